This is an optimization exercise on Yosys and OpenROAD, whose aim is small area, a short achievable clock period and few clock cycles, not a production implementation. In this exercise RTL edits were held to simulation tests only and were not proved equivalent to the original. Order is by start time. A run may have started before the one above it ended, and the first run may already hold edits. Some runs may be left out. An edit can pass the tests and still lose a function that they never use.

<file path="design/flow/config.mk">
export PLATFORM = sky130hd
export DESIGN_NAME = pll_solver
export DESIGN_NICKNAME = pll_solver
export VERILOG_FILES = /design/flow/design.v
export SDC_FILE = /design/flow/constraint.sdc
export NUM_CORES = 4
export LEC_CHECK = 0
export CAP_MARGIN = 20
export CORE_MARGIN = 2
export CORE_UTILIZATION = 40
export SLEW_MARGIN = 20
</file>
<file path="design/flow/run.sh">
#!/bin/bash
# synth_recipe.tcl (not shown) runs the flow's synth.tcl, then flattens the netlist and writes it again
# the make line also repeats each setting of config.mk as NAME=value (left out here)
make -C /OpenROAD-flow-scripts/flow DESIGN_CONFIG=/design/flow/config.mk WORK_HOME=/design/flow/orfs CLKGATE_MAP_FILE= SYNTH_SCRIPT=/design/flow/synth_recipe.tcl finish
</file>
<file path="design/flow/constraint.sdc">
create_clock -name core_clock -period 200.0 [get_ports {clk}]
set_input_delay 40.0000 -clock core_clock [delete_from_list [all_inputs] [get_ports {clk}]]
set_output_delay 40.0000 -clock core_clock [all_outputs]
set_load 0.01 [all_outputs]
</file>
<file path="design/flow/design.v">
module pll_solver (
    input  wire        clk,
    input  wire        rst,
    input  wire        start,
    input  wire [31:0] pclk,
    input  wire [31:0] refclk,
    input  wire [7:0]  dpi_lanes,
    input  wire [7:0]  dsi_lanes,
    input  wire [15:0] hsw,
    input  wire [15:0] hbp,
    input  wire [15:0] vsw,
    input  wire [15:0] vbp,
    output wire        ready,
    output reg         done,
    output reg  [2:0]  err,
    output reg         valid,
    output reg  [8:0]  fbd,
    output reg  [3:0]  prd,
    output reg  [1:0]  frs,
    output reg  [31:0] pll_freq,
    output reg  [31:0] bitclk,
    output reg  [31:0] target,
    output reg  [31:0] hsync,
    output reg  [16:0] vsync
);
    localparam [2:0] ERR_NONE         = 3'd0;
    localparam [2:0] ERR_OUT_OF_RANGE = 3'd1;
    localparam [2:0] ERR_NO_SOLUTION  = 3'd2;
    localparam [2:0] ERR_BAD_CONFIG   = 3'd4;
    localparam [42:0] FRS_LIMIT0 = 43'd1000000000;
    localparam [42:0] FRS_LIMIT1 = 43'd500000000;
    localparam [42:0] FRS_LIMIT2 = 43'd250000000;
    localparam [42:0] FRS_LIMIT3 = 43'd125000000;
    localparam [42:0] FRS_LIMIT4 = 43'd62500000;
    localparam [2:0] S_IDLE   = 3'd0;
    localparam [2:0] S_TDIV   = 3'd1;
    localparam [2:0] S_RANGE  = 3'd2;
    localparam [2:0] S_SEARCH = 3'd3;
    localparam [2:0] S_DDIV   = 3'd4;
    localparam [2:0] S_FINISH = 3'd5;
    reg [2:0] state;
    assign ready = (state == S_IDLE);
    reg [31:0] c_pclk;
    reg [31:0] c_refclk;
    reg [7:0]  c_dsi;
    reg [16:0] c_hsum;
    reg [16:0] c_vsum;
    reg [63:0] dv_quo;       
    reg [31:0] dv_rem;
    reg [31:0] dv_den;
    reg [6:0]  dv_cnt;
    wire [32:0] dv_shift = {dv_rem[31:0], dv_quo[63]};
    wire        dv_ge    = (dv_shift >= {1'b0, dv_den});
    wire [31:0] dv_next  = dv_ge ? (dv_shift[31:0] - dv_den) : dv_shift[31:0];
    reg  [42:0] tgt;
    wire [42:0] tgt_next = {dv_quo[39:0], 3'b000};
    reg  [42:0] lo;
    reg  [42:0] hi;
    reg  [1:0]  s_frs;
    reg  [3:0]  s_prd;
    reg  [8:0]  s_fbd;
    reg         found;
    reg  [8:0]  best_fbd;
    reg  [3:0]  best_prd;
    reg  [31:0] best_pll;
    reg  [42:0] best_d;
    wire [9:0]  fbd_p1  = {1'b0, s_fbd} + 10'd1;
    wire [41:0] prod    = {10'd0, c_refclk} * {32'd0, fbd_p1};
    wire [7:0]  divisor = ({4'd0, s_prd} + 8'd1) << s_frs;
    wire [41:0] cand    = prod / {34'd0, divisor};
    wire        in_brk  = ({1'b0, cand} >= lo) && ({1'b0, cand} < hi);
    wire [42:0] d       = ({1'b0, cand} >= tgt) ? ({1'b0, cand} - tgt)
                                                : (tgt - {1'b0, cand});
    wire        better  = in_brk && (!found || d < best_d);
    wire        exact   = in_brk && (d == 43'd0);
    wire        last    = (s_prd == 4'd15) && (s_fbd == 9'd511);
    wire        cfg_ok  = (pclk != 32'd0) && (refclk != 32'd0) &&
                          (dpi_lanes != 8'd0) && (dsi_lanes != 8'd0);
    always @(posedge clk) begin
        if (rst) begin
            state    <= S_IDLE;
            done     <= 1'b0;
            err      <= ERR_NONE;
            valid    <= 1'b0;
            fbd      <= 9'd0;
            prd      <= 4'd0;
            frs      <= 2'd0;
            pll_freq <= 32'd0;
            bitclk   <= 32'd0;
            target   <= 32'd0;
            hsync    <= 32'd0;
            vsync    <= 17'd0;
        end else begin
            done <= 1'b0;
            case (state)
                S_IDLE: begin
                    if (start) begin
                        if (!cfg_ok) begin
                            err  <= ERR_BAD_CONFIG;
                            done <= 1'b1;
                        end else begin
                            valid    <= 1'b0;
                            c_pclk   <= pclk;
                            c_refclk <= refclk;
                            c_dsi    <= dsi_lanes;
                            c_hsum   <= {1'b0, hsw} + {1'b0, hbp};
                            c_vsum   <= {1'b0, vsw} + {1'b0, vbp};
                            dv_quo   <= {24'd0, pclk * {32'd0, dpi_lanes}};
                            dv_rem   <= 32'd0;
                            dv_den   <= {21'd0, dsi_lanes, 3'b000};
                            dv_cnt   <= 7'd0;
                            state    <= S_TDIV;
                        end
                    end
                end
                S_TDIV: begin
                    dv_rem <= dv_next;
                    dv_quo <= {dv_quo[62:0], dv_ge};
                    dv_cnt <= dv_cnt + 7'd1;
                    if (dv_cnt == 7'd63)
                        state <= S_RANGE;
                end
                S_RANGE: begin
                    tgt    <= tgt_next;
                    target <= (tgt_next[42:32] != 11'd0) ? 32'hFFFFFFFF
                                                         : tgt_next[31:0];
                    s_prd  <= 4'd0;
                    s_fbd  <= 9'd0;
                    found  <= 1'b0;
                    best_d <= 43'd0;
                    state  <= S_SEARCH;
                    if (tgt_next < FRS_LIMIT0 && tgt_next >= FRS_LIMIT1) begin
                        s_frs <= 2'd0; lo <= FRS_LIMIT1; hi <= FRS_LIMIT0;
                    end else if (tgt_next < FRS_LIMIT1 && tgt_next >= FRS_LIMIT2) begin
                        s_frs <= 2'd1; lo <= FRS_LIMIT2; hi <= FRS_LIMIT1;
                    end else if (tgt_next < FRS_LIMIT2 && tgt_next >= FRS_LIMIT3) begin
                        s_frs <= 2'd2; lo <= FRS_LIMIT3; hi <= FRS_LIMIT2;
                    end else if (tgt_next < FRS_LIMIT3 && tgt_next >= FRS_LIMIT4) begin
                        s_frs <= 2'd3; lo <= FRS_LIMIT4; hi <= FRS_LIMIT3;
                    end else begin
                        err   <= ERR_OUT_OF_RANGE;
                        done  <= 1'b1;
                        state <= S_IDLE;
                    end
                end
                S_SEARCH: begin
                    if (better) begin
                        found    <= 1'b1;
                        best_fbd <= s_fbd;
                        best_prd <= s_prd;
                        best_pll <= cand[31:0];
                        best_d   <= d;
                    end
                    if (exact || last) begin
                        state <= S_FINISH;
                    end else begin
                        s_fbd <= s_fbd + 9'd1;
                        if (s_fbd == 9'd511)
                            s_prd <= s_prd + 4'd1;
                    end
                end
                S_FINISH: begin
                    if (!found) begin
                        err   <= ERR_NO_SOLUTION;
                        done  <= 1'b1;
                        state <= S_IDLE;
                    end else begin
                        fbd      <= best_fbd;
                        prd      <= best_prd;
                        frs      <= s_frs;
                        pll_freq <= best_pll;
                        bitclk   <= {1'b0, best_pll[31:1]};
                        dv_quo   <= c_hsum * {32'd0, best_pll[31:3]} * {56'd0, c_dsi};
                        dv_rem   <= 32'd0;
                        dv_den   <= c_pclk;
                        dv_cnt   <= 7'd0;
                        state    <= S_DDIV;
                    end
                end
                S_DDIV: begin
                    dv_rem <= dv_next;
                    dv_quo <= {dv_quo[62:0], dv_ge};
                    dv_cnt <= dv_cnt + 7'd1;
                    if (dv_cnt == 7'd63) begin
                        hsync <= {dv_quo[30:0], dv_ge};
                        vsync <= c_vsum;
                        valid <= 1'b1;
                        err   <= ERR_NONE;
                        done  <= 1'b1;
                        state <= S_IDLE;
                    end
                end
                default: state <= S_IDLE;
            endcase
        end
    end
endmodule
</file>
==> results of run 1 <==
[stage by stage]
step                hold WS, ns  utilization  cells  instance area (sq um)
CTS                       0.456        0.434  15900                 112000
global placement          0.441        0.425  15800                 110000
global route              0.472        0.434  15900                 112000
finish                    0.454        0.434  15900                 112000
detailed placement        0.449        0.425  15800                 110000
floorplan                 0.421            -  12500                 104000
[cell families (layout without fill, tap and decap cells)]
family,Yosys count,in the layout,share of synthesized area
AO/OA/AOI/OAI,2708,2708,0.180
multiplexers,127,127,0.0134
AND/OR/NAND/NOR,4622,4622,0.224
adder cells (fa/ha/maj),1973,1973,0.316
other,1,5,0.0000360
buffers and inverters,1982,1985,0.0767
XOR/XNOR,586,586,0.0495
flip-flops,532,532,0.141
[placed cells by master (no fill, tap or decap), types with 25 or more instances in the layout]
cell and instances:
a211o_1 25, a211oi_1 66, a21boi_0 30, a21o_1 256, a21oi_1 754, a22oi_1 42
a31oi_1 67, and2_1 613, and3_1 109, and4_1 31, buf_4 156, clkbuf_16 72
clkdlybuf4s50_1 307, dfxtp_1 134, edfxtp_1 398, fa_1 1090, ha_1 877, inv_1 1364
mux2_2 49, mux2i_1 58, nand2_1 1576, nand2b_1 135, nand3_1 168, nand4_1 145
nor2_1 765, nor2b_1 162, nor3_1 394, nor4_1 99, o211ai_1 59, o21a_1 237
o21ai_0 325, o21ai_1 52, o21bai_1 154, o22ai_1 30, o31ai_1 120, or2_2 56
or3_1 73, or4_1 28, xnor2_1 375, xor2_1 202
[final cells by class]
class,count,area (sq um)
sequential,532,14600
fill,25900,147000
clock inverter,38,485
timing repair buffer,467,4270
clock buffer,84,1880
inverter,1396,5260
tap,3402,4260
antenna,4,10.0
multi-input combinational,10000,81700
[sequential cells by signal (all words and copies together) (netlist names), 9 cells and up]
name      count
vsync        17
c_hsum       17
c_pclk       32
lo           14
pll_freq     32
c_vsum       17
best_pll     32
target       30
tgt          40
fbd           9
s_fbd         9
best_fbd      9
c_refclk     32
dv_quo       64
best_d       43
dv_den       32
dv_rem       32
hsync        32
[metal layers]
metal,track usage,vias up
met1,0.352,45000
li1,-,42800
met4,0.0874,8
met3,0.0393,536
met5,0,-
met2,0.420,3068
==> results.cfg, run 1 <==
[yosys]
netlist_area_sq_um = 104000
yosysTopAreaCellShare = 0.210
synth_edf_count = 398
yosysUniqueCellTypes = 174
synthCells = 12500
yosysMostFrequentCell = nand2_1
synth_area_leaders = fa_1 21%, edfxtp_1 11%, ha_1 11%
synth.avg_cell_area_sq_um = 8.31
dominantRegCellSynth = edfxtp_1
synth_area_leader_cell = fa_1
synth.cells.most_frequent = 1580 x nand2_1, 1364 x inv_1, 1090 x fa_1
yosysSeqAreaShare = 0.141
synth-seq-cells = 532
yosys_warnings = 1
synth-async-reset-ratio = 0

[floorplanning]
start_util = 0.402
die_h_um = 514
dieWidth_um = 514
ios = 313
rows = 187
die_area_sq_um = 264000
coreArea_sq_um = 259000

[global_route]
grt_pass1_vias = 91200
grt_max_degree = 73
grt_pass1_wl_um = 542000
track_usage = 0.260
antenna_found_initial = 12
grt-ovfl-total = 0

[sta]
max_freq_mhz = 6.56
fin_ws_ns = 47.45
setup_viol = 0
relSlewSlack = 0.243
fin_setup_tns_ns = 0
fin_crit_sh = 0.763
period_needed_ns = 152.55
finClkSkew_ns = 0.0672
slew_viol_final = 0
hold_viol_final = 0
worst_slew_pin_slew_ns = 1.13
rsz0062_at_grt = false

[placed_design]
place_congestion = 0.982
portBuffers = 311
hpwlAfterDp_um = 273000
place_ws_ns = 50.24

[detailed_routing]
vias = 91500
drtIter0Drc = 7402
drtAntennaViolNets = 0
firstDrtPassIters = 8
drc_errors = 0
wl_met1_um = 151000
wl_met2_um = 157000
dr.max_layer_used = met5
viasPerCell = 5.74
wl_met3_um = 24700
drt-wirelength-per-cell_um = 21.7
wl_um = 345000

[setup_path]
reg2reg_to = best_d[31]
worst-path-stages = 633
worstPathRequired_ns = 200.30
cp_slowest_cell = ha_1
regToRegSetupSlack_ns = 47.45
crit_start = s_fbd[4]
cp_num_buf_inv = 57
critPathArrivalTime_ns = 152.86
path_max_fanout = 44
slowest_delay_ns = 0.96
start_kind = register
critical_path_class = reg -> reg
crit_end = best_d[31]
reg2regPathDepth = 633
critPathTopFamily = compound AO/OA/AOI/OAI gates
r2r-start = s_fbd[4]
critPathMostFrequentCell = o21a_1
cp-end-kind = register

[clock_tree]
clk_pin_slew_ns = 0.06
cts-root-buf = clkbuf_16
htreeDepth = 3
numCtsBuffers = 68
ctsHoldBuffers = 0
clock_path_buffers = 3
cts_tree = done
clkSinkCount = 532
postCtsSetupRepairBufs = 0
clk_latency_ns = 0.72
ctsResizeCount = 0

[layout]
final_layout_size_suffix_gt1_frac = 0.0567
area_delta_synth_final_pct = 8.03
final_nets = 14600

[hold_path]
hold_depth = 2
min_to = hsync[29]
worstHoldPathType = reg -> reg
holdCritStartpoint = hsync[29]

[job]
maxCapViolCount = 0

[status]
outcome = complete, no violations
Testbench counts, summed over its fixed seeds: cycles 1,356,678.
Power of run 1 is not shown: the default activity estimate is doubtful for this run.
==> inputs of run 2 (changes only) <==
==> design/flow/design.v (replaced) <==
module pll_solver (
    input  wire        clk,
    input  wire        rst,
    input  wire        start,
    input  wire [31:0] pclk,
    input  wire [31:0] refclk,
    input  wire [7:0]  dpi_lanes,
    input  wire [7:0]  dsi_lanes,
    input  wire [15:0] hsw,
    input  wire [15:0] hbp,
    input  wire [15:0] vsw,
    input  wire [15:0] vbp,
    output wire        ready,
    output reg         done,
    output reg  [2:0]  err,
    output reg         valid,
    output reg  [8:0]  fbd,
    output reg  [3:0]  prd,
    output reg  [1:0]  frs,
    output reg  [31:0] pll_freq,
    output wire [31:0] bitclk,
    output reg  [31:0] target,
    output reg  [31:0] hsync,
    output reg  [16:0] vsync
);
    localparam integer K = 4;    
    localparam integer J = 4;    
    localparam [2:0] ERR_NONE         = 3'd0;
    localparam [2:0] ERR_OUT_OF_RANGE = 3'd1;
    localparam [2:0] ERR_NO_SOLUTION  = 3'd2;
    localparam [2:0] ERR_BAD_CONFIG   = 3'd4;
    localparam [3:0] S_IDLE   = 4'd0;
    localparam [3:0] S_SETUP  = 4'd1;    
    localparam [3:0] S_MULX   = 4'd2;    
    localparam [3:0] S_TDIV   = 4'd3;    
    localparam [3:0] S_TDIVW  = 4'd4;    
    localparam [3:0] S_RANGE  = 4'd5;    
    localparam [3:0] S_QS     = 4'd6;    
    localparam [3:0] S_SEARCH = 4'd7;    
    localparam [3:0] S_SPEC   = 4'd8;    
    localparam [3:0] S_SPECB  = 4'd9;    
    localparam [3:0] S_FIN    = 4'd10;   
    localparam [3:0] S_MULP   = 4'd11;   
    localparam [3:0] S_HDIV   = 4'd12;   
    localparam [3:0] S_HDIVW  = 4'd13;   
    reg [3:0] state;
    assign ready  = (state == S_IDLE);
    assign bitclk = {1'b0, pll_freq[31:1]};
    reg [31:0] c_pclk;
    reg [31:0] c_ref;
    reg [7:0]  c_dpi;
    reg [7:0]  c_dsi;
    reg [24:0] h_a;      
    reg [15:0] h_b;      
    reg [16:0] v_a;      
    reg [15:0] v_b;      
    function [32:0] sdiv;    
        input [3:0]  r0;
        input [28:0] y;
        input [4:0]  v;
        reg   [3:0]  rr;
        reg   [5:0]  t;
        reg   [28:0] q;
        integer i;
        begin
            rr = r0;
            for (i = 28; i >= 0; i = i - 1) begin
                t    = {1'b0, rr, y[i]} - {1'b0, v};
                q[i] = !t[5];
                rr   = t[5] ? {rr[2:0], y[i]} : t[3:0];
            end
            sdiv = {rr, q};
        end
    endfunction
    reg  [31:0] dv_r;
    reg  [31:0] dv_z;
    reg  [31:0] dvi_r;
    reg  [31:0] dvi_z;
    reg  [31:0] dvi_v;
    reg  [31:0] dvo_r;
    reg  [31:0] dvo_z;
    always @(*) begin : wide_div
        reg [33:0] t;
        integer k;
        dvo_r = dvi_r;
        dvo_z = dvi_z;
        for (k = 0; k < K; k = k + 1) begin
            t     = {1'b0, dvo_r, dvo_z[31]} - {2'b0, dvi_v};
            dvo_r = t[33] ? {dvo_r[30:0], dvo_z[31]} : t[31:0];
            dvo_z = {dvo_z[30:0], !t[33]};
        end
    end
    reg  [32:0] mu_acc;
    reg  [27:0] mu_b;
    reg  [32:0] mui_acc;
    reg  [27:0] mui_b;
    reg  [31:0] mui_mc;
    reg  [32:0] muo_acc;
    reg  [27:0] muo_b;
    always @(*) begin : mult
        reg [33:0] s;
        integer j;
        muo_acc = mui_acc;
        muo_b   = mui_b;
        for (j = 0; j < J; j = j + 1) begin
            s = {1'b0, muo_acc} + (muo_b[0] ? {2'b0, mui_mc} : 34'd0);
            muo_acc = s[33:1];
            muo_b   = {s[0], muo_b[27:1]};
        end
    end
    reg [4:0]  cnt;       
    reg [1:0]  mjob;      
    reg [3:0]  mcnt;
    reg  [1:0]  s_frs;
    reg  [3:0]  p;
    reg  [11:0] q;
    reg  [31:0] r;
    reg         found;
    reg         best_sgn;           
    reg         hslow;              
    wire [11:0] qs = dv_z[11:0];    
    wire [31:0] rs = dv_r;          
    wire [29:0] lo_c = (s_frs == 2'd0) ? 30'd500000000 :
                       (s_frs == 2'd1) ? 30'd250000000 :
                       (s_frs == 2'd2) ? 30'd125000000 : 30'd62500000;
    wire [29:0] tgt   = target[29:0];
    wire [29:0] wa    = {lo_c[28:0], 1'b0} - tgt;    
    wire [29:0] wb    = tgt - lo_c;                  
    wire [29:0] best_d = pll_freq[29:0];
    wire        rz    = (r == 32'd0);
    wire [12:0] na    = {1'b0, q} + {12'd0, ~rz};
    wire        spec  = (na >= 13'd513);
    wire [4:0]  pp1   = {1'b0, p} + 5'd1;
    wire [31:0] xa    = rz ? 32'd0 : (c_ref - r);
    wire [31:0] ya    = xa >> s_frs;
    wire        a_ovf = ({2'b0, ya[31:29]} >= pp1);
    wire [32:0] sda   = sdiv(ya[32-1:29] & 4'hF, ya[28:0], pp1);
    wire [28:0] da    = sda[28:0];
    wire        a_ok  = !spec && !a_ovf && ({1'b0, da} < wa);
    wire [43:0] xb    = (state == S_SPECB) ? {mu_acc[31:0], mu_b[27:16]}
                                           : {12'd0, rz ? c_ref : r};
    wire [43:0] yb    = xb >> s_frs;
    wire        b_low = (s_frs == 2'd0) ? 1'b0 :
                        (s_frs == 2'd1) ? xb[0] :
                        (s_frs == 2'd2) ? (xb[1:0] != 2'd0) : (xb[2:0] != 3'd0);
    wire        b_ovf = (yb[43:29] >= {10'd0, pp1});
    wire [39:0] xprod = {mu_acc[31:0], mu_b[27:20]};
    wire        t_sat = (xprod[39:32] >= c_dsi);
    wire        sdb_t = (state == S_TDIV);
    wire [32:0] sdb   = sdiv(sdb_t ? xprod[35:32] : yb[32:29],
                             sdb_t ? xprod[31:3]  : yb[28:0],
                             sdb_t ? c_dsi[4:0]   : pp1);
    wire [29:0] db    = {1'b0, sdb[28:0]} + {29'd0, (sdb[32:29] != 4'd0) | b_low};
    wire        nb_ok = (state == S_SPECB) || (na >= 13'd2);
    wire        b_ok  = (state == S_SPECB || !spec) && !b_ovf && nb_ok && (db <= wb);
    wire        b_better = b_ok && (!found || db < best_d);
    wire        a_better = a_ok && (!(found || b_ok) ||
                                    (b_better ? ({1'b0, da} < db) : ({1'b0, da} < best_d)));
    wire        found_n  = found | a_ok | b_ok;
    wire        exact    = a_ok && (da == 29'd0);
    wire [11:0] fbd_a  = rz ? q - 12'd1 : q;
    wire [11:0] fbd_b  = (state == S_SPECB) ? 12'd511 : (rz ? q - 12'd2 : q - 12'd1);
    wire [32:0] rsum  = {1'b0, r} + {1'b0, rs};
    wire [33:0] rdif  = {1'b0, rsum} - {2'b0, c_ref};
    wire        cy    = !rdif[33];
    wire [31:0] r_n   = cy ? rdif[31:0] : rsum[31:0];
    wire [11:0] q_n   = q + qs + {11'd0, cy};
    wire [29:0] c_fin = tgt + (best_sgn ? best_d : ~best_d) + {29'd0, ~best_sgn};
    wire [19:0] p_hi  = mu_acc[23:4];
    wire [31:0] p_lo  = {mu_acc[3:0], mu_b};
    wire        h_fast = ({12'd0, p_hi} < c_pclk);
    wire        cfg_ok = (c_pclk != 32'd0) && (c_ref != 32'd0) &&
                         (c_dpi != 8'd0) && (c_dsi != 8'd0);
    wire        in0 = (target < 32'd1000000000) && (target >= 32'd500000000);
    wire        in1 = (target < 32'd500000000)  && (target >= 32'd250000000);
    wire        in2 = (target < 32'd250000000)  && (target >= 32'd125000000);
    wire        in3 = (target < 32'd125000000)  && (target >= 32'd62500000);
    wire [1:0]  frs_r = in0 ? 2'd0 : in1 ? 2'd1 : in2 ? 2'd2 : 2'd3;
    wire [29:0] s_val = tgt << frs_r;
    always @(*) begin
        dvi_r = dv_r;
        dvi_z = dv_z;
        dvi_v = c_ref;
        case (state)
            S_TDIV: begin
                dvi_r = {27'd0, xprod[39:35]};
                dvi_z = xprod[34:3];
                dvi_v = {24'd0, c_dsi};
            end
            S_TDIVW: dvi_v = {24'd0, c_dsi};
            S_RANGE: begin
                dvi_r = {14'd0, s_val[29:12]};
                dvi_z = {s_val[11:0], 20'd0};
            end
            S_HDIV: begin
                dvi_r = h_fast ? {12'd0, p_hi} : 32'd0;
                dvi_z = h_fast ? p_lo : {p_hi, 12'd0};
                dvi_v = c_pclk;
            end
            S_HDIVW: begin
                dvi_v = c_pclk;
                if (cnt == 5'd0) dvi_z = p_lo;    
            end
            default: ;
        endcase
    end
    always @(*) begin
        mui_acc = mu_acc;
        mui_b   = mu_b;
        mui_mc  = c_pclk;
        case (state)
            S_SETUP: begin
                mui_acc = 33'd0;
                mui_b   = {20'd0, c_dpi};
            end
            S_MULX: ;
            S_SEARCH: begin    
                mui_acc = {1'b0, r};
                mui_b   = {16'd0, q - 12'd512};
                mui_mc  = c_ref;
            end
            S_SPEC: mui_mc = c_ref;
            S_FIN: begin
                mui_acc = 33'd0;
                mui_b   = {1'b0, c_fin[29:3]};
                mui_mc  = {7'd0, h_a};
            end
            S_MULP: mui_mc = {7'd0, h_a};
            default: begin
                mui_mc = {15'd0, h_a[16:0]};
                if (mcnt == 4'd0) begin
                    mui_acc = 33'd0;
                    mui_b   = {20'd0, c_dsi};
                end
            end
        endcase
    end
    always @(posedge clk) begin
        if (rst) begin
            state    <= S_IDLE;
            done     <= 1'b0;
            err      <= ERR_NONE;
            valid    <= 1'b0;
            fbd      <= 9'd0;
            prd      <= 4'd0;
            frs      <= 2'd0;
            pll_freq <= 32'd0;
            target   <= 32'd0;
            hsync    <= 32'd0;
            vsync    <= 17'd0;
        end else begin
            done <= 1'b0;
            case (state)
                S_IDLE: begin
                    c_pclk <= pclk;
                    c_ref  <= refclk;
                    c_dpi  <= dpi_lanes;
                    c_dsi  <= dsi_lanes;
                    h_a    <= {9'd0, hsw};
                    h_b    <= hbp;
                    v_a    <= {1'b0, vsw};
                    v_b    <= vbp;
                    if (start)
                        state <= S_SETUP;
                end
                S_SETUP: begin
                    if (!cfg_ok) begin
                        err   <= ERR_BAD_CONFIG;
                        done  <= 1'b1;
                        state <= S_IDLE;
                    end else begin
                        h_a    <= {8'd0, h_a[16:0] + {1'b0, h_b}};
                        v_a    <= v_a + {1'b0, v_b};
                        mu_acc <= muo_acc;
                        mu_b   <= muo_b;
                        cnt    <= J;
                        mcnt   <= 4'd0;
                        state  <= (J >= 8) ? S_TDIV : S_MULX;
                    end
                end
                S_MULX: begin
                    mu_acc <= muo_acc;
                    mu_b   <= muo_b;
                    cnt    <= cnt + J;
                    if (cnt + J >= 8)
                        state <= S_TDIV;
                end
                S_TDIV: begin
                    if (t_sat) begin
                        target <= 32'hFFFFFFFF;
                        err    <= ERR_OUT_OF_RANGE;
                        valid  <= 1'b0;
                        done   <= 1'b1;
                        state  <= S_IDLE;
                    end else if (c_dsi <= 8'd16) begin
                        target <= {sdb[28:0], 3'b000};
                        state  <= S_RANGE;
                    end else begin
                        dv_r  <= dvo_r;
                        dv_z  <= dvo_z;
                        cnt   <= K;
                        state <= S_TDIVW;
                    end
                end
                S_TDIVW: begin
                    dv_r <= dvo_r;
                    dv_z <= dvo_z;
                    cnt  <= cnt + K;
                    if (cnt + K >= 32) begin
                        target <= {dvo_z[28:0], 3'b000};
                        state  <= S_RANGE;
                    end
                end
                S_RANGE: begin
                    s_frs <= frs_r;
                    found <= 1'b0;
                    p     <= 4'd0;
                    if (!(in0 || in1 || in2 || in3)) begin
                        err   <= ERR_OUT_OF_RANGE;
                        valid <= 1'b0;
                        done  <= 1'b1;
                        state <= S_IDLE;
                    end else if (s_val[29:12] >= c_ref) begin
                        err   <= ERR_NO_SOLUTION;
                        valid <= 1'b0;
                        done  <= 1'b1;
                        state <= S_IDLE;
                    end else begin
                        dv_r  <= dvo_r;
                        dv_z  <= dvo_z;
                        cnt   <= K;
                        if (K >= 12) begin
                            q     <= dvo_z[11:0];
                            r     <= dvo_r;
                            state <= S_SEARCH;
                        end else
                            state <= S_QS;
                    end
                end
                S_QS: begin
                    dv_r <= dvo_r;
                    dv_z <= dvo_z;
                    cnt  <= cnt + K;
                    if (cnt + K >= 12) begin
                        q     <= dvo_z[11:0];
                        r     <= dvo_r;
                        state <= S_SEARCH;
                    end
                end
                S_SEARCH: begin
                    if (spec) begin
                        mu_acc <= muo_acc;
                        mu_b   <= muo_b;
                        cnt    <= J;
                        state  <= (J >= 12) ? S_SPECB : S_SPEC;
                    end else begin
                        found <= found_n;
                        if (a_better) begin
                            fbd      <= fbd_a[8:0];
                            prd      <= p;
                            frs      <= s_frs;
                            pll_freq <= {3'd0, da};
                            best_sgn <= 1'b1;
                        end else if (b_better) begin
                            fbd      <= fbd_b[8:0];
                            prd      <= p;
                            frs      <= s_frs;
                            pll_freq <= {2'd0, db};
                            best_sgn <= 1'b0;
                        end
                        p <= p + 4'd1;
                        q <= q_n;
                        r <= r_n;
                        if (exact || p == 4'd15)
                            state <= found_n ? S_FIN : S_IDLE;
                        if (!exact && p == 4'd15 && !found_n) begin
                            err   <= ERR_NO_SOLUTION;
                            valid <= 1'b0;
                            done  <= 1'b1;
                        end
                    end
                end
                S_SPEC: begin
                    mu_acc <= muo_acc;
                    mu_b   <= muo_b;
                    cnt    <= cnt + J;
                    if (cnt + J >= 12)
                        state <= S_SPECB;
                end
                S_SPECB: begin
                    found <= found_n;
                    if (b_better) begin
                        fbd      <= fbd_b[8:0];
                        prd      <= p;
                        frs      <= s_frs;
                        pll_freq <= {2'd0, db};
                        best_sgn <= 1'b0;
                    end
                    if (found_n)
                        state <= S_FIN;
                    else begin
                        err   <= ERR_NO_SOLUTION;
                        valid <= 1'b0;
                        done  <= 1'b1;
                        state <= S_IDLE;
                    end
                end
                S_FIN: begin
                    pll_freq <= {2'd0, c_fin};
                    mu_acc   <= muo_acc;
                    mu_b     <= muo_b;
                    cnt      <= J;
                    state    <= S_MULP;
                end
                S_MULP: begin
                    mu_acc <= muo_acc;
                    mu_b   <= muo_b;
                    cnt    <= cnt + J;
                    if (cnt + J >= 28)
                        state <= S_HDIV;
                end
                S_HDIV: begin
                    dv_r  <= dvo_r;
                    dv_z  <= dvo_z;
                    hslow <= !h_fast;
                    cnt   <= K;
                    state <= S_HDIVW;
                end
                S_HDIVW: begin
                    dv_r <= dvo_r;
                    dv_z <= dvo_z;
                    if (hslow && cnt + K >= 20) begin
                        hslow <= 1'b0;
                        cnt   <= 5'd0;
                    end else begin
                        cnt <= cnt + K;
                    end
                    if (!hslow && cnt + K >= 32) begin
                        hsync <= dvo_z;
                        vsync <= v_a;
                        err   <= ERR_NONE;
                        valid <= 1'b1;
                        done  <= 1'b1;
                        state <= S_IDLE;
                    end
                end
                default: state <= S_IDLE;
            endcase
            if (state == S_TDIV || state == S_TDIVW || state == S_RANGE || state == S_QS) begin
                if (mcnt < 4'd8) begin
                    mu_acc <= muo_acc;
                    mu_b   <= muo_b;
                    mcnt   <= mcnt + J;
                    if (mcnt + J >= 8)
                        h_a <= {muo_acc[16:0], muo_b[27:20]};
                end
            end
        end
    end
endmodule
==> run 2 against run 1 <==
Against the previous run: critical path depth shrank 395; global-route usage grew 8.9 points; sequential share of layout area grew 4.1 points; synthesized area shrank 36%; cell count shrank 33%; clock skew shrank 0.0048 ns; first-iteration DRC count grew 16%; cell area shrank 33%; wire length shrank 11%; non-clock buffer count grew 23.
==> results.cfg, run 2 <==
[hold_path]
worstHoldPathType = reg -> reg

[floorplanning]
die_h_um = 413
start_util = 0.404
rows = 149
coreArea_sq_um = 165000
dieWidth_um = 413
die_area_sq_um = 170000
ios = 313

[yosys]
synthCells = 8238
netlist_area_sq_um = 66800
yosysUniqueCellTypes = 103
yosysMostFrequentCell = ha_1
synth_edf_count = 339
synth-async-reset-ratio = 0
yosysSeqAreaShare = 0.193
yosysTopAreaCellShare = 0.182
synth_area_leader_cell = ha_1
synth.cells.most_frequent = 971 x ha_1, 775 x a21oi_1, 751 x nand2_1
synth.avg_cell_area_sq_um = 8.11
yosys_warnings = 1
dominantRegCellSynth = edfxtp_1
synth_area_leaders = ha_1 18%, edfxtp_1 15%, a21oi_1 5.8%
synth-seq-cells = 474

[global_route]
grt_max_degree = 73
track_usage = 0.349
grt_pass1_wl_um = 439000
antenna_found_initial = 11
grt_pass1_vias = 63500
grt-ovfl-total = 0

[detailed_routing]
vias = 67700
drt-wirelength-per-cell_um = 28.6
drc_errors = 0
firstDrtPassIters = 10
viasPerCell = 6.33
drtIter0Drc = 8550
drtAntennaViolNets = 0
wl_um = 306000

[clock_tree]
clk_pin_slew_ns = 0.07
clock_path_buffers = 3
numCtsBuffers = 68
clkSinkCount = 474
cts-root-buf = clkbuf_16
ctsHoldBuffers = 0
postCtsSetupRepairBufs = 0
htreeDepth = 3
clk_latency_ns = 0.74
cts_tree = done
ctsResizeCount = 0

[sta]
hold_viol_final = 0
max_freq_mhz = 16.6
fin_crit_sh = 0.302
finClkSkew_ns = 0.0624
whs_ns = 0.455
setup_viol = 0
fin_setup_tns_ns = 0
period_needed_ns = 60.41
slew_viol_final = 0
relSlewSlack = 0.144
worst_slew_pin_slew_ns = 1.27
rsz0062_at_grt = false

[setup_path]
worstPathRequired_ns = 200.61
critPathArrivalTime_ns = 61.02
start_kind = register
critPathMostFrequentCell = o21ai_0
regToRegSetupSlack_ns = 139.59
path_max_fanout = 43
critical_path_class = reg -> reg
cp_slowest_cell = xnor2_1
cp-end-kind = register
slowest_delay_ns = 0.97

[layout]
largest_register = mu_acc
mostFrequentLayoutCells = 970 x ha_1, 766 x a21oi_1, 746 x nand2_1
final_common_cell = ha_1
largest_reg_flops = 33
final_nets = 9631
area_delta_synth_final_pct = 12.4
final_layout_size_suffix_gt1_frac = 0.0732
fillers = 16500

[job]
maxCapViolCount = 0

[placed_design]
portBuffers = 311
place_congestion = 1.06
hpwlAfterDp_um = 244000

[status]
outcome = complete, no violations
run 2: cell families after synthesis:
group | share of synthesized area
AO/OA/AOI/OAI | 0.242
XOR/XNOR | 0.0690
adder cells (fa/ha/maj) | 0.204
buffers and inverters | 0.0535
flip-flops | 0.193
multiplexers | 0.0763
other | 0.0000561
AND/OR/NAND/NOR | 0.162
run 2: per-layer routing:
layer / global-route usage / vias to the layer above / share of wire
met5: 0 / - / 0.00030
met4: 0.220 / 10 / 0.077
met3: 0.0809 / 976 / 0.099
met2: 0.544 / 3596 / 0.43
met1: 0.432 / 32400 / 0.39
li1: - / 30700 / -
run 2: path summary, 6_finish.rpt:
path,end,cells past startpoint,start
worst max-delay path,pll_freq[30],238,r[3]
worst min-delay path,vsync[1],2,vsync[1]
worst max register to register,pll_freq[30],238,r[3]
worst min register to register,vsync[1],2,vsync[1]
run 2: critical path, delay by kind of cell (launching register included):
| kind | cells | cell delay [ns] |
|---|---|---|
| compound gates | 102 | 21.01 |
| xor+xnor | 1 | 0.97 |
| fa+ha+maj | 32 | 9.19 |
| buf+inv | 7 | 1.91 |
| flops | 1 | 0.49 |
| mux | 29 | 11.35 |
| simple gates | 67 | 15.23 |
run 2: metrics by stage:
step	instance area [sq um]	cells	utilization	setup slack [ns]
after global placement	72700	10600	0.440	140.01
after detailed placement	72700	10600	0.440	139.85
after floorplan	66800	8238	-	151.33
final	75100	10700	0.454	139.59
after global routing	75100	10700	0.454	133.28
after CTS	75000	10700	0.454	139.67
run 2: layout make-up:
cell class                 instances  area [sq um]  share of cell area
clock inverter                    37           415             0.00553
tap                             2189          2740              0.0365
clock buffer                      86          1920              0.0255
inverter                         546          2050              0.0273
sequential                       474         12900               0.171
timing repair buffer             490          4480              0.0597
multi-input combinational       6859         50600               0.674
antenna                            6          15.0            0.000200
Testbench counts for the RTL of run 2, summed over its fixed seeds: cycles 6,770.
Power of run 2 is not shown: default switching activity piles up to over one toggle a cycle in this logic, so the estimate is an artifact.
==> inputs of run 3 (changes only) <==
==> design/flow/design.v (replaced) <==
module pll_solver (
    input  wire        clk,
    input  wire        rst,
    input  wire        start,
    input  wire [31:0] pclk,
    input  wire [31:0] refclk,
    input  wire [7:0]  dpi_lanes,
    input  wire [7:0]  dsi_lanes,
    input  wire [15:0] hsw,
    input  wire [15:0] hbp,
    input  wire [15:0] vsw,
    input  wire [15:0] vbp,
    output wire        ready,
    output reg         done,
    output reg  [2:0]  err,
    output reg         valid,
    output reg  [8:0]  fbd,
    output reg  [3:0]  prd,
    output reg  [1:0]  frs,
    output reg  [31:0] pll_freq,
    output wire [31:0] bitclk,
    output reg  [31:0] target,
    output reg  [31:0] hsync,
    output reg  [16:0] vsync
);
    localparam integer K = 6;    
    localparam integer J = 8;    
    localparam [2:0] ERR_NONE         = 3'd0;
    localparam [2:0] ERR_OUT_OF_RANGE = 3'd1;
    localparam [2:0] ERR_NO_SOLUTION  = 3'd2;
    localparam [2:0] ERR_BAD_CONFIG   = 3'd4;
    localparam [3:0] S_IDLE   = 4'd0;
    localparam [3:0] S_SETUP  = 4'd1;    
    localparam [3:0] S_TDIV1  = 4'd2;    
    localparam [3:0] S_TDIV2  = 4'd3;    
    localparam [3:0] S_TDIVW  = 4'd4;    
    localparam [3:0] S_RANGE  = 4'd5;    
    localparam [3:0] S_QS     = 4'd6;    
    localparam [3:0] S_SEARCH = 4'd7;    
    localparam [3:0] S_SPEC   = 4'd8;    
    localparam [3:0] S_SPECB  = 4'd9;    
    localparam [3:0] S_SPECE  = 4'd10;   
    localparam [3:0] S_FIN    = 4'd11;   
    localparam [1:0] H_IDLE   = 2'd0;
    localparam [1:0] H_MUL    = 2'd1;    
    localparam [1:0] H_DIV    = 2'd2;    
    localparam [1:0] H_DIVW   = 2'd3;    
    reg [3:0] state;
    reg       idle_r;                 
    assign ready  = idle_r;
    assign bitclk = {1'b0, pll_freq[31:1]};
    reg [31:0] c_pclk;
    reg [31:0] c_ref;
    reg [7:0]  c_dpi;
    reg [7:0]  c_dsi;
    reg [24:0] h_a;      
    reg [15:0] h_b;      
    reg [16:0] v_a;      
    reg [15:0] v_b;      
    function [17:0] sdiv_h1;     
        input [3:0]  r0;
        input [13:0] y;
        input [4:0]  v;
        reg   [3:0]  rr;
        reg   [5:0]  t;
        reg   [13:0] q;
        integer i;
        begin
            rr = r0;
            for (i = 13; i >= 0; i = i - 1) begin
                t    = {1'b0, rr, y[i]} - {1'b0, v};
                q[i] = !t[5];
                rr   = t[5] ? {rr[2:0], y[i]} : t[3:0];
            end
            sdiv_h1 = {rr, q};
        end
    endfunction
    function [18:0] sdiv_h2;     
        input [3:0]  r0;
        input [14:0] y;
        input [4:0]  v;
        reg   [3:0]  rr;
        reg   [5:0]  t;
        reg   [14:0] q;
        integer i;
        begin
            rr = r0;
            for (i = 14; i >= 0; i = i - 1) begin
                t    = {1'b0, rr, y[i]} - {1'b0, v};
                q[i] = !t[5];
                rr   = t[5] ? {rr[2:0], y[i]} : t[3:0];
            end
            sdiv_h2 = {rr, q};
        end
    endfunction
    reg  [31:0] dv_r;
    reg  [31:0] dv_z;
    reg  [31:0] dvi_r;
    reg  [31:0] dvi_z;
    reg  [31:0] dvi_v;
    reg  [31:0] dvo_r;
    reg  [31:0] dvo_z;
    always @(*) begin : wide_div
        reg [33:0] t;
        integer k;
        dvo_r = dvi_r;
        dvo_z = dvi_z;
        for (k = 0; k < K; k = k + 1) begin
            t     = {1'b0, dvo_r, dvo_z[31]} - {2'b0, dvi_v};
            dvo_r = t[33] ? {dvo_r[30:0], dvo_z[31]} : t[31:0];
            dvo_z = {dvo_z[30:0], !t[33]};
        end
    end
    reg  [32:0] mu_acc;
    reg  [31:0] mu_b;
    reg  [32:0] mui_acc;
    reg  [31:0] mui_b;
    reg  [31:0] mui_mc;
    wire [32:0] mu_a  [0:J];
    wire [31:0] mu_bb [0:J];
    assign mu_a[0]  = mui_acc;
    assign mu_bb[0] = mui_b;
    genvar gj;
    generate
        for (gj = 0; gj < J; gj = gj + 1) begin : mstep
            wire [33:0] s;
            wire        co;
            pll_rca #(.W(34)) add (
                .a  ({1'b0, mu_a[gj]}),
                .b  (mu_bb[gj][0] ? {2'b0, mui_mc} : 34'd0),
                .ci (1'b0),
                .s  (s),
                .co (co)
            );
            assign mu_a[gj+1]  = s[33:1];
            assign mu_bb[gj+1] = {s[0], mu_bb[gj][31:1]};
        end
    endgenerate
    wire [32:0] muo_acc = mu_a[J];
    wire [31:0] muo_b   = mu_bb[J];
    reg [4:0]  cnt;       
    reg [1:0]  hj;        
    reg [4:0]  hcnt;      
    reg        hj_done;   
    reg        restart;   
    reg  [1:0]  s_frs;
    reg  [3:0]  p;
    reg         p_end;              
    reg  [11:0] q;
    reg  [31:0] r;
    reg         found;
    reg         best_sgn;           
    reg         pv;                 
    reg  [3:0]  pl_p;
    reg  [4:0]  pl_v;               
    reg         pa_ok, pb_ok;
    reg  [8:0]  pa_f, pb_f;         
    reg  [3:0]  pa_r, pb_r;
    reg  [13:0] pa_qh, pb_qh;
    reg  [14:0] pa_yl, pb_yl;
    reg  [11:0] qs;                 
    reg  [31:0] rs;                 
    wire        rz    = (r == 32'd0);
    wire        spec  = (q[11:9] != 3'd0) && !(q == 12'd512 && rz);
    wire        nb_ok = (q[11:1] != 11'd0) || (q[0] && !rz);
    wire [4:0]  pp1   = {1'b0, p} + 5'd1;
    wire [6:0]  fmask = (s_frs == 2'd0) ? 7'd0 : (s_frs == 2'd1) ? 7'd1 :
                        (s_frs == 2'd2) ? 7'd3 : 7'd7;
    wire [6:0]  dm1   = ({3'd0, p} << s_frs) | fmask;           
    wire [31:0] xa    = rz ? 32'd0 : (c_ref - r);
    wire [31:0] ya    = xa >> s_frs;
    wire        a_ovf = ({2'b0, ya[31:29]} >= pp1);
    wire        in_spec = (state == S_SPECB);
    wire [43:0] xb    = in_spec ? {mu_acc[27:0], mu_b[31:16]}
                                : {12'd0, rz ? c_ref : r};
    wire [7:0]  xb_lo = {1'b0, xb[6:0]} + {1'b0, dm1};
    wire [37:0] xb_hi;
    pll_inc #(.W(37)) inc_b (.a(xb[43:7]), .ci(xb_lo[7]), .s(xb_hi));
    wire [44:0] xb1   = {xb_hi, xb_lo[6:0]};
    wire [44:0] yb    = xb1 >> s_frs;
    wire        b_ovf = (yb[44:33] != 12'd0) || (yb[32:29] >= pp1);
    wire [39:0] xprod = {mu_acc[31:0], mu_b[31:24]};
    wire        t_sat = (xprod[39:32] >= c_dsi);
    wire        in_t  = (state == S_TDIV1);
    wire [4:0]  h1_v  = in_t ? c_dsi[4:0] : pp1;
    wire [17:0] h1a   = sdiv_h1(ya[32-1:29] & 4'hF, ya[28:15], pp1);
    wire [17:0] h1b   = sdiv_h1(in_t ? xprod[35:32] : yb[32:29],
                                in_t ? xprod[31:18] : yb[28:15], h1_v);
    wire [8:0]  fa_n  = rz ? (q[8:0] - 9'd1) : q[8:0];
    wire [8:0]  fb_n  = in_spec ? 9'd511 : (rz ? (q[8:0] - 9'd2) : (q[8:0] - 9'd1));
    wire [31:0] rsum, rdif;
    wire        rs_co, rd_co;
    pll_rca #(.W(32)) add_r (.a(r), .b(rs), .ci(1'b0), .s(rsum), .co(rs_co));
    pll_rca #(.W(32)) sub_r (.a(rsum), .b(~c_ref), .ci(1'b1), .s(rdif), .co(rd_co));
    wire        cy    = rs_co | rd_co;              
    wire [31:0] r_n   = cy ? rdif : rsum;
    wire [11:0] q_n   = q + qs + {11'd0, cy};
    wire [29:0] lo_c = (s_frs == 2'd0) ? 30'd500000000 :
                       (s_frs == 2'd1) ? 30'd250000000 :
                       (s_frs == 2'd2) ? 30'd125000000 : 30'd62500000;
    wire [29:0] tgt   = target[29:0];
    wire [29:0] best_d = pll_freq[29:0];
    wire [29:0] wa, wb;                          
    wire        wa_co, wb_co;
    pll_rca #(.W(30)) sub_wa (.a({lo_c[28:0], 1'b0}), .b(~tgt), .ci(1'b1), .s(wa), .co(wa_co));
    pll_rca #(.W(30)) sub_wb (.a(tgt), .b(~lo_c), .ci(1'b1), .s(wb), .co(wb_co));
    wire [18:0] h2a   = sdiv_h2(pa_r, pa_yl, pl_v);
    wire [18:0] h2b   = sdiv_h2(pb_r, pb_yl, pl_v);
    wire [29:0] da    = {1'b0, pa_qh, h2a[14:0]};
    wire [29:0] db    = {1'b0, pb_qh, h2b[14:0]};
    wire        da_lt_wa, wb_lt_db, db_lt_best, da_lt_best, da_lt_db;
    pll_lt #(.W(30)) c0 (.a(da), .b(wa),     .lt(da_lt_wa));
    pll_lt #(.W(30)) c1 (.a(wb), .b(db),     .lt(wb_lt_db));
    pll_lt #(.W(30)) c2 (.a(db), .b(best_d), .lt(db_lt_best));
    pll_lt #(.W(30)) c3 (.a(da), .b(best_d), .lt(da_lt_best));
    pll_lt #(.W(30)) c4 (.a(da), .b(db),     .lt(da_lt_db));
    wire        a_ok     = pa_ok && da_lt_wa;
    wire        b_ok     = pb_ok && !wb_lt_db;
    wire        b_better = b_ok && (!found || db_lt_best);
    wire        a_better = a_ok && (!(found || b_ok) ||
                                    (b_better ? da_lt_db : da_lt_best));
    wire        found_n  = found | a_ok | b_ok;
    wire        exact    = a_ok && (da == 30'd0);
    wire [29:0] c_fin, c_dis;
    wire        c_co;
    pll_rca #(.W(30)) add_c (.a(tgt), .b(best_sgn ? best_d : ~best_d), .ci(~best_sgn),
                             .s(c_fin), .co(c_co));
    wire        upd = (state == S_SEARCH || state == S_SPECE) && pv && (a_better || b_better);
    wire [2:0]  m_n   = h_a[24] ? 3'd4 : (h_a[23:16] != 8'd0) ? 3'd3 :
                        (h_a[15:8] != 8'd0) ? 3'd2 : 3'd1;
    wire [51:0] p_val = (m_n == 3'd4) ? {mu_acc[19:0], mu_b} :
                        (m_n == 3'd3) ? {mu_acc[27:0], mu_b[31:8]} :
                        (m_n == 3'd2) ? {3'd0, mu_acc, mu_b[31:16]} :
                                        {11'd0, mu_acc, mu_b[31:24]};
    wire        h_short = (p_val[51:44] == 8'd0) && (p_val[43:12] < c_pclk);
    reg         hshort;
    wire [16:0] hsum, vsum;
    wire        hs_co, vs_co;
    pll_rca #(.W(17)) add_h (.a(h_a[16:0]), .b({1'b0, h_b}), .ci(1'b0), .s(hsum), .co(hs_co));
    pll_rca #(.W(17)) add_v (.a(v_a), .b({1'b0, v_b}), .ci(1'b0), .s(vsum), .co(vs_co));
    wire        cfg_ok = (c_pclk != 32'd0) && (c_ref != 32'd0) &&
                         (c_dpi != 8'd0) && (c_dsi != 8'd0);
    wire        ge0 = (target >= 32'd1000000000);
    wire        ge1 = (target >= 32'd500000000);
    wire        ge2 = (target >= 32'd250000000);
    wire        ge3 = (target >= 32'd125000000);
    wire        ge4 = (target >= 32'd62500000);
    wire        in0 = !ge0 && ge1;
    wire        in1 = !ge1 && ge2;
    wire        in2 = !ge2 && ge3;
    wire        in3 = !ge3 && ge4;
    wire [1:0]  frs_r = in0 ? 2'd0 : in1 ? 2'd1 : in2 ? 2'd2 : 2'd3;
    wire [29:0] s_val = tgt << frs_r;
    wire [31:0] sv_dif;
    wire        sv_ge_ref;
    pll_rca #(.W(32)) cmp_sv (.a({14'd0, s_val[29:12]}), .b(~c_ref), .ci(1'b1),
                              .s(sv_dif), .co(sv_ge_ref));
    wire        spec_go = (state == S_SEARCH) && spec && !p_end;
    wire        mac     = spec_go || state == S_SPEC;      
    wire        h_last  = (hj == H_DIVW) && (hcnt + K >= (hshort ? 12 : 24));
    always @(*) begin
        dvi_r = dv_r;
        dvi_z = dv_z;
        dvi_v = c_pclk;
        if (state == S_TDIV1) begin
            dvi_r = {25'd0, xprod[39:33]};
            dvi_z = {xprod[32:3], 2'd0};
            dvi_v = {24'd0, c_dsi};
        end else if (state == S_TDIVW) begin
            dvi_v = {24'd0, c_dsi};
        end else if (state == S_RANGE) begin
            dvi_r = {14'd0, s_val[29:12]};
            dvi_z = {s_val[11:0], 20'd0};
            dvi_v = c_ref;
        end else if (state == S_QS) begin
            dvi_v = c_ref;
        end else if (hj == H_DIV) begin
            dvi_r = h_short ? p_val[43:12] : {4'd0, p_val[51:24]};
            dvi_z = h_short ? {p_val[11:0], 20'd0} : {p_val[23:0], 8'd0};
        end
    end
    always @(*) begin
        mui_acc = mu_acc;
        mui_b   = mu_b;
        mui_mc  = {5'd0, c_fin[29:3]};
        if (state == S_SETUP) begin
            mui_acc = 33'd0;
            mui_b   = {24'd0, c_dpi};
            mui_mc  = c_pclk;
        end else if (state == S_TDIV1) begin     
            mui_acc = 33'd0;
            mui_b   = {24'd0, c_dsi};
            mui_mc  = {15'd0, h_a[16:0]};
        end else if (spec_go) begin              
            mui_acc = {1'b0, r};
            mui_b   = {20'd0, q[11:9] - 3'd1, q[8:0]};
            mui_mc  = c_ref;
        end else if (state == S_SPEC) begin
            mui_mc  = c_ref;
        end else if (restart) begin              
            mui_acc = 33'd0;
            mui_b   = {7'd0, h_a};
        end
    end
    always @(posedge clk) begin
        if (rst) begin
            state    <= S_IDLE;
            idle_r <= 1'b1;
            done     <= 1'b0;
            err      <= ERR_NONE;
            valid    <= 1'b0;
            fbd      <= 9'd0;
            prd      <= 4'd0;
            frs      <= 2'd0;
            pll_freq <= 32'd0;
            target   <= 32'd0;
            hsync    <= 32'd0;
            vsync    <= 17'd0;
        end else begin
            done <= 1'b0;
            if (upd) begin
                prd <= pl_p;
                frs <= s_frs;
                if (a_better) begin
                    fbd      <= pa_f;
                    pll_freq <= {2'd0, da};
                end else begin
                    fbd      <= pb_f;
                    pll_freq <= {2'd0, db};
                end
            end
            case (state)
                S_IDLE: begin
                    if (start) begin
                        state  <= S_SETUP;
                        idle_r <= 1'b0;
                    end
                end
                S_SETUP: begin
                    if (!cfg_ok) begin
                        err   <= ERR_BAD_CONFIG;
                        done  <= 1'b1;
                        state <= S_IDLE;
                        idle_r <= 1'b1;
                    end else begin
                        state <= S_TDIV1;
                    end
                end
                S_TDIV1: begin
                    if (t_sat) begin
                        target <= 32'hFFFFFFFF;
                        err    <= ERR_OUT_OF_RANGE;
                        valid  <= 1'b0;
                        done   <= 1'b1;
                        state  <= S_IDLE;
                        idle_r <= 1'b1;
                    end else if (c_dsi <= 8'd16) begin
                        state  <= S_TDIV2;
                    end else begin
                        state  <= S_TDIVW;
                    end
                end
                S_TDIV2: begin
                    target <= {db[28:0], 3'b000};
                    state  <= S_RANGE;
                end
                S_TDIVW: begin
                    if (cnt + K >= 30) begin
                        target <= {dvo_z[28:0], 3'b000};
                        state  <= S_RANGE;
                    end
                end
                S_RANGE: begin
                    if (!(in0 || in1 || in2 || in3)) begin
                        err   <= ERR_OUT_OF_RANGE;
                        valid <= 1'b0;
                        done  <= 1'b1;
                        state <= S_IDLE;
                        idle_r <= 1'b1;
                    end else if (sv_ge_ref) begin
                        err   <= ERR_NO_SOLUTION;
                        valid <= 1'b0;
                        done  <= 1'b1;
                        state <= S_IDLE;
                        idle_r <= 1'b1;
                    end else begin
                        state <= S_QS;
                    end
                end
                S_QS: begin
                    if (cnt + K >= 12)
                        state <= S_SEARCH;
                end
                S_SEARCH: begin
                    if (pv && exact) begin
                        state <= S_FIN;
                    end else if (pv && pl_p == 4'd15) begin
                        if (found_n)
                            state <= S_FIN;
                        else begin
                            err   <= ERR_NO_SOLUTION;
                            valid <= 1'b0;
                            done  <= 1'b1;
                            state <= S_IDLE;
                            idle_r <= 1'b1;
                        end
                    end else if (spec) begin
                        state <= S_SPEC;
                    end
                end
                S_SPEC:  state <= S_SPECB;
                S_SPECB: state <= S_SPECE;
                S_SPECE: begin
                    if (found_n)
                        state <= S_FIN;
                    else begin
                        err   <= ERR_NO_SOLUTION;
                        valid <= 1'b0;
                        done  <= 1'b1;
                        state <= S_IDLE;
                        idle_r <= 1'b1;
                    end
                end
                S_FIN: begin
                    if (!restart && (hj_done || h_last)) begin
                        pll_freq <= {2'd0, c_fin};
                        hsync    <= hj_done ? {8'd0, dv_z[23:0]} : {8'd0, dvo_z[23:0]};    
                        vsync    <= v_a;
                        err      <= ERR_NONE;
                        valid    <= 1'b1;
                        done     <= 1'b1;
                        state    <= S_IDLE;
                        idle_r <= 1'b1;
                    end
                end
                default: begin
                    state  <= S_IDLE;
                    idle_r <= 1'b1;
                end
            endcase
        end
    end
    always @(posedge clk) begin
        pl_p  <= p;
        pl_v  <= h1_v;
        pa_ok <= !spec && !a_ovf;
        pb_ok <= (in_spec || !spec) && !b_ovf && (in_spec || nb_ok);
        pa_f  <= fa_n;
        pb_f  <= fb_n;
        pa_r  <= h1a[17:14];
        pa_qh <= h1a[13:0];
        pa_yl <= ya[14:0];
        pb_r  <= h1b[17:14];
        pb_qh <= h1b[13:0];
        pb_yl <= in_t ? xprod[17:3] : yb[14:0];
        if (upd) begin
            found    <= 1'b1;
            best_sgn <= a_better;
        end else if (pv && (state == S_SEARCH || state == S_SPECE)) begin
            found    <= found_n;
        end
        restart <= upd || (state == S_SPECE && found_n);
        case (state)
            S_IDLE: begin
                c_pclk <= pclk;
                c_ref  <= refclk;
                c_dpi  <= dpi_lanes;
                c_dsi  <= dsi_lanes;
                h_a    <= {9'd0, hsw};
                h_b    <= hbp;
                v_a    <= {1'b0, vsw};
                v_b    <= vbp;
                hj     <= H_IDLE;
                restart <= 1'b0;
            end
            S_SETUP: begin
                h_a    <= {8'd0, hsum};
                v_a    <= vsum;
                mu_acc <= muo_acc;
                mu_b   <= muo_b;
            end
            S_TDIV1: begin
                mu_acc <= muo_acc;
                mu_b   <= muo_b;
                h_a    <= {muo_acc[16:0], muo_b[31:24]};
                dv_r   <= dvo_r;
                dv_z   <= dvo_z;
                cnt    <= K;
            end
            S_TDIVW: begin
                dv_r <= dvo_r;
                dv_z <= dvo_z;
                cnt  <= cnt + K;
            end
            S_RANGE: begin
                s_frs <= frs_r;
                found <= 1'b0;
                p     <= 4'd0;
                p_end <= 1'b0;
                pv    <= 1'b0;
                dv_r  <= dvo_r;
                dv_z  <= dvo_z;
                cnt   <= K;
                hj    <= H_IDLE;
            end
            S_QS: begin
                dv_r <= dvo_r;
                dv_z <= dvo_z;
                cnt  <= cnt + K;
                q    <= dvo_z[11:0];
                r    <= dvo_r;
                qs   <= dvo_z[11:0];
                rs   <= dvo_r;
            end
            S_SEARCH: begin
                pv <= !spec && !p_end;
                if (!spec && !p_end) begin
                    p <= p + 4'd1;
                    q <= q_n;
                    r <= r_n;
                    if (p == 4'd15)
                        p_end <= 1'b1;
                end
            end
            S_SPECB: pv <= 1'b1;
            default: ;
        endcase
        if (mac) begin
            mu_acc  <= muo_acc;
            mu_b    <= muo_b;
            hj      <= H_IDLE;
            hj_done <= 1'b0;
        end else if (state == S_SEARCH || state == S_SPECB || state == S_SPECE || state == S_FIN) begin
            if (restart) begin
                mu_acc  <= muo_acc;
                mu_b    <= muo_b;
                hcnt    <= J;
                hj      <= (m_n == 3'd1) ? H_DIV : H_MUL;
                hj_done <= 1'b0;
            end else begin
                case (hj)
                    H_MUL: begin
                        mu_acc <= muo_acc;
                        mu_b   <= muo_b;
                        hcnt   <= hcnt + J;
                        if (hcnt + J >= {m_n, 3'b000})
                            hj <= H_DIV;
                    end
                    H_DIV: begin
                        dv_r   <= dvo_r;
                        dv_z   <= dvo_z;
                        hshort <= h_short;
                        hcnt   <= K;
                        hj     <= H_DIVW;
                    end
                    H_DIVW: begin
                        dv_r <= dvo_r;
                        dv_z <= dvo_z;
                        hcnt <= hcnt + K;
                        if (hcnt + K >= (hshort ? 12 : 24)) begin
                            hj      <= H_IDLE;
                            hj_done <= 1'b1;
                        end
                    end
                    default: ;
                endcase
            end
        end
    end
endmodule
module pll_rca #(
    parameter integer W = 8
) (
    input  wire [W-1:0] a,
    input  wire [W-1:0] b,
    input  wire         ci,
    output wire [W-1:0] s,
    output wire         co
);
    wire [W:0] c;
    assign c[0] = ci;
    genvar i;
    generate
        for (i = 0; i < W; i = i + 1) begin : bitc
            wire x = a[i] ^ b[i];
            assign s[i]   = x ^ c[i];
            assign c[i+1] = (a[i] & b[i]) | (x & c[i]);
        end
    endgenerate
    assign co = c[W];
endmodule
module pll_inc #(
    parameter integer W = 8
) (
    input  wire [W-1:0] a,
    input  wire         ci,
    output wire [W:0]   s
);
    wire [W:0] c;
    assign c[0] = ci;
    genvar i;
    generate
        for (i = 0; i < W; i = i + 1) begin : bitc
            assign s[i]   = a[i] ^ c[i];
            assign c[i+1] = a[i] & c[i];
        end
    endgenerate
    assign s[W] = c[W];
endmodule
module pll_lt #(
    parameter integer W = 8
) (
    input  wire [W-1:0] a,
    input  wire [W-1:0] b,
    output wire         lt
);
    wire [W:0] l;
    wire [W:0] e;
    assign l[W] = 1'b0;
    assign e[W] = 1'b1;
    genvar i;
    generate
        for (i = W - 1; i >= 0; i = i - 1) begin : bitc
            assign l[i] = l[i+1] | (e[i+1] & ~a[i] & b[i]);
            assign e[i] = e[i+1] & ~(a[i] ^ b[i]);
        end
    endgenerate
    assign lt = l[0];
endmodule
==> run 3 against run 2 <==
Against the previous run: maximum frequency is 43% higher; hold slack worse by 0.0037 ns; first-iteration DRC count is 4.2% lower; sequential share of layout area is 1.3 points higher; synthesized area is 9.4% higher; global-route usage is 1.1 points lower; highest routed layer unchanged.
==> results.cfg, run 3 <==
[layout]
area_delta_synth_final_pct = 11.2
fillers = 17900
final_layout_size_suffix_gt1_frac = 0.0704
final_common_cell = nand2_1
final_area_sq_um = 81300
largest_reg_flops = 33
final_nets = 10100
mostFrequentLayoutCells = 949 x nand2_1, 841 x nor2_1, 679 x ha_1
largest_register = mu_acc

[floorplanning]
ios = 313
rows = 156
start_util = 0.403
die_area_sq_um = 186000
dieWidth_um = 431
die_h_um = 431
coreArea_sq_um = 181000

[clock_tree]
cts-root-buf = clkbuf_16
clock_path_buffers = 3
postCtsSetupRepairBufs = 0
clk_pin_slew_ns = 0.05
cts_tree = done
numCtsBuffers = 82
clk_latency_ns = 0.78
htreeDepth = 3
ctsHoldBuffers = 0
ctsResizeCount = 0
clkSinkCount = 618

[sta]
fin_setup_tns_ns = 0
setup_viol = 0
max_freq_mhz = 23.7
period_needed_ns = 42.22
finClkSkew_ns = 0.0786
worst_slew_pin_slew_ns = 1.30
rsz0062_at_grt = false
relSlewSlack = 0.120
fin_crit_sh = 0.211
slew_viol_final = 0
hold_viol_final = 0

[yosys]
synth-async-reset-ratio = 0
synthCells = 8790
yosysTopAreaCellShare = 0.132
synth_area_leaders = fa_1 13%, ha_1 12%, edfxtp_1 11%
yosys_warnings = 1
netlist_area_sq_um = 73100
synth_edf_count = 261
yosysUniqueCellTypes = 98
synth-seq-cells = 618
dominantRegCellSynth = dfxtp_1
yosysMostFrequentCell = nand2_1
synth_area_leader_cell = fa_1
synth.cells.most_frequent = 952 x nand2_1, 848 x nor2_1, 679 x ha_1
synth.avg_cell_area_sq_um = 8.31
yosysSeqAreaShare = 0.205

[setup_path]
slowest_delay_ns = 0.80
cp_cell_sequence = clkdlybuf4s50_1
worstPathRequired_ns = 160.00
reg2reg_to = r[19]
crit_start = target[17]
cp-end-kind = output pin
critical_path_class = reg -> out
path_max_fanout = 14
worst-path-stages = 1
cp_num_buf_inv = 1
regToRegSetupSlack_ns = 165.38
reg2regPathDepth = 99
r2r-start = h_a[16]
start_kind = register
critPathArrivalTime_ns = 2.22
crit_end = target[17]
cp_slowest_cell = dfxtp_1
critPathTopFamily = flip-flops

[global_route]
grt_max_degree = 97
grt_pass1_vias = 66200
grt-ovfl-total = 0
grt_pass1_wl_um = 461000
antenna_found_initial = 17
track_usage = 0.337

[detailed_routing]
firstDrtPassIters = 8
drtAntennaViolNets = 0
drtIter0Drc = 8188
wl_um = 324000
drt-wirelength-per-cell_um = 28.7
vias = 70200
viasPerCell = 6.23
drc_errors = 0

[placed_design]
place_congestion = 1.06
place_area_sq_um = 78300
portBuffers = 303
hpwlAfterDp_um = 259000

[status]
outcome = complete, no violations

[hold_path]
worstHoldPathType = reg -> reg
holdCritStartpoint = dv_z[30]

[job]
maxCapViolCount = 0
==> run 3: cell count changes after synthesis, sizes merged, moves of 179 or more <==
cell   before  now
ha        971  679
a21oi     777  598
nor2      581  849
dfxtp     135  357
fa         74  480
nand2     752  953
==> run 3: through the flow <==
stage	util	hold WS [ns]	std cells	worst slack (ns)
2_1_floorplan	-	0.416	8798	158.73
3_3_place_gp	0.432	0.426	11100	157.46
3_5_place_dp	0.432	0.437	11100	157.42
4_1_cts	0.448	0.446	11300	157.77
5_1_grt	0.449	0.464	11300	157.73
6_report	0.449	0.451	11300	157.78
==> run 3: kinds of logic after synthesis <==
group	Yosys count	share of synthesized area
flops	618	0.205
simple gates	2640	0.163
fa+ha+maj	1191	0.252
mux	380	0.0582
compound gates	2427	0.213
other cells	1	0.0000513
buf+inv	1145	0.0621
xor+xnor	388	0.0465
==> run 3: cell type report <==
class | count | area, sq um | share of cell area
Multi-Input combinational cell | 7035 | 53800 | 0.662
Tap cell | 2370 | 2970 | 0.0365
Clock buffer | 113 | 2320 | 0.0286
Timing Repair Buffer | 468 | 4260 | 0.0525
Inverter | 605 | 2280 | 0.0280
Clock inverter | 41 | 614 | 0.00756
Antenna cell | 11 | 27.5 | 0.000339
Sequential cell | 618 | 15000 | 0.184
==> run 3: worst min path at each step <==
| stage | endpoint | slack [ns] | cells after the start |
|---|---|---|---|
| after floorplan | pl_p[1] | 0.42 | 0 |
| after global placement | dv_z[24] | 0.43 | 2 |
| after detailed placement | dv_z[24] | 0.44 | 2 |
| after CTS | dv_z[24] | 0.45 | 2 |
| after global routing | dv_z[24] | 0.46 | 2 |
| final | dv_z[30] | 0.45 | 2 |
==> run 3: per-layer routing <==
| layer | track usage | vias up | wire [um] |
|---|---|---|---|
| met5 | 0 | - | 47 |
| met2 | 0.527 | 3810 | 142000 |
| met1 | 0.419 | 34200 | 124000 |
| met4 | 0.242 | 8 | 27900 |
| met3 | 0.0625 | 929 | 29300 |
| li1 | - | 31300 | - |
Testbench counts for the RTL of run 3, summed over its fixed seeds: cycles 4,380.
Power of run 3 is left out for the same reason.
==> inputs of run 4 (changes only) <==
--- a/design/flow/design.v
+++ b/design/flow/design.v
@@ -52,46 +52,7 @@
     reg [31:0] c_pclk;
     reg [31:0] c_ref;
-    reg [7:0]  c_dpi;
     reg [7:0]  c_dsi;
     reg [24:0] h_a;      
-    reg [15:0] h_b;      
     reg [16:0] v_a;      
-    reg [15:0] v_b;      
-    function [17:0] sdiv_h1;     
-        input [3:0]  r0;
-        input [13:0] y;
-        input [4:0]  v;
-        reg   [3:0]  rr;
-        reg   [5:0]  t;
-        reg   [13:0] q;
-        integer i;
-        begin
-            rr = r0;
-            for (i = 13; i >= 0; i = i - 1) begin
-                t    = {1'b0, rr, y[i]} - {1'b0, v};
-                q[i] = !t[5];
-                rr   = t[5] ? {rr[2:0], y[i]} : t[3:0];
-            end
-            sdiv_h1 = {rr, q};
-        end
-    endfunction
-    function [18:0] sdiv_h2;     
-        input [3:0]  r0;
-        input [14:0] y;
-        input [4:0]  v;
-        reg   [3:0]  rr;
-        reg   [5:0]  t;
-        reg   [14:0] q;
-        integer i;
-        begin
-            rr = r0;
-            for (i = 14; i >= 0; i = i - 1) begin
-                t    = {1'b0, rr, y[i]} - {1'b0, v};
-                q[i] = !t[5];
-                rr   = t[5] ? {rr[2:0], y[i]} : t[3:0];
-            end
-            sdiv_h2 = {rr, q};
-        end
-    endfunction
     reg  [31:0] dv_r;
     reg  [31:0] dv_z;
@@ -157,6 +118,6 @@
     reg  [8:0]  pa_f, pb_f;         
     reg  [3:0]  pa_r, pb_r;
-    reg  [13:0] pa_qh, pb_qh;
-    reg  [14:0] pa_yl, pb_yl;
+    reg  [12:0] pa_qh, pb_qh;
+    reg  [15:0] pa_yl, pb_yl;
     reg  [11:0] qs;                 
     reg  [31:0] rs;                 
@@ -184,7 +145,11 @@
     wire        in_t  = (state == S_TDIV1);
     wire [4:0]  h1_v  = in_t ? c_dsi[4:0] : pp1;
-    wire [17:0] h1a   = sdiv_h1(ya[32-1:29] & 4'hF, ya[28:15], pp1);
-    wire [17:0] h1b   = sdiv_h1(in_t ? xprod[35:32] : yb[32:29],
-                                in_t ? xprod[31:18] : yb[28:15], h1_v);
+    wire [3:0]  h1a_r, h1b_r;
+    wire [12:0] h1a_q, h1b_q;
+    pll_sdiv #(.N(13)) sd1a (.r0({1'b0, ya[31:29]}), .y(ya[28:16]), .v(pp1),
+                             .q(h1a_q), .r(h1a_r));
+    pll_sdiv #(.N(13)) sd1b (.r0(in_t ? xprod[35:32] : yb[32:29]),
+                             .y(in_t ? xprod[31:19] : yb[28:16]), .v(h1_v),
+                             .q(h1b_q), .r(h1b_r));
     wire [8:0]  fa_n  = rz ? (q[8:0] - 9'd1) : q[8:0];
     wire [8:0]  fb_n  = in_spec ? 9'd511 : (rz ? (q[8:0] - 9'd2) : (q[8:0] - 9'd1));
@@ -205,8 +170,10 @@
     pll_rca #(.W(30)) sub_wa (.a({lo_c[28:0], 1'b0}), .b(~tgt), .ci(1'b1), .s(wa), .co(wa_co));
     pll_rca #(.W(30)) sub_wb (.a(tgt), .b(~lo_c), .ci(1'b1), .s(wb), .co(wb_co));
-    wire [18:0] h2a   = sdiv_h2(pa_r, pa_yl, pl_v);
-    wire [18:0] h2b   = sdiv_h2(pb_r, pb_yl, pl_v);
-    wire [29:0] da    = {1'b0, pa_qh, h2a[14:0]};
-    wire [29:0] db    = {1'b0, pb_qh, h2b[14:0]};
+    wire [3:0]  h2a_r, h2b_r;
+    wire [15:0] h2a_q, h2b_q;
+    pll_sdiv #(.N(16)) sd2a (.r0(pa_r), .y(pa_yl), .v(pl_v), .q(h2a_q), .r(h2a_r));
+    pll_sdiv #(.N(16)) sd2b (.r0(pb_r), .y(pb_yl), .v(pl_v), .q(h2b_q), .r(h2b_r));
+    wire [29:0] da    = {1'b0, pa_qh, h2a_q};
+    wire [29:0] db    = {1'b0, pb_qh, h2b_q};
     wire        da_lt_wa, wb_lt_db, db_lt_best, da_lt_best, da_lt_db;
     pll_lt #(.W(30)) c0 (.a(da), .b(wa),     .lt(da_lt_wa));
@@ -233,17 +200,25 @@
                         (m_n == 3'd2) ? {3'd0, mu_acc, mu_b[31:16]} :
                                         {11'd0, mu_acc, mu_b[31:24]};
-    wire        h_short = (p_val[51:44] == 8'd0) && (p_val[43:12] < c_pclk);
+    wire [31:0] hs_d;
+    wire        hs_ge;
+    pll_rca #(.W(32)) cmp_hs (.a(p_val[43:12]), .b(~c_pclk), .ci(1'b1), .s(hs_d), .co(hs_ge));
+    wire        h_short = (p_val[51:44] == 8'd0) && !hs_ge;
     reg         hshort;
     wire [16:0] hsum, vsum;
     wire        hs_co, vs_co;
+    wire [15:0] h_b   = dv_z[15:0];
+    wire [15:0] v_b   = dv_z[31:16];
+    wire [7:0]  c_dpi = mu_b[7:0];
     pll_rca #(.W(17)) add_h (.a(h_a[16:0]), .b({1'b0, h_b}), .ci(1'b0), .s(hsum), .co(hs_co));
     pll_rca #(.W(17)) add_v (.a(v_a), .b({1'b0, v_b}), .ci(1'b0), .s(vsum), .co(vs_co));
     wire        cfg_ok = (c_pclk != 32'd0) && (c_ref != 32'd0) &&
                          (c_dpi != 8'd0) && (c_dsi != 8'd0);
-    wire        ge0 = (target >= 32'd1000000000);
-    wire        ge1 = (target >= 32'd500000000);
-    wire        ge2 = (target >= 32'd250000000);
-    wire        ge3 = (target >= 32'd125000000);
-    wire        ge4 = (target >= 32'd62500000);
+    wire        ge0, ge1, ge2, ge3, ge4;
+    wire [31:0] gd0, gd1, gd2, gd3, gd4;
+    pll_rca #(.W(32)) cmp_g0 (.a(target), .b(~32'd1000000000), .ci(1'b1), .s(gd0), .co(ge0));
+    pll_rca #(.W(32)) cmp_g1 (.a(target), .b(~32'd500000000),  .ci(1'b1), .s(gd1), .co(ge1));
+    pll_rca #(.W(32)) cmp_g2 (.a(target), .b(~32'd250000000),  .ci(1'b1), .s(gd2), .co(ge2));
+    pll_rca #(.W(32)) cmp_g3 (.a(target), .b(~32'd125000000),  .ci(1'b1), .s(gd3), .co(ge3));
+    pll_rca #(.W(32)) cmp_g4 (.a(target), .b(~32'd62500000),   .ci(1'b1), .s(gd4), .co(ge4));
     wire        in0 = !ge0 && ge1;
     wire        in1 = !ge1 && ge2;
@@ -286,5 +261,5 @@
         if (state == S_SETUP) begin
             mui_acc = 33'd0;
-            mui_b   = {24'd0, c_dpi};
+            mui_b   = {24'd0, mu_b[7:0]};
             mui_mc  = c_pclk;
         end else if (state == S_TDIV1) begin     
@@ -448,10 +423,10 @@
         pa_f  <= fa_n;
         pb_f  <= fb_n;
-        pa_r  <= h1a[17:14];
-        pa_qh <= h1a[13:0];
-        pa_yl <= ya[14:0];
-        pb_r  <= h1b[17:14];
-        pb_qh <= h1b[13:0];
-        pb_yl <= in_t ? xprod[17:3] : yb[14:0];
+        pa_r  <= h1a_r;
+        pa_qh <= h1a_q;
+        pa_yl <= ya[15:0];
+        pb_r  <= h1b_r;
+        pb_qh <= h1b_q;
+        pb_yl <= in_t ? xprod[18:3] : yb[15:0];
         if (upd) begin
             found    <= 1'b1;
@@ -465,10 +440,9 @@
                 c_pclk <= pclk;
                 c_ref  <= refclk;
-                c_dpi  <= dpi_lanes;
+                mu_b   <= {24'd0, dpi_lanes};
                 c_dsi  <= dsi_lanes;
                 h_a    <= {9'd0, hsw};
-                h_b    <= hbp;
+                dv_z   <= {vbp, hbp};
                 v_a    <= {1'b0, vsw};
-                v_b    <= vbp;
                 hj     <= H_IDLE;
                 restart <= 1'b0;
@@ -569,4 +543,28 @@
     end
 endmodule
+module pll_sdiv #(
+    parameter integer N = 8
+) (
+    input  wire [3:0]   r0,
+    input  wire [N-1:0] y,
+    input  wire [4:0]   v,
+    output wire [N-1:0] q,
+    output wire [3:0]   r
+);
+    wire [3:0] rs [0:N];
+    assign rs[0] = r0;
+    genvar i;
+    generate
+        for (i = 0; i < N; i = i + 1) begin : st
+            wire [4:0] t = {rs[i], y[N-1-i]};
+            wire [4:0] d;
+            wire       ge;
+            pll_rca #(.W(5)) sub (.a(t), .b(~v), .ci(1'b1), .s(d), .co(ge));
+            assign q[N-1-i] = ge;
+            assign rs[i+1]  = ge ? d[3:0] : t[3:0];
+        end
+    endgenerate
+    assign r = rs[N];
+endmodule
 module pll_rca #(
     parameter integer W = 8
==> run 4 against run 3 <==
Against the previous run: via count shrank 11%; still clean; clock skew shrank 0.022 ns; critical path depth is the same; wire length shrank 5.0%; maximum frequency is essentially flat; synthesized cell count shrank 10%; cell area shrank 6.9%; setup slack lost 0.0020 ns; synthesized area shrank 7.4%.
==> results.cfg, run 4 <==
[status]
outcome = complete, no violations

[hold_path]
hold_depth = 2
holdCritStartpoint = hsync[11]
worstHoldPathType = reg -> reg
min_to = hsync[11]

[sta]
fin_crit_sh = 0.211
fin_setup_tns_ns = 0
slew_viol_final = 0
relSlewSlack = 0.139
period_needed_ns = 42.22
rsz0062_at_grt = false
hold_viol_final = 0
worst_slew_pin_slew_ns = 1.26
max_freq_mhz = 23.7
setup_viol = 0
finClkSkew_ns = 0.0565

[layout]
mostFrequentLayoutCells = 803 x nor2_1, 693 x nand2_1, 628 x inv_1
final_nets = 9199
largest_reg_flops = 33
largest_register = mu_acc
final_common_cell = nor2_1
area_delta_synth_final_pct = 11.9
final_layout_size_suffix_gt1_frac = 0.0793

[yosys]
synth_xor_area_frac = 0.0391
synth.avg_cell_area_sq_um = 8.59
synth-async-reset-ratio = 0
synth_edf_count = 221
synth_mux_area_frac = 0.0888
yosysSeqAreaShare = 0.204
synth_comb_area_leader = adder cells
dominantRegCellSynth = dfxtp_1
yosysUniqueCellTypes = 95
yosys_warnings = 3
synth_area_leaders = fa_1 18%, dfxtp_1 11%, edfxtp_1 9.8%
yosysTopAreaCellShare = 0.175
synth-seq-cells = 578
synth-simple-area-share = 0.142
yosys.area_share.adder = 0.276
yosysMostFrequentCell = nor2_1
synth_area_leader_cell = fa_1
netlist_area_sq_um = 67600
synthCells = 7877
synth_compound_area_frac = 0.183
synth.cells.most_frequent = 813 x nor2_1, 699 x nand2_1, 631 x a21oi_1

[detailed_routing]
drt-wirelength-per-cell_um = 30.0
wl_um = 307000
vias = 62600
firstDrtPassIters = 6
drtAntennaViolNets = 0
drc_errors = 0
viasPerCell = 6.11
drtIter0Drc = 7040

[floorplanning]
start_util = 0.404
die_h_um = 415
rows = 150
dieWidth_um = 415
coreArea_sq_um = 168000
die_area_sq_um = 172000
ios = 313

[setup_path]
critical_path_class = reg -> out
cp-end-kind = output pin
path_max_fanout = 10
start_kind = register
critPathTopFamily = flip-flops
critPathArrivalTime_ns = 2.22
worstPathRequired_ns = 160.00
reg2reg_to = pb_r[0]
regToRegSetupSlack_ns = 162.80
r2r-start = s_frs[1]
reg2regPathDepth = 110
cp_slowest_cell = dfxtp_1
slowest_delay_ns = 0.76
cp_cell_sequence = clkdlybuf4s50_1
cp_num_buf_inv = 1

[clock_tree]
postCtsSetupRepairBufs = 0
clk_pin_slew_ns = 0.06
clkSinkCount = 578
clock_path_buffers = 3
numCtsBuffers = 77
ctsHoldBuffers = 0
cts-root-buf = clkbuf_16
htreeDepth = 3
clk_latency_ns = 0.77
cts_tree = done
ctsResizeCount = 0

[global_route]
grt_max_degree = 81
grt-ovfl-total = 0
grt_pass1_vias = 59700
grt_pass1_wl_um = 436000
antenna_found_initial = 37
track_usage = 0.349

[placed_design]
place_congestion = 1.05
portBuffers = 303
hpwlAfterDp_um = 251000

[job]
maxCapViolCount = 0
==> run 4: per-stage QoR <==
step / area, sq um / instances / hold WS [ns] / utilization / setup WS (ns)
2_1_floorplan: 67700 / 7885 / 0.346 / - / 158.92
3_3_place_gp: 72900 / 10100 / 0.444 / 0.435 / 158.25
3_5_place_dp: 72900 / 10100 / 0.449 / 0.435 / 158.22
4_1_cts: 75600 / 10200 / 0.455 / 0.451 / 157.79
5_1_grt: 75600 / 10200 / 0.473 / 0.451 / 157.72
6_report: 75700 / 10200 / 0.454 / 0.451 / 157.78
==> run 4: layout make-up <==
type,instances,area [sq um]
Antenna cell,26,65.1
Timing Repair Buffer,481,4370
Clock buffer,107,2230
Clock inverter,36,460
Multi-Input combinational cell,6174,49600
Fill cell,16400,91900
Sequential cell,578,13800
Tap cell,2204,2760
Inverter,640,2400
==> run 4: cells by family (layout without fill, tap and decap cells) <==
family,after synthesis,after routing
adder cells (fa/ha/maj),1145,1145
AO/OA/AOI/OAI,1981,1981
other,1,35
XOR/XNOR,302,302
multiplexers,564,564
flip-flops,578,578
buffers and inverters,1133,1264
AND/OR/NAND/NOR,2173,2173
==> run 4: how the worst max path moves through the flow <==
| stage | startpoint | slack, ns | to | cells after the start |
|---|---|---|---|---|
| 2_1_floorplan | rst | 158.92 | target[3] | 6 |
| 3_3_place_gp | start | 158.25 | state[3] | 7 |
| 3_5_place_dp | start | 158.22 | state[3] | 7 |
| 4_1_cts | target[20] | 157.79 | target[20] | 1 |
| 5_1_grt | target[20] | 157.72 | target[20] | 1 |
| 6_report | target[24] | 157.78 | target[24] | 1 |
==> run 4: metal layers <==
| layer | up-vias | global-route usage | routed length (um) |
|---|---|---|---|
| met2 | 3161 | 0.545 | 136000 |
| met5 | - | 0 | 75 |
| met1 | 30900 | 0.440 | 122000 |
| li1 | 27700 | - | - |
| met4 | 10 | 0.227 | 23700 |
| met3 | 840 | 0.0680 | 25800 |
Testbench counts for the RTL of run 4, summed over its fixed seeds: cycles 4,380.
Power of run 4 is left out for the same reason.
==> inputs of run 5 (changes only) <==
--- a/design/flow/design.v
+++ b/design/flow/design.v
@@ -200,8 +200,5 @@
                         (m_n == 3'd2) ? {3'd0, mu_acc, mu_b[31:16]} :
                                         {11'd0, mu_acc, mu_b[31:24]};
-    wire [31:0] hs_d;
-    wire        hs_ge;
-    pll_rca #(.W(32)) cmp_hs (.a(p_val[43:12]), .b(~c_pclk), .ci(1'b1), .s(hs_d), .co(hs_ge));
-    wire        h_short = (p_val[51:44] == 8'd0) && !hs_ge;
+    wire        h_short = (p_val[51:44] == 8'd0) && (p_val[43:12] < c_pclk);
     reg         hshort;
     wire [16:0] hsum, vsum;
@@ -214,11 +211,9 @@
     wire        cfg_ok = (c_pclk != 32'd0) && (c_ref != 32'd0) &&
                          (c_dpi != 8'd0) && (c_dsi != 8'd0);
-    wire        ge0, ge1, ge2, ge3, ge4;
-    wire [31:0] gd0, gd1, gd2, gd3, gd4;
-    pll_rca #(.W(32)) cmp_g0 (.a(target), .b(~32'd1000000000), .ci(1'b1), .s(gd0), .co(ge0));
-    pll_rca #(.W(32)) cmp_g1 (.a(target), .b(~32'd500000000),  .ci(1'b1), .s(gd1), .co(ge1));
-    pll_rca #(.W(32)) cmp_g2 (.a(target), .b(~32'd250000000),  .ci(1'b1), .s(gd2), .co(ge2));
-    pll_rca #(.W(32)) cmp_g3 (.a(target), .b(~32'd125000000),  .ci(1'b1), .s(gd3), .co(ge3));
-    pll_rca #(.W(32)) cmp_g4 (.a(target), .b(~32'd62500000),   .ci(1'b1), .s(gd4), .co(ge4));
+    wire        ge0 = (target >= 32'd1000000000);
+    wire        ge1 = (target >= 32'd500000000);
+    wire        ge2 = (target >= 32'd250000000);
+    wire        ge3 = (target >= 32'd125000000);
+    wire        ge4 = (target >= 32'd62500000);
     wire        in0 = !ge0 && ge1;
     wire        in1 = !ge1 && ge2;
==> run 5 against run 4 <==
Against the previous run: cell count grew 2.1%; clock-buffer cell count is 8 lower; largest cell class unchanged; non-clock buffer count unchanged; critical endpoint is now target[23]; maximum frequency about the same; highest routed layer unchanged; critical path type unchanged; still clean on timing, DRC and antenna; wire length increased by 3.5%; hold slack is essentially flat.
==> results.cfg, run 5 <==
[sta]
setup_viol = 0
fin_ws_ns = 157.76
fin_setup_tns_ns = 0
finClkSkew_ns = 0.0785
rsz0062_at_grt = false
max_freq_mhz = 23.7
worst_slew_pin_slew_ns = 1.38
hold_viol_final = 0
slew_viol_final = 0
period_needed_ns = 42.24
fin_crit_sh = 0.211
relSlewSlack = 0.0733

[floorplanning]
coreArea_sq_um = 171000
dieWidth_um = 419
start_util = 0.402
ios = 313
rows = 152
die_area_sq_um = 175000
die_h_um = 419

[hold_path]
worstHoldPathType = reg -> reg
hold_depth = 2
holdCritStartpoint = err[1]
min_to = err[1]

[layout]
multi_input_area_sq_um = 50900
fin_util = 0.450
final_common_cell = nor2_1
area_delta_synth_final_pct = 11.9
final_layout_size_suffix_gt1_frac = 0.0838
largest_reg_flops = 33
mostFrequentLayoutCells = 795 x nor2_1, 757 x nand2_1, 621 x inv_1
fillers = 16900
final_nets = 9405
stdcell_count = 10500
seqCellArea_sq_um = 13800
largest_register = mu_acc

[placed_design]
place_ws_ns = 158.18
hpwlAfterDp_um = 260000
dp_cells = 10300
place_congestion = 1.11
portBuffers = 303

[status]
outcome = complete, no violations

[yosys]
yosysTopAreaCellShare = 0.172
synthCells = 8072
synth.avg_cell_area_sq_um = 8.52
synth_area_leader_cell = fa_1
synth.cells.most_frequent = 809 x nor2_1, 759 x nand2_1, 622 x inv_1
synth_edf_count = 221
dominantRegCellSynth = dfxtp_1
yosysSeqAreaShare = 0.200
yosys_warnings = 3
netlist_area_sq_um = 68800
synth-async-reset-ratio = 0
yosysMostFrequentCell = nor2_1
synth_area_leaders = fa_1 17%, dfxtp_1 10%, edfxtp_1 9.6%
synth-seq-cells = 578
yosysUniqueCellTypes = 101

[clock_tree]
ctsResizeCount = 0
clk_pin_slew_ns = 0.06
clk_latency_ns = 0.75
numCtsBuffers = 76
postCtsSetupRepairBufs = 0
htreeDepth = 3
clkSinkCount = 578
cts_tree = done
ctsHoldBuffers = 0
cts-root-buf = clkbuf_16
clock_path_buffers = 3

[global_route]
grt_use_met1 = 0.438
grt_pass1_wl_um = 450000
grt_pass1_vias = 62000
antenna_found_initial = 23
grt_use_met2 = 0.543
grt-busiest-layer = met2
use_met3 = 0.0802
grt_max_degree = 75
grt-ovfl-total = 0
track_usage = 0.357

[setup_path]
critical_path_class = reg -> out
critPathArrivalTime_ns = 2.24
cp_slowest_cell = dfxtp_1
reg2regPathDepth = 109
regToRegSetupSlack_ns = 164.80
slowest_delay_ns = 0.77
path_max_fanout = 14
cp_num_buf_inv = 1
r2r-start = s_frs[0]
reg2reg_to = pb_r[0]
cp-end-kind = output pin
critPathTopFamily = flip-flops
worstPathRequired_ns = 160.00
start_kind = register
cp_cell_sequence = clkdlybuf4s50_1

[detailed_routing]
vias = 65200
drc_errors = 0
viasPerCell = 6.23
drtIter0Drc = 8084
wl_um = 318000
firstDrtPassIters = 7
drt-wirelength-per-cell_um = 30.4
drtAntennaViolNets = 0

[job]
maxCapViolCount = 0
-- run 5: cell types whose count changed after synthesis, moves of 21 or more --
cell      change
mux2i_1     -110
o21ai_0      +33
buf_4        -24
and3_1       -24
o211ai_1     +51
nand2b_1     +22
nand3_1      -21
a21o_1       +29
mux2_2       +26
o21a_1       +33
nand2_1      +60
-- run 5: logic make-up after synthesis --
family                   share of synthesized area
multiplexers                                0.0764
other                                    0.0000545
buffers and inverters                       0.0638
flip-flops                                   0.200
AO/OA/AOI/OAI                                0.206
AND/OR/NAND/NOR                              0.146
XOR/XNOR                                    0.0383
adder cells (fa/ha/maj)                      0.269
-- run 5: stage by stage --
stage | hold slack [ns] | cell area [sq um]
floorplan | 0.417 | 68800
global placement | 0.435 | 74200
global route | 0.472 | 77000
detailed placement | 0.440 | 74200
finish | 0.454 | 77000
CTS | 0.454 | 77000
-- run 5: cell type report --
type	count	area share
timing repair buffer	481	0.0567
clock buffer	99	0.0270
sequential	578	0.179
antenna	9	0.000292
clock inverter	42	0.00824
inverter	635	0.0310
multi-input combinational	6385	0.661
tap	2233	0.0363
-- run 5: worst max-delay path by stage --
| stage | start | to | slack [ns] | cells past startpoint |
|---|---|---|---|---|
| floorplan | start | state[0] | 158.93 | 5 |
| global placement | rst | target[11] | 158.15 | 4 |
| detailed placement | rst | target[11] | 158.18 | 4 |
| CTS | target[23] | target[23] | 157.73 | 1 |
| global route | target[23] | target[23] | 157.74 | 1 |
| finish | target[23] | target[23] | 157.76 | 1 |
-- run 5: layer usage --
layer	part of all wire	up-vias
li1	-	28700
met1	0.37	31900
met4	0.094	10
met5	0.00017	-
met2	0.43	3686
met3	0.10	958
Testbench counts for the RTL of run 5, summed over its fixed seeds: cycles 4,380.
Power of run 5 is left out for the same reason.
==> inputs of run 6 (changes only) <==
--- a/design/flow/design.v
+++ b/design/flow/design.v
@@ -200,5 +200,8 @@
                         (m_n == 3'd2) ? {3'd0, mu_acc, mu_b[31:16]} :
                                         {11'd0, mu_acc, mu_b[31:24]};
-    wire        h_short = (p_val[51:44] == 8'd0) && (p_val[43:12] < c_pclk);
+    wire [31:0] hs_d;
+    wire        hs_ge;
+    pll_rca #(.W(32)) cmp_hs (.a(p_val[43:12]), .b(~c_pclk), .ci(1'b1), .s(hs_d), .co(hs_ge));
+    wire        h_short = (p_val[51:44] == 8'd0) && !hs_ge;
     reg         hshort;
     wire [16:0] hsum, vsum;
@@ -211,9 +214,11 @@
     wire        cfg_ok = (c_pclk != 32'd0) && (c_ref != 32'd0) &&
                          (c_dpi != 8'd0) && (c_dsi != 8'd0);
-    wire        ge0 = (target >= 32'd1000000000);
-    wire        ge1 = (target >= 32'd500000000);
-    wire        ge2 = (target >= 32'd250000000);
-    wire        ge3 = (target >= 32'd125000000);
-    wire        ge4 = (target >= 32'd62500000);
+    wire        ge0, ge1, ge2, ge3, ge4;
+    wire [31:0] gd0, gd1, gd2, gd3, gd4;
+    pll_rca #(.W(32)) cmp_g0 (.a(target), .b(~32'd1000000000), .ci(1'b1), .s(gd0), .co(ge0));
+    pll_rca #(.W(32)) cmp_g1 (.a(target), .b(~32'd500000000),  .ci(1'b1), .s(gd1), .co(ge1));
+    pll_rca #(.W(32)) cmp_g2 (.a(target), .b(~32'd250000000),  .ci(1'b1), .s(gd2), .co(ge2));
+    pll_rca #(.W(32)) cmp_g3 (.a(target), .b(~32'd125000000),  .ci(1'b1), .s(gd3), .co(ge3));
+    pll_rca #(.W(32)) cmp_g4 (.a(target), .b(~32'd62500000),   .ci(1'b1), .s(gd4), .co(ge4));
     wire        in0 = !ge0 && ge1;
     wire        in1 = !ge1 && ge2;
--- a/design/flow/config.mk
+++ b/design/flow/config.mk
@@ -9,3 +9,4 @@
 export CORE_MARGIN = 2
 export CORE_UTILIZATION = 40
+export CTS_BUF_LIST = sky130_fd_sc_hd__clkbuf_8
 export SLEW_MARGIN = 20
==> run 6 against run 5 <==
Against the previous run: largest cell class unchanged; non-clock buffer count stayed put; cell area is 2.0% lower; setup slack worse by 0.13 ns; synthesized area is 1.7% lower; critical path depth stayed put; wire length is 3.6% lower; still clean; first-iteration DRC count is 18% lower; die area is 1.7% lower.
==> results.cfg, run 6 <==
[yosys]
yosys_warnings = 3
synth.cells.most_frequent = 813 x nor2_1, 699 x nand2_1, 631 x a21oi_1
dominantRegCellSynth = dfxtp_1
yosysMostFrequentCell = nor2_1
synth_area_leader_cell = fa_1
yosysTopAreaCellShare = 0.175
synthCells = 7877
synth-async-reset-ratio = 0
yosysUniqueCellTypes = 95
netlist_area_sq_um = 67600
yosysSeqAreaShare = 0.204
synth.avg_cell_area_sq_um = 8.59
synth-seq-cells = 578
synth_edf_count = 221
synth_area_leaders = fa_1 18%, dfxtp_1 11%, edfxtp_1 9.8%

[clock_tree]
clk_pin_slew_ns = 0.06
cts_tree = done
clock_path_buffers = 3
postCtsSetupRepairBufs = 0
numCtsBuffers = 111
ctsHoldBuffers = 0
clkSinkCount = 578
cts-root-buf = clkbuf_8
ctsResizeCount = 0
htreeDepth = 3
clk_latency_ns = 0.96

[sta]
finClkSkew_ns = 0.0997
hold_viol_final = 0
fin_setup_tns_ns = 0
rsz0062_at_grt = false
setup_viol = 0
fin_crit_sh = 0.212
slew_viol_final = 0
max_freq_mhz = 23.6
relSlewSlack = 0.153
period_needed_ns = 42.37
whs_ns = 0.456
worst_slew_pin_slew_ns = 1.26

[global_route]
antenna_found_initial = 36
grt_pass1_vias = 59900
grt_pass1_wl_um = 435000
track_usage = 0.348
grt_max_degree = 81
grt-ovfl-total = 0

[detailed_routing]
drtAntennaViolNets = 0
viasPerCell = 6.07
firstDrtPassIters = 6
vias = 62600
drc_errors = 0
wl_um = 307000
drt-wirelength-per-cell_um = 29.8
drtIter0Drc = 6666

[layout]
mostFrequentLayoutCells = 803 x nor2_1, 693 x nand2_1, 654 x inv_1
final_nets = 9233
seqCellArea_sq_um = 13800
fin_util = 0.450
final_layout_size_suffix_gt1_frac = 0.0856
largest_register = mu_acc
fillers = 16500
area_delta_synth_final_pct = 11.6
largest_reg_flops = 33
final_common_cell = nor2_1
multi_input_area_sq_um = 49600

[setup_path]
worstPathRequired_ns = 160.00
cp_cell_sequence = clkdlybuf4s50_1
cp_slowest_cell = dfxtp_1
critPathTopFamily = flip-flops
critPathArrivalTime_ns = 2.37
regToRegSetupSlack_ns = 162.78
cp_num_buf_inv = 1
cp-end-kind = output pin
slowest_delay_ns = 0.73
path_max_fanout = 14
critical_path_class = reg -> out
start_kind = register

[floorplanning]
die_area_sq_um = 172000
ios = 313
start_util = 0.404
coreArea_sq_um = 168000
dieWidth_um = 415
die_h_um = 415
rows = 150

[status]
outcome = complete, no violations

[job]
maxCapViolCount = 0

[hold_path]
worstHoldPathType = reg -> reg

[placed_design]
place_congestion = 1.05
portBuffers = 303
hpwlAfterDp_um = 251000
run 6: worst paths after layout:
| check | start | end | depth (start not counted) |
|---|---|---|---|
| worst max-delay path | target[20] | target[20] | 1 |
| worst min-delay path | vsync[16] | vsync[16] | 2 |
| worst max register to register | s_frs[0] | pb_r[3] | 109 |
| worst min register to register | vsync[16] | vsync[16] | 2 |
run 6: area by class of cell:
cell class / count / share of cell area
inverter: 640 / 0.0319
multi-input combinational: 6174 / 0.657
antenna: 21 / 0.000696
clock inverter: 73 / 0.00824
sequential: 578 / 0.183
timing repair buffer: 481 / 0.0579
clock buffer: 138 / 0.0252
tap: 2204 / 0.0365
run 6: logic make-up (layout without fill, tap and decap cells):
logic type	after synthesis	count (layout)	share of synthesized area
AO/OA/AOI/OAI	1981	1981	0.183
XOR/XNOR	302	302	0.0391
adder cells (fa/ha/maj)	1145	1145	0.276
buffers and inverters	1133	1332	0.0672
flip-flops	578	578	0.204
multiplexers	564	564	0.0888
other	1	30	0.0000554
AND/OR/NAND/NOR	2173	2173	0.142
run 6: per-layer routing:
layer  track usage  wire, um
met5             0       133
met4         0.225     23500
met3        0.0755     26000
met2         0.545    136000
met1         0.434    122000
run 6: worst min-delay path, stage by stage (launching register included):
cell,delay [ns]
dfxtp_1,0.31
nand2_1,0.05
a21oi_1,0.05
run 6: stage by stage:
step / instances / cell area (sq um) / worst slack (ns)
2_1_floorplan: 7885 / 67700 / 158.92
3_3_place_gp: 10100 / 72900 / 158.25
3_5_place_dp: 10100 / 72900 / 158.22
4_1_cts: 10300 / 75400 / 157.57
5_1_grt: 10300 / 75400 / 157.54
6_report: 10300 / 75500 / 157.63
Testbench counts for the RTL of run 6, summed over its fixed seeds: cycles 4,380.
Power of run 6 is left out for the same reason.

[re-timing with driven ports]
In the flow no input, the clock included, has a driving cell. The finished layouts below were timed again as built, in two steps.
Step 1 sets driving cells, clkbuf_16 on the clock port and buf_2 on the other inputs (assumed; they add their load-dependent delay and slew).
Step 2 times the ports against the registers' clock, not the clock port: input delays grow and output delays shrink by t, the midpoint of the rising clock arrivals with the driver on.
a / b / c = ideal / step 1 / step 2; a / b = the first two.
run | shift t [ns] | setup WS [ns] | hold slack, ns | worst slew at a driven data input, ns
run 1 | 0.770 | 47.447 / 47.447 / 47.447 | 0.454 / 0.454 / 0.454 | 0.09
run 2 | 0.791 | 139.586 / 139.585 / 139.585 | 0.455 / 0.455 / 0.455 | 0.10
run 3 | 0.841 | 157.778 / 157.678 / 157.435 | 0.451 / 0.451 / 0.451 | 0.07
run 4 | 0.831 | 157.776 / 157.689 / 158.080 | 0.454 / 0.454 / 0.454 | 0.11
run 5 | 0.797 | 157.762 / 157.681 / 158.126 | 0.454 / 0.454 / 0.454 | 0.13
run 6 | 0.996 | 157.630 / 157.541 / 158.097 | 0.456 / 0.456 / 0.456 | 0.13
After both steps setup and hold are still met in every run listed. For run 3, which loses most, drivers alone change the setup slack by -0.100 ns; drivers and shift together by -0.343 ns.
